This design comes from an exercise in tuning for small area, a short achievable clock period and few clock cycles on the open sky130 flow, not from production work. The RTL was checked by simulation tests, not by an equivalence proof against the original design. The runs stand in the order in which they began. Some may have run side by side, so a run need not build on the results above it, and the first need not be the original design. Not every run is shown, and edits may drop behaviour that the tests do not exercise.

<file path="flow/config.mk">
export PLATFORM = sky130hd
export DESIGN_NAME = calip_demod
export DESIGN_NICKNAME = calip_demod
export VERILOG_FILES = /design/flow/design.v
export SDC_FILE = /design/flow/constraint.sdc
export NUM_CORES = 4
export LEC_CHECK = 0
export CAP_MARGIN = 20
export CORE_MARGIN = 2
export CORE_UTILIZATION = 40
export PLACE_DENSITY = 0.6
export SLEW_MARGIN = 20
</file>
<file path="flow/constraint.sdc">
create_clock -name core_clock -period 12.0 [get_ports {clk}]
set_input_delay 2.4000 -clock core_clock [delete_from_list [all_inputs] [get_ports {clk}]]
set_output_delay 2.4000 -clock core_clock [all_outputs]
set_load 0.01 [all_outputs]
</file>
<file path="flow/run.sh">
#!/bin/bash
# synth_recipe.tcl (not shown) runs the flow's synth.tcl, then flattens the netlist and writes it again
# the make line also repeats each setting of config.mk as NAME=value (left out here)
make -C /OpenROAD-flow-scripts/flow DESIGN_CONFIG=/design/flow/config.mk WORK_HOME=/design/flow/orfs CLKGATE_MAP_FILE= SYNTH_SCRIPT=/design/flow/synth_recipe.tcl finish
</file>
<file path="flow/design.v">
module calip_demod (
    input  wire        clk,
    input  wire        rst,           
    input  wire        s_valid,
    output wire        s_ready,
    input  wire [11:0] s_sample,      
    input  wire [31:0] s_sin,         
    input  wire [31:0] s_cos,         
    input  wire        s_last,        
    input  wire        s_upd,         
    input  wire        s_rezero,      
    input  wire [15:0] thresh,        
    input  wire [31:0] pitch,         
    input  wire        init,          
    input  wire [16:0] init_angle,    
    output reg         out_valid,
    output reg  [31:0] sum_sin,
    output reg  [31:0] sum_cos,
    output reg  [16:0] angle,
    output reg  [16:0] delta,
    output reg         advanced,
    output reg  [31:0] unwrap,
    output reg  [31:0] pos_phys
);
    localparam ITERS = 20;
    localparam W     = 38;            
    localparam ZW    = 25;            
    localparam [2:0] S_ACC  = 3'd0,
                     S_NORM = 3'd1,
                     S_ROT  = 3'd2,
                     S_FIN  = 3'd3,
                     S_MUL  = 3'd4;
    reg [2:0] state;
    reg       first;                  
    reg       upd_q, rezero_q;
    reg [16:0] last_angle;
    reg signed [W-1:0]  cx, cy;
    reg signed [ZW-1:0] cz;
    reg [4:0]           iter;
    reg                 x_neg, y_neg, both_zero;
    assign s_ready = (state == S_ACC);
    wire [31:0] prod_sin = s_sin * {20'd0, s_sample};
    wire [31:0] prod_cos = s_cos * {20'd0, s_sample};
    wire [31:0] ax = sum_cos[31] ? (~sum_cos + 32'd1) : sum_cos;
    wire [31:0] ay = sum_sin[31] ? (~sum_sin + 32'd1) : sum_sin;
    wire [31:0] m  = ax | ay;
    reg [4:0] lz;
    integer k;
    always @(*) begin
        lz = 5'd0;
        for (k = 0; k < 32; k = k + 1)
            if (m[k]) lz = 5'd31 - k[4:0];
    end
    wire [31:0] nx = ax << lz;
    wire [31:0] ny = ay << lz;
    function [ZW-1:0] atan_tab;
        input [4:0] i;
        case (i)
            5'd0:  atan_tab = 25'd2097152;
            5'd1:  atan_tab = 25'd1238021;
            5'd2:  atan_tab = 25'd654136;
            5'd3:  atan_tab = 25'd332050;
            5'd4:  atan_tab = 25'd166669;
            5'd5:  atan_tab = 25'd83416;
            5'd6:  atan_tab = 25'd41718;
            5'd7:  atan_tab = 25'd20860;
            5'd8:  atan_tab = 25'd10430;
            5'd9:  atan_tab = 25'd5215;
            5'd10: atan_tab = 25'd2608;
            5'd11: atan_tab = 25'd1304;
            5'd12: atan_tab = 25'd652;
            5'd13: atan_tab = 25'd326;
            5'd14: atan_tab = 25'd163;
            5'd15: atan_tab = 25'd81;
            5'd16: atan_tab = 25'd41;
            5'd17: atan_tab = 25'd20;
            5'd18: atan_tab = 25'd10;
            5'd19: atan_tab = 25'd5;
            default: atan_tab = 25'd0;
        endcase
    endfunction
    wire signed [W-1:0]  xs = cx >>> iter;
    wire signed [W-1:0]  ys = cy >>> iter;
    wire signed [ZW-1:0] at = atan_tab(iter);
    localparam signed [ZW-1:0] PI_Z = 25'sd8388608;    
    reg signed [ZW-1:0] r_full;
    always @(*) begin
        case ({x_neg, y_neg})
            2'b00: r_full = cz;
            2'b10: r_full = PI_Z - cz;
            2'b11: r_full = cz - PI_Z;
            default: r_full = -cz;
        endcase
    end
    wire signed [ZW-1:0] r_rnd   = r_full + 25'sd128;
    wire signed [16:0]   a_round = r_rnd[24:8];
    wire signed [16:0]   a_new   = both_zero ? 17'sd0 :
                                   (a_round == -17'sd32768) ? 17'sd32768 : a_round;
    wire signed [17:0] d0 = {a_new[16], a_new} - {last_angle[16], last_angle};
    wire signed [17:0] d  = (d0 >  18'sd32768) ? d0 - 18'sd65536 :
                            (d0 < -18'sd32768) ? d0 + 18'sd65536 : d0;
    wire        [16:0] dmag = d[17] ? (~d[16:0] + 17'd1) : d[16:0];
    wire               adv  = dmag > {1'b0, thresh};
    wire signed [64:0] pos_full = $signed(unwrap) * $signed({1'b0, pitch});
    always @(posedge clk) begin
        if (rst) begin
            state      <= S_ACC;
            first      <= 1'b1;
            upd_q      <= 1'b0;
            rezero_q   <= 1'b0;
            last_angle <= 17'd0;
            out_valid  <= 1'b0;
            sum_sin    <= 32'd0;
            sum_cos    <= 32'd0;
            angle      <= 17'd0;
            delta      <= 17'd0;
            advanced   <= 1'b0;
            unwrap     <= 32'd0;
            pos_phys   <= 32'd0;
            cx         <= {W{1'b0}};
            cy         <= {W{1'b0}};
            cz         <= {ZW{1'b0}};
            iter       <= 5'd0;
            x_neg      <= 1'b0;
            y_neg      <= 1'b0;
            both_zero  <= 1'b0;
        end else begin
            out_valid <= 1'b0;
            case (state)
                S_ACC: begin
                    if (init) begin
                        last_angle <= init_angle;
                        unwrap     <= 32'd0;
                        delta      <= 17'd0;
                        advanced   <= 1'b0;
                    end
                    if (s_valid) begin
                        sum_sin <= first ? prod_sin : sum_sin + prod_sin;
                        sum_cos <= first ? prod_cos : sum_cos + prod_cos;
                        first   <= s_last;
                        if (s_last) begin
                            upd_q    <= s_upd;
                            rezero_q <= s_rezero;
                            state    <= S_NORM;
                        end
                    end
                end
                S_NORM: begin
                    cx        <= {3'b000, nx, 3'b000};
                    cy        <= {3'b000, ny, 3'b000};
                    cz        <= {ZW{1'b0}};
                    iter      <= 5'd0;
                    x_neg     <= sum_cos[31];
                    y_neg     <= sum_sin[31];
                    both_zero <= (m == 32'd0);
                    state     <= S_ROT;
                end
                S_ROT: begin
                    if (!cy[W-1]) begin
                        cx <= cx + ys;
                        cy <= cy - xs;
                        cz <= cz + at;
                    end else begin
                        cx <= cx - ys;
                        cy <= cy + xs;
                        cz <= cz - at;
                    end
                    iter <= iter + 5'd1;
                    if (iter == ITERS - 1)
                        state <= S_FIN;
                end
                S_FIN: begin
                    angle <= a_new;
                    if (upd_q) begin
                        delta <= d[16:0];
                        if (adv) begin
                            last_angle <= a_new;
                            advanced   <= 1'b1;
                        end else begin
                            advanced   <= 1'b0;
                        end
                    end
                    if (rezero_q)
                        unwrap <= 32'd0;
                    else if (upd_q && adv)
                        unwrap <= unwrap + {{15{d[16]}}, d[16:0]};
                    state <= S_MUL;
                end
                S_MUL: begin
                    pos_phys  <= pos_full[47:16];
                    out_valid <= 1'b1;
                    state     <= S_ACC;
                end
                default: state <= S_ACC;
            endcase
        end
    end
endmodule
</file>
==> impl_metrics.ini, run 1 <==
[logic_synthesis]
netlist_top_cells_area = fa_1, ha_1, dfxtp_1
yosysWarnings = 1
synth_top_area_share_pct = 31.29
synth_xor_area_share_pct = 5.453
synth_comb_area_leader = adder cells
synthMuxAreaShare_pct = 4.774
post_synth_and_or_nand_nor_area_fraction_pct = 18.91
synth_fa_ha_area_share_pct = 39.59
ys_seq_area_share_pct = 7.866
ys_seq_elements = 318
synth-edff-count = 0
compound_cell_area_share_of_the_yosys_netlist_pct = 13.82
share_of_synthesized_registers_carrying_an_async_set_or_reset_pct = 0
synth_flop_cell = dfxtp_1
netlist.top_cell.by_area = fa_1
synth_cells = 9882
syn-num-nets = 11830
mappedNetlistArea_um2 = 80930
synth_cell_types = 113
syn_avg_cell_area_um2 = 8.190

[global_routing]
grt_overflow_total = 0
grt_max_degree = 98
grt_pass1_wl_um = 433900
antenna_violations_before_repair = 8
grt_usage_pct = 26.93
grt_pass1_vias = 73190

[detailed_routing]
drt_drc_violations_left = 0
route.vias.total = 71110
routed_wl_um = 277300
route.detailed.wl_per_inst_um = 22.16
route.detailed.vias_per_inst = 5.682
ant_nets = 0
detailedRoute.firstIterationViolations = 5960
detailedRoute.firstPassIterationCount = 7

[place]
placed_cells_incl_taps = 12420
port_buffers = 312
total_half_perimeter_wirelength_after_legalization_and_detailed_placement_um = 217200
pre_cts_slack_ps = 256.0
place_congestion = 0.9374

[timing]
min_period_over_period_pct = 92.90
timing.clock.skew_ps = 34.28
timing.final.ws_setup_ps = 852.4
timing.slew.headroom_pct = 11.74
max_clock_freq_mhz = 89.71
maxSlewViolCount = 0
layout_min_cycle_time_ps = 11150
rsz_0062_raised_after_global_routing = false
setup_viol = 0
tightest_slew_ps = 1307
hold-worst-slack_ps = 448.4
timing.setup.tns_ps = 0
final-hold-violation-count = 0

[critical_path]
required_time_of_the_critical_path_ps = 12570
crit_path_max_incr_delay_ps = 600
timing.rr.start = cz[9]$_SDFFE_PP0N_
criticalPathCategory = reg2reg
startpoint_type = flop
critPathSlowestCell = or4b_1
crit_path_frequent_cell = a21o_1
timing.critical_path.fanout_max = 16
cp-startpoint = cz[9]$_SDFFE_PP0N_
cp-end-kind = flop
critical_path_arrival_ps = 11720

[die]
core_area_um2 = 201700
die_h_um = 453.8
floorplan.initialDensity_pct = 40.12
die_width_um = 453.8
rows = 165
die_area_um2 = 205900
io_pins = 313

[cells_and_area]
fraction_of_layout_instances_using_a_drive_strength_above_1_pct = 5.134
non_filler_instances = 12520
flow.area_growth_from_synthesis_pct = 8.590
layout_commonest_cell = nand2_1
finalNetCount = 11750
layout_common_cells = nand2_1, inv_1, fa_1, nor2_1, ha_1

[worst_hold_path]
path_class_of_the_lowest_slack_min_delay_path = reg2reg
min_from = pos_phys[10]$_SDFFE_PP0P_

[clock_network]
clkSlewWorstSetupHoldPaths_ps = 60
ctsHtreeMaxLevel = 2
cts_root_buf = clkbuf_16
cts_inserted_buffers = 46
clockBufferDepth = 3
cts_tree = built
clock_sink_count = 318
clock_latency_ps = 660

[flow_run]
maxCapViolations = 0

[run_status]
outcome = finished clean
==> cells in the mapped netlist, drive strengths merged (19+ instances only) <==
cell type,count
and3,46
dfxtp,318
buf,95
a21oi,457
o22ai,19
and2,499
clkbuf,507
ha,536
nor2b,52
xnor2,325
or3,55
xor2,178
a311oi,40
mux4,101
nand2,1474
a21o,105
nor2,620
nand3,96
o41ai,31
nor3,196
o21a,59
mux2,46
o211ai,75
a31oi,67
nor4,42
a211oi,119
inv,1413
o31ai,41
o21bai,34
o21ai,318
mux2i,107
fa,1265
or4,31
or2,31
a221oi,27
a22oi,76
nand4,33
nand2b,66
==> routing by layer <==
| metal | track usage, % | vias to the layer above | part of all wire [%] |
|---|---|---|---|
| met3 | 3.662 | 453 | 7.0 |
| met4 | 9.982 | 2 | 4.3 |
| met5 | 0 | - | 0.0047 |
| met1 | 35.34 | 35840 | 41 |
| met2 | 45.08 | 2773 | 47 |
| li1 | - | 32050 | - |
==> sequential cells by signal, summed over array words and instances (netlist names), 22 cells and up <==
signal	count
cx	38
cy	38
pos_phys	32
sum_cos	32
sum_sin	32
unwrap	32
cz	25
at	22
==> cell type report <==
cell class | count | area, um^2
Antenna cell | 6 | 15.01
Timing Repair Buffer | 472 | 4314
Clock inverter | 23 | 291.5
Tap cell | 2672 | 3343
Inverter | 1416 | 5315
Fill cell | 20000 | 113800
Clock buffer | 60 | 1296
Multi-Input combinational cell | 7548 | 66920
Sequential cell | 318 | 6386
==> through the flow <==
step	instance area, um^2	util [%]
after floorplan	80930	-
after global placement	86220	42.74
after detailed placement	86220	42.74
after CTS	87800	43.53
after global routing	87880	43.57
final	87880	43.57
==> worst paths after layout <==
path	endpoint	slack [ps]	depth (start not counted)
setup reg to reg	unwrap[31]$_SDFFE_PP0P_	850	43
hold reg to reg	pos_phys[10]$_SDFFE_PP0P_	450	2
setup / recovery	unwrap[31]$_SDFFE_PP0P_	850	43
hold / removal	pos_phys[10]$_SDFFE_PP0P_	450	2
==> kinds of logic (layout without fill, tap and decap cells) <==
logic type               Yosys count  count (layout)
AO/OA/AOI/OAI                   1684            1686
XOR/XNOR                         503             503
adder cells (fa/ha/maj)         1802            1802
buffers and inverters           2018            1971
flip-flops                       318             318
multiplexers                     254             254
other                              0               6
AND/OR/NAND/NOR                 3303            3303
==> worst max-delay path, delay by kind of cell (launching register included) <==
family                     cells  cell delay, ps
and+or+nand+nor               13            4480
DFF                            1             470
xor gates and xnor gates       3             620
adders and majority gates      3             980
AOI/OAI and AO/OA             20            3790
buffers and inverters          3             500
muxes                          1             240
==> repair_timing <==
action	in CTS	in global routing
gates resized for setup	0	8
setup endpoints to repair	0	49
endpoints found under the hold margin	0	0
setup buffers	0	0
hold buffers	0	0
Testbench counts, summed over its fixed seeds: cycles 58,600.
Power of run 1 is not shown: the default activity estimate is doubtful for this run.
==> inputs of run 2 (changes only) <==
==> flow/design.v (replaced) <==
module calip_demod (
    input  wire        clk,
    input  wire        rst,           
    input  wire        s_valid,
    output wire        s_ready,
    input  wire [11:0] s_sample,      
    input  wire [31:0] s_sin,         
    input  wire [31:0] s_cos,         
    input  wire        s_last,        
    input  wire        s_upd,         
    input  wire        s_rezero,      
    input  wire [15:0] thresh,        
    input  wire [31:0] pitch,         
    input  wire        init,          
    input  wire [16:0] init_angle,    
    output reg         out_valid,
    output reg  [31:0] sum_sin,
    output reg  [31:0] sum_cos,
    output reg  [16:0] angle,
    output reg  [16:0] delta,
    output reg         advanced,
    output reg  [31:0] unwrap,
    output wire [31:0] pos_phys
);
    localparam W  = 38;               
    localparam ZW = 25;               
    reg        rdy_q;
    reg        i_v, i_last, i_upd, i_rz;
    reg [11:0] i_smp;
    reg [31:0] i_sin, i_cos;
    assign s_ready = rdy_q;
    reg [31:0] ms_s, ms_c;            
    reg [31:0] mc_s, mc_c;            
    reg        m_first;               
    reg        m_done;                
    reg        m_upd, m_rz;
    localparam [2:0] A_IDLE = 3'd0, A_ABS = 3'd1, A_NORM = 3'd2,
                     A_ROT  = 3'd3, A_DONE = 3'd4;
    reg [2:0]  a_st;
    reg [4:0]  iter;
    reg [31:0] s1_sin, s1_cos;
    reg        a_upd, a_rz;
    reg        x_neg, y_neg, a_zero;
    reg [W-1:0]  cx, cy;
    reg [ZW-1:0] cz;
    reg        b_busy;
    reg [4:0]  b_cnt;
    reg        b_upd, b_rz;
    reg [16:0] last_angle;
    reg [16:0] dq;
    reg        advq;
    reg [31:0] pitch_q;
    reg [34:0] p_hi;
    reg [15:0] p_lo;
    assign pos_phys = {p_hi[15:0], p_lo};
    wire b_free   = !b_busy || out_valid;
    wire handoff  = (a_st == A_DONE) && b_free;
    wire a_free   = (a_st == A_IDLE) || handoff;
    wire blocked  = m_done && !a_free;
    wire consume  = i_v && !blocked;
    wire xfer     = m_done && a_free;
    wire i_v_n    = rdy_q ? s_valid : (i_v && !consume);
    wire m_done_n = (m_done && !xfer) || (consume && i_last);
    wire a_idle_n = xfer ? 1'b0 : (handoff || a_st == A_IDLE);
    wire a_free_n = a_idle_n;         
    wire rdy_n    = !(i_v_n && m_done_n && !a_free_n);
    wire        clr_acc = consume && m_first;
    wire [11:0] smp_g   = i_smp & {12{consume}};
    function [63:0] csa;              
        input [31:0] a, b, c;
        begin
            csa[31:0]  = a ^ b ^ c;
            csa[63:32] = {((a[30:0] & b[30:0]) | (a[30:0] & c[30:0]) | (b[30:0] & c[30:0])), 1'b0};
        end
    endfunction
    function [63:0] mac_tree;         
        input [31:0] acc_s, acc_c, rf;
        input [11:0] smp;
        reg [31:0] r [0:13];
        reg [63:0] t;
        reg [31:0] l1 [0:9];
        reg [31:0] l2 [0:6];
        reg [31:0] l3 [0:4];
        reg [31:0] l4 [0:3];
        reg [31:0] l5 [0:2];
        integer j;
        begin
            for (j = 0; j < 12; j = j + 1)
                r[j] = (rf & {32{smp[j]}}) << j;
            r[12] = acc_s;
            r[13] = acc_c;
            t = csa(r[0], r[1], r[2]);   l1[0] = t[31:0]; l1[1] = t[63:32];
            t = csa(r[3], r[4], r[5]);   l1[2] = t[31:0]; l1[3] = t[63:32];
            t = csa(r[6], r[7], r[8]);   l1[4] = t[31:0]; l1[5] = t[63:32];
            t = csa(r[9], r[10], r[11]); l1[6] = t[31:0]; l1[7] = t[63:32];
            l1[8] = r[12]; l1[9] = r[13];
            t = csa(l1[0], l1[1], l1[2]); l2[0] = t[31:0]; l2[1] = t[63:32];
            t = csa(l1[3], l1[4], l1[5]); l2[2] = t[31:0]; l2[3] = t[63:32];
            t = csa(l1[6], l1[7], l1[8]); l2[4] = t[31:0]; l2[5] = t[63:32];
            l2[6] = l1[9];
            t = csa(l2[0], l2[1], l2[2]); l3[0] = t[31:0]; l3[1] = t[63:32];
            t = csa(l2[3], l2[4], l2[5]); l3[2] = t[31:0]; l3[3] = t[63:32];
            l3[4] = l2[6];
            t = csa(l3[0], l3[1], l3[2]); l4[0] = t[31:0]; l4[1] = t[63:32];
            l4[2] = l3[3]; l4[3] = l3[4];
            t = csa(l4[0], l4[1], l4[2]); l5[0] = t[31:0]; l5[1] = t[63:32];
            l5[2] = l4[3];
            mac_tree = csa(l5[0], l5[1], l5[2]);
        end
    endfunction
    wire [63:0] ts = mac_tree(ms_s & {32{!clr_acc}}, ms_c & {32{!clr_acc}}, i_sin, smp_g);
    wire [63:0] tc = mac_tree(mc_s & {32{!clr_acc}}, mc_c & {32{!clr_acc}}, i_cos, smp_g);
    wire [31:0] ax = s1_cos[31] ? (~s1_cos + 32'd1) : s1_cos;
    wire [31:0] ay = s1_sin[31] ? (~s1_sin + 32'd1) : s1_sin;
    wire [31:0] m = cx[34:3] | cy[34:3];
    reg [4:0] lz;
    integer k;
    always @(*) begin
        lz = 5'd0;
        for (k = 0; k < 32; k = k + 1)
            if (m[k]) lz = 5'd31 - k[4:0];
    end
    function [ZW-1:0] atan_tab;
        input [4:0] i;
        case (i)
            5'd0:  atan_tab = 25'd2097152;
            5'd1:  atan_tab = 25'd1238021;
            5'd2:  atan_tab = 25'd654136;
            5'd3:  atan_tab = 25'd332050;
            5'd4:  atan_tab = 25'd166669;
            5'd5:  atan_tab = 25'd83416;
            5'd6:  atan_tab = 25'd41718;
            5'd7:  atan_tab = 25'd20860;
            5'd8:  atan_tab = 25'd10430;
            5'd9:  atan_tab = 25'd5215;
            5'd10: atan_tab = 25'd2608;
            5'd11: atan_tab = 25'd1304;
            5'd12: atan_tab = 25'd652;
            5'd13: atan_tab = 25'd326;
            5'd14: atan_tab = 25'd163;
            5'd15: atan_tab = 25'd81;
            5'd16: atan_tab = 25'd41;
            5'd17: atan_tab = 25'd20;
            5'd18: atan_tab = 25'd10;
            5'd19: atan_tab = 25'd5;
            default: atan_tab = 25'd0;
        endcase
    endfunction
    wire signed [W-1:0] sx = $signed(cx) >>> iter;
    wire signed [W-1:0] sy = $signed(cy) >>> iter;
    wire [ZW-1:0]       at = atan_tab(iter);
    wire                ypos = !cy[W-1];
    wire                zadd = ypos ^ x_neg ^ y_neg;
    wire [ZW-1:0] z_init = (x_neg == y_neg) ? (y_neg ? 25'h1800080 : 25'h0000080)
                                             : (y_neg ? 25'h0000080 : 25'h0800080);
    wire [16:0] a_raw = cz[24:8];
    wire [16:0] a_fix = a_zero ? 17'd0 :
                        (a_raw == 17'h18000) ? 17'h08000 : a_raw;
    wire signed [17:0] d0 = {angle[16], angle} - {last_angle[16], last_angle};
    wire signed [17:0] dw = (d0 >  18'sd32768) ? d0 - 18'sd65536 :
                            (d0 < -18'sd32768) ? d0 + 18'sd65536 : d0;
    wire        [16:0] dmag = dq[16] ? (~dq + 17'd1) : dq;
    wire [3:0]  mstep = b_cnt - 5'd4;
    wire [32:0] ue = {unwrap, 1'b0};
    wire [2:0]  bd = ue[{mstep, 1'b0} +: 3];
    wire        b_neg = bd[2] & ~(bd[1] & bd[0]);
    wire        b_one = bd[1] ^ bd[0];
    wire        b_two = (bd[2] & ~bd[1] & ~bd[0]) | (~bd[2] & bd[1] & bd[0]);
    wire [34:0] pmag = ({35{b_one}} & {3'b000, pitch_q}) | ({35{b_two}} & {2'b00, pitch_q, 1'b0});
    wire [34:0] psum = p_hi + (pmag ^ {35{b_neg}}) + {34'd0, b_neg};
    always @(posedge clk) begin
        if (rdy_q) begin
            i_smp  <= s_sample;
            i_sin  <= s_sin;
            i_cos  <= s_cos;
            i_last <= s_last;
            i_upd  <= s_upd;
            i_rz   <= s_rezero;
        end
        ms_s <= ts[31:0];
        ms_c <= ts[63:32];
        mc_s <= tc[31:0];
        mc_c <= tc[63:32];
        if (consume) m_first <= i_last;
        if (consume && i_last) begin
            m_upd <= i_upd;
            m_rz  <= i_rz;
        end
        if (xfer) begin
            s1_sin <= ms_s + ms_c;
            s1_cos <= mc_s + mc_c;
            a_upd  <= m_upd;
            a_rz   <= m_rz;
        end
        case (a_st)
            A_ABS: begin
                cx     <= {3'b000, ax, 3'b000};
                cy     <= {3'b000, ay, 3'b000};
                x_neg  <= s1_cos[31];
                y_neg  <= s1_sin[31];
            end
            A_NORM: begin
                cx     <= cx << lz;
                cy     <= cy << lz;
                a_zero <= (m == 32'd0);
                cz     <= z_init;
                iter   <= 5'd0;
            end
            A_ROT: begin
                if (ypos) begin
                    cx <= cx + sy;
                    cy <= cy - sx;
                end else begin
                    cx <= cx - sy;
                    cy <= cy + sx;
                end
                cz   <= zadd ? cz + at : cz - at;
                iter <= iter + 5'd1;
            end
            default: ;
        endcase
        if (handoff) begin
            sum_sin <= s1_sin;
            sum_cos <= s1_cos;
            angle   <= a_fix;
            b_upd   <= a_upd;
            b_rz    <= a_rz;
        end
        pitch_q <= pitch;
        if (b_busy) begin
            if (b_cnt == 5'd1) dq <= dw[16:0];
            if (b_cnt == 5'd2) advq <= (dmag > {1'b0, thresh});
            if (b_cnt == 5'd3) p_hi <= 35'd0;
            if (b_cnt >= 5'd4 && !out_valid) begin
                p_hi <= {{2{psum[34]}}, psum[34:2]};
                p_lo <= {psum[1:0], p_lo[15:2]};
            end
        end
        if (rst) begin
            rdy_q      <= 1'b1;
            i_v        <= 1'b0;
            m_first    <= 1'b1;
            m_done     <= 1'b0;
            a_st       <= A_IDLE;
            b_busy     <= 1'b0;
            b_cnt      <= 5'd0;
            out_valid  <= 1'b0;
            last_angle <= 17'd0;
            unwrap     <= 32'd0;
            delta      <= 17'd0;
            advanced   <= 1'b0;
        end else begin
            rdy_q  <= rdy_n;
            i_v    <= i_v_n;
            m_done <= m_done_n;
            case (a_st)
                A_IDLE: ;
                A_ABS:  a_st <= A_NORM;
                A_NORM: a_st <= A_ROT;
                A_ROT:  if (iter == 5'd19) a_st <= A_DONE;
                default: if (handoff) a_st <= A_IDLE;
            endcase
            if (xfer) a_st <= A_ABS;
            out_valid <= 1'b0;
            if (handoff) begin
                b_busy <= 1'b1;
                b_cnt  <= 5'd1;
            end else if (b_busy && !out_valid) begin
                b_cnt <= b_cnt + 5'd1;
                if (b_cnt == 5'd19) out_valid <= 1'b1;
            end else if (out_valid) begin
                b_busy <= 1'b0;
            end
            if (b_busy && b_cnt == 5'd3) begin
                if (b_upd) begin
                    delta    <= dq;
                    advanced <= advq;
                    if (advq) last_angle <= angle;
                end
                if (b_rz)
                    unwrap <= 32'd0;
                else if (b_upd && advq)
                    unwrap <= unwrap + {{15{dq[16]}}, dq};
            end
            if (init) begin
                last_angle <= init_angle;
                unwrap     <= 32'd0;
                delta      <= 17'd0;
                advanced   <= 1'b0;
            end
        end
    end
endmodule
==> impl_metrics.ini, run 2 <==
[place]
placed_cells_incl_taps = 8854
total_half_perimeter_wirelength_after_legalization_and_detailed_placement_um = 152200
port_buffers = 312
placement.cell_area_um2 = 69870
place_congestion = 0.9625

[clock_network]
clock_sink_count = 663
post_cts_resized = 0
cts_tree = built
cts_inserted_buffers = 84
cts_hold_repair.buffers = 0
cts_root_buf = clkbuf_16
ctsHtreeMaxLevel = 3
clock_latency_ps = 740
clockBufferDepth = 3
clkSlewWorstSetupHoldPaths_ps = 60
post_cts.repair.setup_buffers = 0

[global_routing]
grt_max_degree = 82
antenna_violations_before_repair = 6
grt_pass1_vias = 51350
grt_overflow_total = 0
grt_pass1_wl_um = 313100
grt_usage_pct = 24.52

[timing]
final-hold-violation-count = 0
min_period_over_period_pct = 64.83
rsz_0062_raised_after_global_routing = false
tightest_slew_ps = 1117
setup_viol = 0
max_clock_freq_mhz = 128.5
maxSlewViolCount = 0
layout_min_cycle_time_ps = 7780
timing.setup.tns_ps = 0
timing.clock.skew_ps = 73.90
timing.slew.headroom_pct = 25.53

[die]
die_area_um2 = 165400
io_pins = 313
rows = 147
core_area_um2 = 160800
die_h_um = 406.7
floorplan.initialDensity_pct = 40.36
die_width_um = 406.7

[cells_and_area]
final_core_density_pct = 45.32
flow.area_growth_from_synthesis_pct = 12.30
postLayoutCellArea_um2 = 72850
top_regs = cx (38), cy (38), p_hi (33)
non_filler_instances = 9014
fraction_of_layout_instances_using_a_drive_strength_above_1_pct = 6.539
layout_commonest_cell = and2_1
layout_common_cells = and2_1, inv_1, fa_1, nand2_1, edfxtp_1
finalNetCount = 7849
filler_cell_count = 15400

[logic_synthesis]
ys_seq_area_share_pct = 26.72
syn_avg_cell_area_um2 = 9.723
ys_top_cells_by_count = and2_1, inv_1, fa_1
netlist_top_cells_area = edfxtp_1, fa_1, dfxtp_1
synth_top_area_share_pct = 18.79
synthMostInstantiatedCell = and2_1
synth_flop_cell = edfxtp_1
synth-edff-count = 406
yosysWarnings = 13
netlist.top_cell.by_area = edfxtp_1
syn-num-nets = 7740
ys_seq_elements = 663
share_of_synthesized_registers_carrying_an_async_set_or_reset_pct = 0
synth_cells = 6672
mappedNetlistArea_um2 = 64870
synth_cell_types = 92

[detailed_routing]
route.detailed.vias_per_inst = 5.630
route.vias.total = 50750
route.detailed.wl_per_inst_um = 22.54
ant_nets = 0
routed_wl_um = 203200
detailedRoute.firstPassIterationCount = 9
drt_drc_violations_left = 0
detailedRoute.firstIterationViolations = 4525

[critical_path]
required_time_of_the_critical_path_ps = 12470
startpoint_type = flop
cp-end-kind = flop
criticalPathCategory = reg2reg
critical_path_arrival_ps = 8240
timing.critical_path.fanout_max = 48

[flow_run]
maxCapViolations = 0

[run_status]
outcome = finished clean

[worst_hold_path]
path_class_of_the_lowest_slack_min_delay_path = reg2reg
==> run 2: cell types whose count changed in the layout (fill, tap and decap cells not counted), moves of 91 or more <==
cell	change
nor3_1	-108
o21ai_0	-91
mux2i_1	+132
nand2_1	-930
ha_1	-212
edfxtp_1	+406
inv_1	-816
and2_1	+112
fa_1	-669
a21oi_1	-131
nor2_1	-234
==> run 2: final timing paths <==
check                                       start          endpoint  slack [ps]  cells past startpoint
worst max-delay path            iter[1]$_DFFE_PN_  cy[36]$_DFFE_PN_        4220                     22
worst min register to register    i_upd$_DFFE_PP_   m_upd$_DFFE_PP_         420                      0
worst min-delay path              i_upd$_DFFE_PP_   m_upd$_DFFE_PP_         420                      0
worst max register to register  iter[1]$_DFFE_PN_  cy[36]$_DFFE_PN_        4220                     22
==> run 2: cells by family (layout without fill, tap and decap cells) <==
| logic type | count (synthesis) | count (layout) | synth area share, % |
|---|---|---|---|
| fa+ha+maj | 920 | 920 | 24.64 |
| xor+xnor | 442 | 442 | 5.967 |
| other cells | 0 | 3 | 0 |
| compound gates | 1259 | 1259 | 12.80 |
| buf+inv | 980 | 1159 | 5.948 |
| simple gates | 2006 | 2006 | 15.70 |
| mux | 402 | 402 | 8.218 |
| flops | 663 | 663 | 26.72 |
==> run 2: per-stage QoR <==
step                hold slack [ps]  setup WS [ps]
floorplan                     400.0           5646
global placement              402.7           4351
detailed placement            405.4           4296
CTS                           419.9           4264
global route                  428.1           3699
finish                        416.5           4220
==> run 2: worst max-delay path, stage by stage (launching register included) <==
cell      delay, ps
edfxtp_1        320
buf_4           440
buf_4           700
mux4_1          790
mux4_2          540
mux2_2          280
a211o_1         280
or3_1           370
nor4_2          410
and2_1          230
nor2b_1         520
a21oi_1         160
xnor2_1         170
ha_1            370
a21oi_1         180
o21ai_0         130
or3_1           360
a21oi_1         310
o21a_1          300
o21ai_0         120
a31oi_1         200
xor2_1          170
o32ai_1         100
==> run 2: layout make-up <==
class                   instances  area (um^2)  share of cell area, %
clock buffers                 117         2421                  3.323
diodes                          3        7.507                0.01030
clock inverters                39        530.5                 0.7282
repair buffers                403         3814                  5.235
inverters                     600         2252                  3.091
flip-flops and latches        663        17340                  23.80
multi-input cells            5029        43790                  60.10
well taps                    2160         2703                  3.710
==> run 2: routing by layer <==
| layer | global-route usage [%] | part of all wire (%) | up-vias |
|---|---|---|---|
| li1 | - | - | 23230 |
| met1 | 33.20 | 43 | 25240 |
| met2 | 38.64 | 45 | 1869 |
| met3 | 4.658 | 7.6 | 409 |
| met4 | 9.539 | 4.2 | 6 |
| met5 | 0.8921 | 0.11 | - |
Testbench counts for the RTL of run 2, summed over its fixed seeds: cycles 37,394.
Power of run 2 is not shown: the default activity estimate is doubtful for this run.
==> inputs of run 3 (changes only) <==
==> flow/design.v (replaced) <==
module calip_demod (
    input  wire        clk,
    input  wire        rst,           
    input  wire        s_valid,
    output wire        s_ready,
    input  wire [11:0] s_sample,      
    input  wire [31:0] s_sin,         
    input  wire [31:0] s_cos,         
    input  wire        s_last,        
    input  wire        s_upd,         
    input  wire        s_rezero,      
    input  wire [15:0] thresh,        
    input  wire [31:0] pitch,         
    input  wire        init,          
    input  wire [16:0] init_angle,    
    output reg         out_valid,
    output reg  [31:0] sum_sin,
    output reg  [31:0] sum_cos,
    output reg  [16:0] angle,
    output reg  [16:0] delta,
    output reg         advanced,
    output reg  [31:0] unwrap,
    output wire [31:0] pos_phys
);
    localparam W  = 38;               
    localparam ZW = 25;               
    reg        rdy_q;
    reg        i_v, i_last, i_upd, i_rz;
    reg [5:0]  i_neg, i_one, i_two;   
    reg        i_b6;                  
    reg [31:0] i_sin, i_cos;
    assign s_ready = rdy_q;
    reg [31:0] ms_s, ms_c;            
    reg [31:0] mc_s, mc_c;            
    reg        m_first;               
    reg        m_done;                
    reg        m_upd, m_rz;
    reg        a_idle, a_abs, a_norm, a_rot, a_done;    
    reg        xfer, handoff;         
    reg [4:0]  iter;
    reg [4:0]  sq;                    
    reg [3:0]  sr;                    
    reg [31:0] s1_sin, s1_cos;
    reg        a_upd, a_rz;
    reg        x_neg, y_neg, a_zero;
    reg [W-1:0]  cx, cy;
    reg [ZW-1:0] cz;
    reg        b_busy;
    reg [4:0]  b_cnt;
    reg        b_upd, b_rz;
    reg [16:0] last_angle;
    reg [16:0] dq;
    reg        advq;
    reg [31:0] pitch_q;
    reg [2:0]  bd;                    
    reg [34:0] p_hi;
    reg [15:0] p_lo;
    assign pos_phys = {p_hi[15:0], p_lo};
    wire a_free   = a_idle || handoff;
    wire last_it  = sq[4] && sr[3];   
    wire vin        = s_valid && rdy_q;
    wire m_done_n   = (m_done && !xfer) || (i_v && i_last);
    wire a_idle_n   = a_free && !xfer;
    wire a_rot_n    = a_norm || (a_rot && !last_it);
    wire a_done_n   = (a_rot && last_it) || (a_done && !handoff);
    wire ov_n       = b_busy && !out_valid && (b_cnt == 5'd19);
    wire b_busy_n   = handoff || (b_busy && !out_valid);
    wire b_free_n   = !b_busy_n || ov_n;
    wire handoff_n  = a_done_n && b_free_n;
    wire a_free_n   = a_idle_n || handoff_n;
    wire xfer_n     = m_done_n && a_free_n;
    wire a_idle_nn  = a_free_n && !xfer_n;
    wire m_done_nn  = (m_done_n && !xfer_n) || (vin && s_last);
    wire rdy_n      = !(m_done_nn && !a_idle_nn);
    wire clr_acc = i_v && m_first;
    function [63:0] csa;              
        input [31:0] a, b, c;
        begin
            csa[31:0]  = a ^ b ^ c;
            csa[63:32] = {((a[30:0] & b[30:0]) | (a[30:0] & c[30:0]) | (b[30:0] & c[30:0])), 1'b0};
        end
    endfunction
    function [31:0] brow;             
        input [31:0] rf;
        input neg, one, two;
        begin
            brow = (({32{one}} & rf) | ({32{two}} & {rf[30:0], 1'b0})) ^ {32{neg}};
        end
    endfunction
    function [63:0] mac_tree;         
        input [31:0] acc_s, acc_c, rf;
        input [5:0]  neg, one, two;
        input        b6;
        reg [31:0] r [0:7];
        reg [31:0] ng;
        reg [63:0] t;
        reg [31:0] l1 [0:6];
        reg [31:0] l2 [0:4];
        reg [31:0] l3 [0:3];
        reg [31:0] l4 [0:2];
        integer j;
        begin
            for (j = 0; j < 6; j = j + 1)
                r[j] = brow(rf, neg[j], one[j], two[j]) << (2 * j);
            r[6] = (rf & {32{b6}}) << 12;
            ng   = {20'd0, 1'b0, neg[5], 1'b0, neg[4], 1'b0, neg[3],
                    1'b0, neg[2], 1'b0, neg[1], 1'b0, neg[0]};
            t = csa(r[0], r[1], r[2]); l1[0] = t[31:0]; l1[1] = t[63:32];
            t = csa(r[3], r[4], r[5]); l1[2] = t[31:0]; l1[3] = t[63:32];
            t = csa(r[6], ng, acc_s);  l1[4] = t[31:0]; l1[5] = t[63:32];
            l1[6] = acc_c;
            t = csa(l1[0], l1[1], l1[2]); l2[0] = t[31:0]; l2[1] = t[63:32];
            t = csa(l1[3], l1[4], l1[5]); l2[2] = t[31:0]; l2[3] = t[63:32];
            l2[4] = l1[6];
            t = csa(l2[0], l2[1], l2[2]); l3[0] = t[31:0]; l3[1] = t[63:32];
            l3[2] = l2[3]; l3[3] = l2[4];
            t = csa(l3[0], l3[1], l3[2]); l4[0] = t[31:0]; l4[1] = t[63:32];
            l4[2] = l3[3];
            mac_tree = csa(l4[0], l4[1], l4[2]);
        end
    endfunction
    wire [63:0] ts = mac_tree(ms_s & {32{!clr_acc}}, ms_c & {32{!clr_acc}}, i_sin,
                              i_neg, i_one, i_two, i_b6);
    wire [63:0] tc = mac_tree(mc_s & {32{!clr_acc}}, mc_c & {32{!clr_acc}}, i_cos,
                              i_neg, i_one, i_two, i_b6);
    wire [13:0] se = {1'b0, s_sample, 1'b0};
    reg  [5:0]  e_neg, e_one, e_two;
    integer q;
    always @(*) begin
        for (q = 0; q < 6; q = q + 1) begin
            e_neg[q] = vin & se[2*q+2] & ~(se[2*q+1] & se[2*q]);
            e_one[q] = vin & (se[2*q+1] ^ se[2*q]);
            e_two[q] = vin & ((se[2*q+2] & ~se[2*q+1] & ~se[2*q]) |
                              (~se[2*q+2] & se[2*q+1] & se[2*q]));
        end
    end
    wire [31:0] ax = s1_cos[31] ? (~s1_cos + 32'd1) : s1_cos;
    wire [31:0] ay = s1_sin[31] ? (~s1_sin + 32'd1) : s1_sin;
    wire [31:0] m = cx[34:3] | cy[34:3];
    reg [4:0] lz;
    integer k;
    always @(*) begin
        lz = 5'd0;
        for (k = 0; k < 32; k = k + 1)
            if (m[k]) lz = 5'd31 - k[4:0];
    end
    function [ZW-1:0] atan_tab;
        input [4:0] i;
        case (i)
            5'd0:  atan_tab = 25'd2097152;
            5'd1:  atan_tab = 25'd1238021;
            5'd2:  atan_tab = 25'd654136;
            5'd3:  atan_tab = 25'd332050;
            5'd4:  atan_tab = 25'd166669;
            5'd5:  atan_tab = 25'd83416;
            5'd6:  atan_tab = 25'd41718;
            5'd7:  atan_tab = 25'd20860;
            5'd8:  atan_tab = 25'd10430;
            5'd9:  atan_tab = 25'd5215;
            5'd10: atan_tab = 25'd2608;
            5'd11: atan_tab = 25'd1304;
            5'd12: atan_tab = 25'd652;
            5'd13: atan_tab = 25'd326;
            5'd14: atan_tab = 25'd163;
            5'd15: atan_tab = 25'd81;
            5'd16: atan_tab = 25'd41;
            5'd17: atan_tab = 25'd20;
            5'd18: atan_tab = 25'd10;
            5'd19: atan_tab = 25'd5;
            default: atan_tab = 25'd0;
        endcase
    endfunction
    function [W-1:0] ashr;
        input [W-1:0] v;
        input [4:0]   cq;
        input [3:0]   fr;
        reg   [W-1:0] c;
        begin
            c = ({W{cq[0]}} & v) |
                ({W{cq[1]}} & {{4{v[W-1]}},  v[W-1:4]}) |
                ({W{cq[2]}} & {{8{v[W-1]}},  v[W-1:8]}) |
                ({W{cq[3]}} & {{12{v[W-1]}}, v[W-1:12]}) |
                ({W{cq[4]}} & {{16{v[W-1]}}, v[W-1:16]});
            ashr = ({W{fr[0]}} & c) |
                   ({W{fr[1]}} & {{1{c[W-1]}}, c[W-1:1]}) |
                   ({W{fr[2]}} & {{2{c[W-1]}}, c[W-1:2]}) |
                   ({W{fr[3]}} & {{3{c[W-1]}}, c[W-1:3]});
        end
    endfunction
    wire [W-1:0]  sx   = ashr(cx, sq, sr);
    wire [W-1:0]  sy   = ashr(cy, sq, sr);
    wire [ZW-1:0] at   = atan_tab(iter);
    wire          ypos = !cy[W-1];
    wire          zadd = ypos ^ x_neg ^ y_neg;
    wire [W-1:0]  cx_n = cx + (sy ^ {W{!ypos}}) + {{(W-1){1'b0}}, !ypos};
    wire [W-1:0]  cy_n = cy + (sx ^ {W{ypos}})  + {{(W-1){1'b0}}, ypos};
    wire [ZW-1:0] cz_n = cz + (at ^ {ZW{!zadd}}) + {{(ZW-1){1'b0}}, !zadd};
    wire [ZW-1:0] z_init = (x_neg == y_neg) ? (y_neg ? 25'h1800080 : 25'h0000080)
                                             : (y_neg ? 25'h0000080 : 25'h0800080);
    wire [16:0] a_raw = cz[24:8];
    wire [16:0] a_fix = a_zero ? 17'd0 :
                        (a_raw == 17'h18000) ? 17'h08000 : a_raw;
    wire signed [17:0] d0 = {angle[16], angle} - {last_angle[16], last_angle};
    wire signed [17:0] dw = (d0 >  18'sd32768) ? d0 - 18'sd65536 :
                            (d0 < -18'sd32768) ? d0 + 18'sd65536 : d0;
    wire        [16:0] dmag = dq[16] ? (~dq + 17'd1) : dq;
    wire [3:0]  nstep = b_cnt - 5'd3;
    wire [32:0] ue    = {unwrap, 1'b0};
    wire [1:0]  un_lo = b_rz ? 2'd0 :
                        (b_upd && advq) ? unwrap[1:0] + dq[1:0] : unwrap[1:0];
    wire [2:0]  bd_n  = (b_cnt == 5'd3) ? {un_lo, 1'b0} : ue[{nstep, 1'b0} +: 3];
    wire        b_neg = bd[2] & ~(bd[1] & bd[0]);
    wire        b_one = bd[1] ^ bd[0];
    wire        b_two = (bd[2] & ~bd[1] & ~bd[0]) | (~bd[2] & bd[1] & bd[0]);
    wire [34:0] pmag  = ({35{b_one}} & {3'b000, pitch_q}) | ({35{b_two}} & {2'b00, pitch_q, 1'b0});
    wire [34:0] psum  = p_hi + (pmag ^ {35{b_neg}}) + {34'd0, b_neg};
    always @(posedge clk) begin
        i_neg  <= e_neg;
        i_one  <= e_one;
        i_two  <= e_two;
        i_b6   <= vin & s_sample[11];
        i_sin  <= s_sin;
        i_cos  <= s_cos;
        i_last <= s_last;
        i_upd  <= s_upd;
        i_rz   <= s_rezero;
        ms_s <= ts[31:0];
        ms_c <= ts[63:32];
        mc_s <= tc[31:0];
        mc_c <= tc[63:32];
        if (i_v) m_first <= i_last;
        if (i_v && i_last) begin
            m_upd <= i_upd;
            m_rz  <= i_rz;
        end
        if (xfer) begin
            s1_sin <= ms_s + ms_c;
            s1_cos <= mc_s + mc_c;
            a_upd  <= m_upd;
            a_rz   <= m_rz;
        end
        if (a_abs) begin
            cx <= {3'b000, ax, 3'b000};
            cy <= {3'b000, ay, 3'b000};
        end else if (a_norm) begin
            cx <= cx << lz;
            cy <= cy << lz;
        end else begin
            cx <= cx_n;
            cy <= cy_n;
        end
        if (a_abs) begin
            x_neg  <= s1_cos[31];
            y_neg  <= s1_sin[31];
        end
        if (a_norm) begin
            a_zero <= (m == 32'd0);
            cz     <= z_init;
            iter   <= 5'd0;
            sq     <= 5'b00001;
            sr     <= 4'b0001;
        end else if (a_rot) begin
            cz   <= cz_n;
            iter <= iter + 5'd1;
            sr   <= {sr[2:0], sr[3]};
            if (sr[3]) sq <= {sq[3:0], 1'b0};
        end
        if (handoff) begin
            sum_sin <= s1_sin;
            sum_cos <= s1_cos;
            angle   <= a_fix;
            b_upd   <= a_upd;
            b_rz    <= a_rz;
        end
        pitch_q <= pitch;
        bd      <= bd_n;
        dq   <= dw[16:0];                        
        advq <= (dmag > {1'b0, thresh});         
        p_hi <= (b_cnt == 5'd3) ? 35'd0 : {{2{psum[34]}}, psum[34:2]};
        p_lo <= {psum[1:0], p_lo[15:2]};
        if (rst) begin
            rdy_q      <= 1'b1;
            i_v        <= 1'b0;
            m_first    <= 1'b1;
            m_done     <= 1'b0;
            a_idle     <= 1'b1;
            a_abs      <= 1'b0;
            a_norm     <= 1'b0;
            a_rot      <= 1'b0;
            a_done     <= 1'b0;
            xfer       <= 1'b0;
            handoff    <= 1'b0;
            b_busy     <= 1'b0;
            b_cnt      <= 5'd0;
            out_valid  <= 1'b0;
            last_angle <= 17'd0;
            unwrap     <= 32'd0;
            delta      <= 17'd0;
            advanced   <= 1'b0;
        end else begin
            rdy_q  <= rdy_n;
            i_v    <= vin;
            m_done <= m_done_n;
            xfer    <= xfer_n;
            handoff <= handoff_n;
            a_idle  <= a_idle_n;
            a_abs   <= xfer;
            a_norm  <= a_abs;
            a_rot   <= a_rot_n;
            a_done  <= a_done_n;
            out_valid <= ov_n;
            if (handoff) begin
                b_busy <= 1'b1;
                b_cnt  <= 5'd1;
            end else if (b_busy && !out_valid) begin
                b_cnt <= b_cnt + 5'd1;
            end else if (out_valid) begin
                b_busy <= 1'b0;
                b_cnt  <= 5'd0;
            end
            if (b_cnt == 5'd3) begin
                if (b_upd) begin
                    delta    <= dq;
                    advanced <= advq;
                    if (advq) last_angle <= angle;
                end
                if (b_rz)
                    unwrap <= 32'd0;
                else if (b_upd && advq)
                    unwrap <= unwrap + {{15{dq[16]}}, dq};
            end
            if (init) begin
                last_angle <= init_angle;
                unwrap     <= 32'd0;
                delta      <= 17'd0;
                advanced   <= 1'b0;
            end
        end
    end
endmodule
==> impl_metrics.ini, run 3 <==
[timing]
max_clock_freq_mhz = 180.7
maxSlewViolCount = 0
setup_viol = 0
timing.slew.headroom_pct = 23.69
rsz_0062_raised_after_global_routing = false
final-hold-violation-count = 0
timing.final.ws_setup_ps = 6467
layout_min_cycle_time_ps = 5533
timing.setup.tns_ps = 0
min_period_over_period_pct = 46.11
tightest_slew_ps = 1145
timing.clock.skew_ps = 27.92

[logic_synthesis]
synth_top_area_share_pct = 17.56
ys_seq_area_share_pct = 26.85
synth-edff-count = 179
synth_flop_cell = dfxtp_1
synth_cells = 6318
synth_cell_types = 91
share_of_synthesized_registers_carrying_an_async_set_or_reset_pct = 0
syn-num-nets = 7181
netlist_top_cells_area = dfxtp_1, fa_1, edfxtp_1
yosysWarnings = 11
mappedNetlistArea_um2 = 57820
ys_seq_elements = 686
syn_avg_cell_area_um2 = 9.151
netlist.top_cell.by_area = dfxtp_1
synthMostInstantiatedCell = xnor2_1
ys_top_cells_by_count = xnor2_1, inv_1, dfxtp_1

[critical_path]
critical_path_cell_count = 20
required_time_of_the_critical_path_ps = 12570
startpoint_type = flop
crit_path_max_incr_delay_ps = 960
cp_cell_sequence = buf_4 > a222oi_1 > nand2_1 > a22o_1 > a221oi_1 > xnor2_1 > ha_1 > a21o_1 > a21o_1 > a21oi_1 > nor2b_1 > a21oi_1 > a311oi_4 > o21ai_2 > o41a_1 > a41o_1 > o41ai_2 > xnor2_1 > o22ai_1 > nor3b_2
cp-end-kind = flop
critical_path_arrival_ps = 6100
criticalPathCategory = reg2reg
cp_top_family = compound AO/OA/AOI/OAI gates
worstPathBufferInverterCount = 1
worstRegToRegCells = 20
reg2reg_setup_slack_ps = 6470
critPathSlowestCell = dfxtp_1
timing.critical_path.fanout_max = 27

[detailed_routing]
route.vias.total = 47610
drt_drc_violations_left = 0
ant_nets = 0
routed_wl_um = 179200
detailedRoute.firstIterationViolations = 4689
route.detailed.vias_per_inst = 5.737
detailedRoute.firstPassIterationCount = 14
route.detailed.wl_per_inst_um = 21.59

[die]
die_h_um = 384.2
floorplan.initialDensity_pct = 40.30
rows = 139
die_width_um = 384.2
io_pins = 313
core_area_um2 = 143500
die_area_um2 = 147600

[worst_hold_path]
hold_depth = 0
path_class_of_the_lowest_slack_min_delay_path = reg2reg

[global_routing]
grt_usage_pct = 23.90
antenna_violations_before_repair = 2
grt_overflow_total = 0
grt_pass1_vias = 46810
grt_pass1_wl_um = 278400
grt_max_degree = 118

[cells_and_area]
finalNetCount = 7185
top_regs = cx (38), cy (38), p_hi (33)
fraction_of_layout_instances_using_a_drive_strength_above_1_pct = 4.926
layout_commonest_cell = xnor2_1
filler_cell_count = 13810
layout_common_cells = xnor2_1, inv_1, dfxtp_1, a22oi_1, nor2_1
flow.area_growth_from_synthesis_pct = 12.53

[place]
place_congestion = 0.9671
port_buffers = 312
pre_cts_slack_ps = 6560
total_half_perimeter_wirelength_after_legalization_and_detailed_placement_um = 132100

[clock_network]
post_cts_resized = 0
cts_root_buf = clkbuf_16
cts_inserted_buffers = 84
clock_sink_count = 686
clkSlewWorstSetupHoldPaths_ps = 60
post_cts.repair.setup_buffers = 0
cts_hold_repair.buffers = 0
ctsHtreeMaxLevel = 3
cts_tree = built
clockBufferDepth = 3
clock_latency_ps = 720

[run_status]
outcome = finished clean

[flow_run]
maxCapViolations = 0
[run 3: changes by cell type in the layout (fill, tap and decap cells not counted), sizes merged, moves of 227 or more]
cell    before  now
xnor2      303  573
fa         596  354
edfxtp     406  179
and2       605  180
a22oi       83  435
dfxtp      257  507
[run 3: area by class of cell]
cell class | instances | area [um^2] | share of cell area (%)
Antenna cell | 1 | 2.502 | 0.003846
Clock inverter | 48 | 544.3 | 0.8366
Multi-Input combinational cell | 4623 | 38490 | 59.17
Clock buffer | 110 | 2387 | 3.669
Tap cell | 1903 | 2381 | 3.660
Inverter | 549 | 2061 | 3.167
Timing Repair Buffer | 378 | 3613 | 5.554
Sequential cell | 686 | 15580 | 23.94
[run 3: per-stage QoR]
stage | hold WS, ps | cell area, um^2 | util [%] | std cells
after global placement | 336.8 | 62120 | 43.30 | 8139
final | 348.1 | 65060 | 45.34 | 8298
after floorplan | 381.7 | 57820 | - | 6318
after detailed placement | 335.6 | 62130 | 43.30 | 8139
after CTS | 350.3 | 65060 | 45.34 | 8297
after global routing | 354.1 | 65060 | 45.34 | 8297
[run 3: kinds of logic (layout without fill, tap and decap cells)]
family / count (synthesis) / count (layout) / share of synthesized area (%)
compound gates: 1595 / 1595 / 19.47
simple gates: 1332 / 1332 / 11.20
buf+inv: 1009 / 1085 / 6.696
xor+xnor: 741 / 741 / 11.25
fa+ha+maj: 716 / 716 / 20.09
flops: 686 / 686 / 26.85
mux: 239 / 239 / 4.445
other cells: 0 / 1 / 0
[run 3: final timing paths]
path / startpoint / to
worst max register to register: sq[4]$_SDFFE_PP0P_ / cx[37]$_SDFFE_PP0P_
worst min-delay path: p_lo[3]$_DFF_P_ / p_lo[1]$_DFF_P_
worst max-delay path: sq[4]$_SDFFE_PP0P_ / cx[37]$_SDFFE_PP0P_
worst min register to register: p_lo[3]$_DFF_P_ / p_lo[1]$_DFF_P_
[run 3: routing by layer]
layer  global-route usage, %  share of wire, %  vias up
met4                   6.943               3.1        0
met1                   32.67                44    23220
li1                        -                 -    22250
met5                       0                 0        -
met3                   3.840               7.1      291
met2                   38.80                46     1852
Testbench counts for the RTL of run 3, summed over its fixed seeds: cycles 37,394.
Power of run 3 is not shown: the default activity estimate is doubtful for this run.
==> inputs of run 4 (changes only) <==
==> flow/flow/run.sh (new file) <==
#!/bin/bash
set -euo pipefail
export SETUP_SLACK_MARGIN=8
bash standard.sh finish > standard_flow.log 2>&1
==> flow/standard.sh (new file) <==
#!/bin/bash
# synth_recipe.tcl (not shown) runs the flow's synth.tcl, then flattens the netlist and writes it again
# the make line also repeats each setting of config.mk as NAME=value (left out here)
make -C /OpenROAD-flow-scripts/flow DESIGN_CONFIG=/design/flow/config.mk WORK_HOME=/design/flow/orfs CLKGATE_MAP_FILE= SYNTH_SCRIPT=/design/flow/synth_recipe.tcl "${@:-finish}"
removed: flow/run.sh
==> impl_metrics.ini, run 4 <==
[die]
rows = 139
die_h_um = 384.2
core_area_um2 = 143500
die_width_um = 384.2
io_pins = 313
floorplan.initialDensity_pct = 40.30
die_area_um2 = 147600

[critical_path]
required_time_of_the_critical_path_ps = 12550
critical_path_arrival_ps = 5360
cp-end-kind = flop
timing.critical_path.fanout_max = 13
timing.rr.start = sq[4]$_SDFFE_PP0P_
cp_cell_sequence = buf_4 > buf_16 > a222oi_1 > nand2_1 > a22o_1 > a221oi_1 > xnor2_1 > ha_1 > and3_2 > a311oi_2 > nand3_1 > o211ai_1 > a31oi_2 > o21a_1 > a21o_1 > a21oi_1 > xor2_1 > o221a_2 > a21oi_1
reg2reg_setup_slack_ps = 7200
startpoint_type = flop
crit_path_max_incr_delay_ps = 380
cp-startpoint = sq[4]$_SDFFE_PP0P_
crit_path_frequent_cell = a21oi_1
criticalPathCategory = reg2reg
critPathSlowestCell = dfxtp_4

[logic_synthesis]
syn_avg_cell_area_um2 = 9.151
netlist_top_cells_area = dfxtp_1, fa_1, edfxtp_1
share_of_synthesized_registers_carrying_an_async_set_or_reset_pct = 0
ys_top_cells_by_count = xnor2_1, inv_1, dfxtp_1
synth_cell_types = 91
netlist.top_cell.by_area = dfxtp_1
ys_seq_area_share_pct = 26.85
syn-num-nets = 7181
synth_top_area_share_pct = 17.56
synthMostInstantiatedCell = xnor2_1
ys_seq_elements = 686
mappedNetlistArea_um2 = 57820
synth_flop_cell = dfxtp_1
yosysWarnings = 11
synth-edff-count = 179
synth_cells = 6318

[global_routing]
grt_usage_pct = 24.25
antenna_violations_before_repair = 3
grt_pass1_vias = 47420
gr-usage-met3_pct = 4.002
grt_overflow_total = 0
grt.met1_usage_pct = 33.01
globalRoute.busiestLayer = met2
grt_pass1_wl_um = 281800
grtUsageMet2_pct = 38.77
grt_max_degree = 118

[cells_and_area]
non_filler_instances = 8490
fraction_of_layout_instances_using_a_drive_strength_above_1_pct = 11.95
finalNetCount = 7382
layout_common_cells = xnor2_1, inv_1, a22oi_1, dfxtp_1, nor2_1
flow.area_growth_from_synthesis_pct = 18.70
layout_commonest_cell = xnor2_1
num_antenna_cells = 0
top_regs = cx (38), cy (38), p_hi (33)

[clock_network]
clockBufferDepth = 3
clkSlewWorstSetupHoldPaths_ps = 60
ctsHtreeMaxLevel = 3
cts_tree = built
cts_hold_repair.buffers = 0
clock_sink_count = 686
clock_latency_ps = 710
cts_root_buf = clkbuf_16
cts_inserted_buffers = 83

[worst_hold_path]
path_class_of_the_lowest_slack_min_delay_path = reg2reg
min_from = p_lo[4]$_DFF_P_

[timing]
timing.setup.tns_ps = 0
min_period_over_period_pct = 40.02
setup_viol = 0
final-hold-violation-count = 0
timing.slew.headroom_pct = 29.91
timing.final.ws_setup_ps = 7198
rsz_0062_raised_after_global_routing = true
timing.clock.skew_ps = 29.01
tightest_slew_ps = 1044
maxSlewViolCount = 0
max_clock_freq_mhz = 208.2
layout_min_cycle_time_ps = 4802

[place]
placed_cells_incl_taps = 8149
pre_cts_slack_ps = 6870
port_buffers = 312
place_congestion = 0.9523
total_half_perimeter_wirelength_after_legalization_and_detailed_placement_um = 131200

[detailed_routing]
detailedRoute.firstIterationViolations = 4554
detailedRoute.firstPassIterationCount = 10
ant_nets = 0
route.vias.total = 48680
route.detailed.wl_per_inst_um = 21.81
drt_drc_violations_left = 0
routed_wl_um = 185200
route.detailed.vias_per_inst = 5.733

[run_status]
outcome = finished clean

[flow_run]
maxCapViolations = 0
-- run 4: cell type report --
cell class | count | area (um^2)
clock buffers | 116 | 2399
clock inverters | 37 | 407.9
fillers | 13580 | 74850
inverters | 549 | 2068
multi-input cells | 4623 | 39980
flip-flops and latches | 686 | 15690
well taps | 1903 | 2381
repair buffers | 576 | 5704
-- run 4: per-stage QoR --
step	instance area, um^2	hold slack, ps	utilization, %
after floorplan	58090	381.7	-
after global placement	62360	340.1	43.47
after detailed placement	62360	337.3	43.47
after CTS	67170	350.8	46.82
after global routing	68630	355.9	47.83
final	68630	344.2	47.83
-- run 4: what timing repair did --
| action | in CTS | in global routing |
|---|---|---|
| setup endpoints to repair | 355 | 125 |
| gates resized for setup | 438 | 206 |
| pin swaps | 115 | 160 |
| hold endpoints to repair | 0 | 0 |
| setup buffers | 109 | 67 |
| gates cloned | 9 | 3 |
-- run 4: worst paths after layout --
check                    end  depth (start not counted)
max           cy[30]$_DFF_P_                         19
min          p_lo[2]$_DFF_P_                          0
max reg2reg   cy[30]$_DFF_P_                         19
min reg2reg  p_lo[2]$_DFF_P_                          0
-- run 4: logic make-up after synthesis --
logic type,synth area share [%]
AND/OR/NAND/NOR,11.20
flip-flops,26.85
adder cells (fa/ha/maj),20.09
buffers and inverters,6.696
multiplexers,4.445
AO/OA/AOI/OAI,19.47
XOR/XNOR,11.25
-- run 4: routing by layer --
layer,vias up,wire (um)
li1,22690,-
met1,23620,80420
met2,1947,83340
met3,416,13860
met4,4,7509
met5,-,29
-- run 4: worst max-delay path, delay by kind of cell (launching register included) --
kind | cells | cell delay (ps)
compound gates | 11 | 2510
xor+xnor | 2 | 480
fa+ha+maj | 1 | 340
buf+inv | 2 | 300
flops | 1 | 380
simple gates | 3 | 640
Power of run 4 is not shown: the default activity estimate is doubtful for this run.
==> inputs of run 5 (changes only) <==
--- a/flow/design.v
+++ b/flow/design.v
@@ -35,7 +35,7 @@
     reg        m_first;               
     reg        m_done;                
     reg        m_upd, m_rz;
-    reg        a_idle, a_abs, a_norm, a_rot, a_done;    
+    reg        a_idle, a_norm, a_rot, a_done;    
     reg        xfer, handoff;         
     reg [4:0]  iter;
     reg [4:0]  sq;                    
@@ -49,24 +49,23 @@
     reg [4:0]  b_cnt;
     reg        b_upd, b_rz;
     reg [16:0] last_angle;
-    reg [16:0] dq;
-    reg        advq;
-    reg [31:0] pitch_q;
-    reg [2:0]  bd;                    
+    reg        b_neg, b_one, b_two;   
     reg [34:0] p_hi;
-    reg [15:0] p_lo;
-    assign pos_phys = {p_hi[15:0], p_lo};
+    reg [17:0] p_lo;
+    assign pos_phys = {p_hi[13:0], p_lo};
     wire a_free   = a_idle || handoff;
     wire last_it  = sq[4] && sr[3];   
+    wire next_last = sq[4] && sr[2];  
     wire vin        = s_valid && rdy_q;
     wire m_done_n   = (m_done && !xfer) || (i_v && i_last);
     wire a_idle_n   = a_free && !xfer;
     wire a_rot_n    = a_norm || (a_rot && !last_it);
-    wire a_done_n   = (a_rot && last_it) || (a_done && !handoff);
-    wire ov_n       = b_busy && !out_valid && (b_cnt == 5'd19);
+    wire a_done_n   = (a_rot && last_it && !handoff) || (a_done && !handoff);
+    wire a_last_n   = a_rot && next_last;
+    wire ov_n       = b_busy && !out_valid && (b_cnt == 5'd20);
     wire b_busy_n   = handoff || (b_busy && !out_valid);
     wire b_free_n   = !b_busy_n || ov_n;
-    wire handoff_n  = a_done_n && b_free_n;
+    wire handoff_n  = (a_done_n || a_last_n) && b_free_n;
     wire a_free_n   = a_idle_n || handoff_n;
     wire xfer_n     = m_done_n && a_free_n;
     wire a_idle_nn  = a_free_n && !xfer_n;
@@ -136,7 +135,7 @@
     end
     wire [31:0] ax = s1_cos[31] ? (~s1_cos + 32'd1) : s1_cos;
     wire [31:0] ay = s1_sin[31] ? (~s1_sin + 32'd1) : s1_sin;
-    wire [31:0] m = cx[34:3] | cy[34:3];
+    wire [31:0] m = ax | ay;
     reg [4:0] lz;
     integer k;
     always @(*) begin
@@ -192,28 +191,31 @@
     wire [ZW-1:0] at   = atan_tab(iter);
     wire          ypos = !cy[W-1];
     wire          zadd = ypos ^ x_neg ^ y_neg;
-    wire [W-1:0]  cx_n = cx + (sy ^ {W{!ypos}}) + {{(W-1){1'b0}}, !ypos};
-    wire [W-1:0]  cy_n = cy + (sx ^ {W{ypos}})  + {{(W-1){1'b0}}, ypos};
-    wire [ZW-1:0] cz_n = cz + (at ^ {ZW{!zadd}}) + {{(ZW-1){1'b0}}, !zadd};
-    wire [ZW-1:0] z_init = (x_neg == y_neg) ? (y_neg ? 25'h1800080 : 25'h0000080)
-                                             : (y_neg ? 25'h0000080 : 25'h0800080);
-    wire [16:0] a_raw = cz[24:8];
+    wire [W:0]    cx_t = {cx, 1'b1} + {sy ^ {W{!ypos}}, !ypos};
+    wire [W:0]    cy_t = {cy, 1'b1} + {sx ^ {W{ypos}}, ypos};
+    wire [ZW:0]   cz_t = {cz, 1'b1} + {at ^ {ZW{!zadd}}, !zadd};
+    wire [W-1:0]  cx_n = cx_t[W:1];
+    wire [W-1:0]  cy_n = cy_t[W:1];
+    wire [ZW-1:0] cz_n = cz_t[ZW:1];
+    wire          xn0 = s1_cos[31], yn0 = s1_sin[31];
+    wire [ZW-1:0] z_init = (xn0 == yn0) ? (yn0 ? 25'h1800080 : 25'h0000080)
+                                         : (yn0 ? 25'h0000080 : 25'h0800080);
+    wire [ZW-1:0] cz_f = a_rot ? cz_n : cz;    
+    wire [16:0] a_raw = cz_f[24:8];
     wire [16:0] a_fix = a_zero ? 17'd0 :
                         (a_raw == 17'h18000) ? 17'h08000 : a_raw;
     wire signed [17:0] d0 = {angle[16], angle} - {last_angle[16], last_angle};
     wire signed [17:0] dw = (d0 >  18'sd32768) ? d0 - 18'sd65536 :
                             (d0 < -18'sd32768) ? d0 + 18'sd65536 : d0;
-    wire        [16:0] dmag = dq[16] ? (~dq + 17'd1) : dq;
-    wire [3:0]  nstep = b_cnt - 5'd3;
-    wire [32:0] ue    = {unwrap, 1'b0};
-    wire [1:0]  un_lo = b_rz ? 2'd0 :
-                        (b_upd && advq) ? unwrap[1:0] + dq[1:0] : unwrap[1:0];
-    wire [2:0]  bd_n  = (b_cnt == 5'd3) ? {un_lo, 1'b0} : ue[{nstep, 1'b0} +: 3];
-    wire        b_neg = bd[2] & ~(bd[1] & bd[0]);
-    wire        b_one = bd[1] ^ bd[0];
-    wire        b_two = (bd[2] & ~bd[1] & ~bd[0]) | (~bd[2] & bd[1] & bd[0]);
-    wire [34:0] pmag  = ({35{b_one}} & {3'b000, pitch_q}) | ({35{b_two}} & {2'b00, pitch_q, 1'b0});
-    wire [34:0] psum  = p_hi + (pmag ^ {35{b_neg}}) + {34'd0, b_neg};
+    wire               d_big = ($signed(delta) > $signed({1'b0, thresh})) ||
+                               ($signed(delta) < -$signed({1'b0, thresh}));
+    wire [4:0]  nstep = b_cnt - 5'd3;
+    wire [34:0] pe    = {2'b00, pitch, 1'b0};
+    wire [2:0]  bd_n  = pe[{nstep, 1'b0} +: 3];
+    wire [34:0] pmag  = ({35{b_one}} & {{3{unwrap[31]}}, unwrap}) |
+                        ({35{b_two}} & {{2{unwrap[31]}}, unwrap, 1'b0});
+    wire [35:0] ps_t  = {p_hi, 1'b1} + {pmag ^ {35{b_neg}}, b_neg};
+    wire [34:0] psum  = ps_t[35:1];
     always @(posedge clk) begin
         i_neg  <= e_neg;
         i_one  <= e_one;
@@ -239,21 +241,16 @@
             a_upd  <= m_upd;
             a_rz   <= m_rz;
         end
-        if (a_abs) begin
-            cx <= {3'b000, ax, 3'b000};
-            cy <= {3'b000, ay, 3'b000};
-        end else if (a_norm) begin
-            cx <= cx << lz;
-            cy <= cy << lz;
+        if (a_norm) begin
+            cx <= {3'b000, ax << lz, 3'b000};
+            cy <= {3'b000, ay << lz, 3'b000};
         end else begin
             cx <= cx_n;
             cy <= cy_n;
         end
-        if (a_abs) begin
-            x_neg  <= s1_cos[31];
-            y_neg  <= s1_sin[31];
-        end
         if (a_norm) begin
+            x_neg  <= xn0;
+            y_neg  <= yn0;
             a_zero <= (m == 32'd0);
             cz     <= z_init;
             iter   <= 5'd0;
@@ -272,19 +269,17 @@
             b_upd   <= a_upd;
             b_rz    <= a_rz;
         end
-        pitch_q <= pitch;
-        bd      <= bd_n;
-        dq   <= dw[16:0];                        
-        advq <= (dmag > {1'b0, thresh});         
+        b_neg   <= bd_n[2] & ~(bd_n[1] & bd_n[0]);
+        b_one   <= bd_n[1] ^ bd_n[0];
+        b_two   <= (bd_n[2] & ~bd_n[1] & ~bd_n[0]) | (~bd_n[2] & bd_n[1] & bd_n[0]);
         p_hi <= (b_cnt == 5'd3) ? 35'd0 : {{2{psum[34]}}, psum[34:2]};
-        p_lo <= {psum[1:0], p_lo[15:2]};
+        p_lo <= {psum[1:0], p_lo[17:2]};
         if (rst) begin
             rdy_q      <= 1'b1;
             i_v        <= 1'b0;
             m_first    <= 1'b1;
             m_done     <= 1'b0;
             a_idle     <= 1'b1;
-            a_abs      <= 1'b0;
             a_norm     <= 1'b0;
             a_rot      <= 1'b0;
             a_done     <= 1'b0;
@@ -304,8 +299,7 @@
             xfer    <= xfer_n;
             handoff <= handoff_n;
             a_idle  <= a_idle_n;
-            a_abs   <= xfer;
-            a_norm  <= a_abs;
+            a_norm  <= xfer;
             a_rot   <= a_rot_n;
             a_done  <= a_done_n;
             out_valid <= ov_n;
@@ -318,16 +312,17 @@
                 b_busy <= 1'b0;
                 b_cnt  <= 5'd0;
             end
+            if (b_cnt == 5'd1 && b_upd)
+                delta <= dw[16:0];
+            if (b_cnt == 5'd2 && b_upd)
+                advanced <= d_big;
             if (b_cnt == 5'd3) begin
-                if (b_upd) begin
-                    delta    <= dq;
-                    advanced <= advq;
-                    if (advq) last_angle <= angle;
-                end
+                if (b_upd && advanced)
+                    last_angle <= angle;
                 if (b_rz)
                     unwrap <= 32'd0;
-                else if (b_upd && advq)
-                    unwrap <= unwrap + {{15{dq[16]}}, dq};
+                else if (b_upd && advanced)
+                    unwrap <= unwrap + {{15{delta[16]}}, delta};
             end
             if (init) begin
                 last_angle <= init_angle;
==> impl_metrics.ini, run 5 <==
[detailed_routing]
route.vias.total = 49890
route.detailed.vias_per_inst = 5.839
drt_drc_violations_left = 0
route.detailed.wl_per_inst_um = 23.75
routed_wl_um = 202900
detailedRoute.firstPassIterationCount = 10
detailedRoute.firstIterationViolations = 4572
ant_nets = 0

[timing]
timing.final.ws_setup_ps = 6929
rsz_0062_raised_after_global_routing = true
min_period_over_period_pct = 42.26
timing.slew.headroom_pct = 30.21
maxSlewViolCount = 0
timing.setup.tns_ps = 0
max_clock_freq_mhz = 197.2
timing.clock.skew_ps = 25.83
layout_min_cycle_time_ps = 5071
final-hold-violation-count = 0
setup_viol = 0
tightest_slew_ps = 1047

[critical_path]
critical_path_arrival_ps = 5690
cp-end-kind = flop
cp_cell_sequence = nor4_4 > buf_4 > buf_4 > a41oi_1 > xnor2_1 > nand3_1 > nor3_1 > a21oi_1 > a221oi_4 > a2bb2oi_4 > a31oi_4 > buf_12 > buf_6 > buf_16 > buf_12 > buf_12 > mux2i_4 > a211oi_2 > a31oi_4 > o22ai_2 > a221o_1 > a21oi_2
startpoint_type = flop
required_time_of_the_critical_path_ps = 12610
crit_path_frequent_cell = buf_12
crit_path_max_incr_delay_ps = 590
critPathSlowestCell = xnor2_1
criticalPathCategory = reg2reg
timing.critical_path.fanout_max = 7

[global_routing]
grt.met1_usage_pct = 33.52
grt_pass1_wl_um = 291900
grt_max_degree = 69
antenna_violations_before_repair = 3
gr-usage-met3_pct = 4.864
grt_overflow_total = 0
grt_pass1_vias = 48590
grt_usage_pct = 26.15
globalRoute.busiestLayer = met2
grtUsageMet2_pct = 43.53

[place]
pre_cts_slack_ps = 5963
total_half_perimeter_wirelength_after_legalization_and_detailed_placement_um = 134400
placement.cell_area_um2 = 60950
port_buffers = 312
place_congestion = 0.9560

[cells_and_area]
top_regs = cx (38), cy (38), p_hi (33)
layout_commonest_cell = xnor2_1
flow.area_growth_from_synthesis_pct = 28.07
finalNetCount = 7486
fraction_of_layout_instances_using_a_drive_strength_above_1_pct = 19.15
layout_common_cells = xnor2_1, inv_1, a22oi_1, dfxtp_1, ha_1
num_antenna_cells = 0
postLayoutCellArea_um2 = 71660

[clock_network]
clock_latency_ps = 700
clockBufferDepth = 3
ctsHtreeMaxLevel = 3
clock_sink_count = 637
cts_hold_repair.buffers = 0
cts_tree = built
cts_root_buf = clkbuf_16
cts_inserted_buffers = 81
clkSlewWorstSetupHoldPaths_ps = 60

[logic_synthesis]
synth_top_area_share_pct = 16.99
netlist.top_cell.by_area = dfxtp_1
netlist_top_cells_area = dfxtp_1, fa_1, xnor2_1
synth-edff-count = 162
ys_seq_elements = 637
syn-num-nets = 6983
synth_flop_cell = dfxtp_1
yosysWarnings = 11
ys_seq_area_share_pct = 25.69
mappedNetlistArea_um2 = 55960
synthMostInstantiatedCell = xnor2_1
syn_avg_cell_area_um2 = 9.172
ys_top_cells_by_count = xnor2_1, inv_1, dfxtp_1
synth_cell_types = 90
share_of_synthesized_registers_carrying_an_async_set_or_reset_pct = 0
synth_cells = 6101

[die]
die_h_um = 378.0
die_area_um2 = 142900
die_width_um = 378.0
io_pins = 313
rows = 137
core_area_um2 = 139200
floorplan.initialDensity_pct = 40.20

[run_status]
outcome = finished clean

[flow_run]
maxCapViolations = 0

[worst_hold_path]
path_class_of_the_lowest_slack_min_delay_path = reg2reg
-- run 5: changes by cell type after synthesis, moves of 17 or more --
| cell | change |
|---|---|
| a21oi_1 | -44 |
| buf_1 | -19 |
| clkbuf_1 | -54 |
| dfxtp_1 | -32 |
| edfxtp_1 | -17 |
| ha_1 | +23 |
| mux2i_1 | -53 |
| nand2_1 | -34 |
| o21ai_0 | -21 |
| xnor2_1 | +31 |
-- run 5: layer usage --
metal | up-vias | routed length (um)
met5 | - | 13
met4 | 2 | 10390
met3 | 541 | 16870
met2 | 2300 | 94280
met1 | 24430 | 81360
li1 | 22620 | -
-- run 5: worst max-delay path, delay by kind of cell (launching register included) --
| kind | cells | cell delay, ps |
|---|---|---|
| AOI/OAI and AO/OA | 10 | 1730 |
| and+or+nand+nor | 3 | 940 |
| DFF | 1 | 530 |
| xor gates and xnor gates | 1 | 590 |
| muxes | 1 | 270 |
| buffers and inverters | 7 | 930 |
-- run 5: final timing paths --
check                 startpoint               to  slack [ps]  cells after the start
max          s1_cos[3]$_DFFE_PP_   cx[33]$_DFF_P_        6930                     22
min              p_lo[7]$_DFF_P_  p_lo[5]$_DFF_P_         340                      0
max reg2reg  s1_cos[3]$_DFFE_PP_   cx[33]$_DFF_P_        6930                     22
min reg2reg      p_lo[7]$_DFF_P_  p_lo[5]$_DFF_P_         340                      0
-- run 5: final cells by class --
type / count / area [um^2]
multi-input combinational: 4533 / 41530
clock inverter: 53 / 668.1
clock buffer: 95 / 2152
sequential: 637 / 14570
tap: 1876 / 2347
fill: 12730 / 67530
timing repair buffer: 810 / 8335
inverter: 541 / 2051
-- run 5: through the flow --
stage / instances / utilization (%) / hold WS [ps]
after floorplan: 6101 / - / 381.7
after global placement: 7952 / 43.79 / 337.3
after detailed placement: 7952 / 43.79 / 340.3
after CTS: 8353 / 48.99 / 343.6
after global routing: 8545 / 51.49 / 346.6
final: 8545 / 51.49 / 339.8
-- run 5: cell families after synthesis --
kind of cell | after synthesis | share of synthesized area, %
flip-flops | 637 | 25.69
AO/OA/AOI/OAI | 1562 | 19.93
AND/OR/NAND/NOR | 1276 | 11.13
XOR/XNOR | 761 | 11.94
buffers and inverters | 938 | 6.487
multiplexers | 192 | 3.698
adder cells (fa/ha/maj) | 735 | 21.13
-- run 5: repair_timing --
| action | in CTS | in global routing |
|---|---|---|
| pin swaps | 186 | 195 |
| setup buffers | 236 | 163 |
| resized for setup | 723 | 315 |
| setup endpoints to repair | 367 | 151 |
| cloned | 17 | 29 |
Testbench counts for the RTL of run 5, summed over its fixed seeds: cycles 37,114.
Power of run 5 is not shown: the default activity estimate is doubtful for this run.
==> inputs of run 6 (changes only) <==
==> flow/design.v: back to that of run 3 <==
--- a/flow/config.mk
+++ b/flow/config.mk
@@ -10,3 +10,4 @@
 export CORE_UTILIZATION = 40
 export PLACE_DENSITY = 0.6
 export SLEW_MARGIN = 20
+export TNS_END_PERCENT = 10
==> impl_metrics.ini, run 6 <==
[timing]
tightest_slew_ps = 1004
setup_viol = 0
layout_min_cycle_time_ps = 4818
min_period_over_period_pct = 40.15
maxSlewViolCount = 0
timing.slew.headroom_pct = 33.04
rsz_0062_raised_after_global_routing = true
max_clock_freq_mhz = 207.6
timing.clock.skew_ps = 32.50
final-hold-violation-count = 0
timing.setup.tns_ps = 0

[place]
port_buffers = 312
place_congestion = 0.9325
total_half_perimeter_wirelength_after_legalization_and_detailed_placement_um = 132100

[logic_synthesis]
synth_flop_cell = dfxtp_1
ys_seq_elements = 686
share_of_synthesized_registers_carrying_an_async_set_or_reset_pct = 0
synthMostInstantiatedCell = xnor2_1
syn_avg_cell_area_um2 = 9.151
synth_top_area_share_pct = 17.56
netlist.top_cell.by_area = dfxtp_1
synth_cells = 6318
ys_top_cells_by_count = xnor2_1, inv_1, dfxtp_1
mappedNetlistArea_um2 = 57820
synth_cell_types = 91
ys_seq_area_share_pct = 26.85
yosysWarnings = 11
synth-edff-count = 179
netlist_top_cells_area = dfxtp_1, fa_1, edfxtp_1
syn-num-nets = 7181

[critical_path]
crit_path_frequent_cell = a21o_1
crit_path_max_incr_delay_ps = 390
required_time_of_the_critical_path_ps = 12570
startpoint_type = flop
criticalPathCategory = reg2reg
cp_cell_sequence = bufbuf_16 > a222oi_1 > nand2_1 > a221oi_2 > xnor2_1 > ha_1 > o21a_1 > o211ai_1 > o221ai_2 > a21o_1 > a21o_1 > a22oi_2 > a211o_1 > a31oi_4 > a41o_4 > a21o_1 > a21oi_2 > a311oi_1 > a2111oi_1
timing.critical_path.fanout_max = 13
critPathSlowestCell = ha_1
critical_path_arrival_ps = 5390
cp-end-kind = flop

[cells_and_area]
top_regs = cx (38), cy (38), p_hi (33)
fraction_of_layout_instances_using_a_drive_strength_above_1_pct = 10.36
layout_common_cells = xnor2_1, inv_1, dfxtp_1, a22oi_1, nor2_1
layout_commonest_cell = xnor2_1
finalNetCount = 7337
flow.area_growth_from_synthesis_pct = 17.46

[global_routing]
grt.met1_usage_pct = 33.28
grt_pass1_wl_um = 284100
globalRoute.busiestLayer = met2
grt_pass1_vias = 47930
grtUsageMet2_pct = 38.75
grt_usage_pct = 24.38
antenna_violations_before_repair = 3
gr-usage-met3_pct = 4.068
grt_overflow_total = 0
grt_max_degree = 118

[die]
core_area_um2 = 143500
die_width_um = 384.2
rows = 139
io_pins = 313
floorplan.initialDensity_pct = 40.30
die_h_um = 384.2
die_area_um2 = 147600

[clock_network]
clock_sink_count = 686
cts_hold_repair.buffers = 0
ctsHtreeMaxLevel = 3
cts_inserted_buffers = 83
clockBufferDepth = 3
clkSlewWorstSetupHoldPaths_ps = 60
clock_latency_ps = 710
cts_tree = built
cts_root_buf = clkbuf_16

[detailed_routing]
route.vias.total = 48810
detailedRoute.firstIterationViolations = 5248
ant_nets = 0
drt_drc_violations_left = 0
detailedRoute.firstPassIterationCount = 10
route.detailed.vias_per_inst = 5.777
route.detailed.wl_per_inst_um = 21.87
routed_wl_um = 184700

[run_status]
outcome = finished clean

[flow_run]
maxCapViolations = 0

[worst_hold_path]
path_class_of_the_lowest_slack_min_delay_path = reg2reg
[run 6: critical path: cells and delay by family, from the launching register on]
family | cells | cell delay [ps]
AOI/OAI and AO/OA | 15 | 3270
xor gates and xnor gates | 1 | 140
adders and majority gates | 1 | 390
buffers and inverters | 1 | 290
DFF | 1 | 370
and+or+nand+nor | 1 | 200
[run 6: timing repair]
action | in CTS | in global routing
setup buffers | 91 | 47
setup endpoints to repair | 363 | 372
pin swaps | 122 | 154
gates resized for setup | 202 | 173
cloned | 8 | 2
[run 6: through the flow]
| stage | setup WS (ps) | std cells | util [%] | cell area (um^2) | hold WS, ps |
|---|---|---|---|---|---|
| 2_1_floorplan | 7542 | 6318 | - | 57960 | 381.7 |
| 3_3_place_gp | 6787 | 8144 | 43.37 | 62230 | 339.0 |
| 3_5_place_dp | 6847 | 8144 | 43.37 | 62230 | 338.7 |
| 4_1_cts | 7180 | 8397 | 46.55 | 66790 | 350.8 |
| 5_1_grt | 7036 | 8446 | 47.33 | 67910 | 354.8 |
| 6_report | 7182 | 8448 | 47.33 | 67910 | 349.3 |
[run 6: layout make-up]
| class | count | area (um^2) |
|---|---|---|
| diodes | 2 | 5.005 |
| fillers | 13630 | 75570 |
| multi-input cells | 4623 | 39650 |
| well taps | 1903 | 2381 |
| clock buffers | 116 | 2352 |
| repair buffers | 531 | 5328 |
| inverters | 549 | 2061 |
| clock inverters | 38 | 476.7 |
| flip-flops and latches | 686 | 15660 |
[run 6: layer usage]
layer  wire, um  vias up
li1           -    22620
met4       6666        0
met2      83320     1905
met5          0        -
met3      13620      382
met1      81140    23900
[run 6: worst paths after layout]
path / start / end / slack (ps) / cells past startpoint
max: sq[4]$_SDFFE_PP0P_ / cy[37]$_SDFFE_PP0P_ / 7180 / 19
min: p_lo[2]$_DFF_P_ / p_lo[0]$_DFF_P_ / 350 / 0
max reg2reg: sq[4]$_SDFFE_PP0P_ / cy[37]$_SDFFE_PP0P_ / 7180 / 19
min reg2reg: p_lo[2]$_DFF_P_ / p_lo[0]$_DFF_P_ / 350 / 0
[run 6: cells by family after synthesis]
kind of cell               after synthesis  synth area share, %
AOI/OAI and AO/OA                     1595                19.47
and+or+nand+nor                       1332                11.20
buffers and inverters                 1009                6.696
xor gates and xnor gates               741                11.25
adders and majority gates              716                20.09
DFF                                    686                26.85
muxes                                  239                4.445
Testbench counts for the RTL of run 6, summed over its fixed seeds: cycles 37,394.
Power of run 6 is not shown: the default activity estimate is doubtful for this run.
==> inputs of run 7 (changes only) <==
--- a/flow/design.v
+++ b/flow/design.v
@@ -23,6 +23,8 @@
     output wire [31:0] pos_phys
 );
     localparam W  = 38;               
+    localparam WX = 37;               
+    localparam WY = 36;               
     localparam ZW = 25;               
     reg        rdy_q;
     reg        i_v, i_last, i_upd, i_rz;
@@ -35,38 +37,40 @@
     reg        m_first;               
     reg        m_done;                
     reg        m_upd, m_rz;
-    reg        a_idle, a_abs, a_norm, a_rot, a_done;    
+    reg        a_idle, a_norm, a_rot, a_done;    
     reg        xfer, handoff;         
     reg [4:0]  iter;
     reg [4:0]  sq;                    
     reg [3:0]  sr;                    
+    reg [4:0]  sq2;                   
+    reg [3:0]  sr2;                   
     reg [31:0] s1_sin, s1_cos;
     reg        a_upd, a_rz;
     reg        x_neg, y_neg, a_zero;
-    reg [W-1:0]  cx, cy;
+    reg [WX-1:0] cx;
+    reg [WY-1:0] cy;
     reg [ZW-1:0] cz;
     reg        b_busy;
     reg [4:0]  b_cnt;
     reg        b_upd, b_rz;
     reg [16:0] last_angle;
-    reg [16:0] dq;
-    reg        advq;
-    reg [31:0] pitch_q;
-    reg [2:0]  bd;                    
+    reg        b_neg, b_one, b_two;   
     reg [34:0] p_hi;
-    reg [15:0] p_lo;
-    assign pos_phys = {p_hi[15:0], p_lo};
+    reg [17:0] p_lo;
+    assign pos_phys = {p_hi[13:0], p_lo};
     wire a_free   = a_idle || handoff;
     wire last_it  = sq[4] && sr[3];   
+    wire next_last = sq[4] && sr[2];  
     wire vin        = s_valid && rdy_q;
     wire m_done_n   = (m_done && !xfer) || (i_v && i_last);
     wire a_idle_n   = a_free && !xfer;
     wire a_rot_n    = a_norm || (a_rot && !last_it);
-    wire a_done_n   = (a_rot && last_it) || (a_done && !handoff);
-    wire ov_n       = b_busy && !out_valid && (b_cnt == 5'd19);
+    wire a_done_n   = (a_rot && last_it && !handoff) || (a_done && !handoff);
+    wire a_last_n   = a_rot && next_last;
+    wire ov_n       = b_busy && !out_valid && (b_cnt == 5'd20);
     wire b_busy_n   = handoff || (b_busy && !out_valid);
     wire b_free_n   = !b_busy_n || ov_n;
-    wire handoff_n  = a_done_n && b_free_n;
+    wire handoff_n  = (a_done_n || a_last_n) && b_free_n;
     wire a_free_n   = a_idle_n || handoff_n;
     wire xfer_n     = m_done_n && a_free_n;
     wire a_idle_nn  = a_free_n && !xfer_n;
@@ -136,7 +140,7 @@
     end
     wire [31:0] ax = s1_cos[31] ? (~s1_cos + 32'd1) : s1_cos;
     wire [31:0] ay = s1_sin[31] ? (~s1_sin + 32'd1) : s1_sin;
-    wire [31:0] m = cx[34:3] | cy[34:3];
+    wire [31:0] m = ax | ay;
     reg [4:0] lz;
     integer k;
     always @(*) begin
@@ -187,33 +191,36 @@
                    ({W{fr[3]}} & {{3{c[W-1]}}, c[W-1:3]});
         end
     endfunction
-    wire [W-1:0]  sx   = ashr(cx, sq, sr);
-    wire [W-1:0]  sy   = ashr(cy, sq, sr);
+    wire [W-1:0]  sx   = ashr({{(W-WX){1'b0}}, cx} ^ {W{ypos}}, sq, sr);
+    wire [W-1:0]  sy   = ashr({{(W-WY){cy[WY-1]}}, cy} ^ {W{!ypos}}, sq2, sr2);
     wire [ZW-1:0] at   = atan_tab(iter);
-    wire          ypos = !cy[W-1];
+    wire          ypos = !cy[WY-1];
     wire          zadd = ypos ^ x_neg ^ y_neg;
-    wire [W-1:0]  cx_n = cx + (sy ^ {W{!ypos}}) + {{(W-1){1'b0}}, !ypos};
-    wire [W-1:0]  cy_n = cy + (sx ^ {W{ypos}})  + {{(W-1){1'b0}}, ypos};
-    wire [ZW-1:0] cz_n = cz + (at ^ {ZW{!zadd}}) + {{(ZW-1){1'b0}}, !zadd};
-    wire [ZW-1:0] z_init = (x_neg == y_neg) ? (y_neg ? 25'h1800080 : 25'h0000080)
-                                             : (y_neg ? 25'h0000080 : 25'h0800080);
-    wire [16:0] a_raw = cz[24:8];
+    wire [WX:0]   cx_t = {cx, 1'b1} + {sy[WX-1:0], !ypos};
+    wire [WY:0]   cy_t = {cy, 1'b1} + {sx[WY-1:0], ypos};
+    wire [ZW:0]   cz_t = {cz, 1'b1} + {at ^ {ZW{!zadd}}, !zadd};
+    wire [WX-1:0] cx_n = cx_t[WX:1];
+    wire [WY-1:0] cy_n = cy_t[WY:1];
+    wire [ZW-1:0] cz_n = cz_t[ZW:1];
+    wire          xn0 = s1_cos[31], yn0 = s1_sin[31];
+    wire [ZW-1:0] z_init = (xn0 == yn0) ? (yn0 ? 25'h1800080 : 25'h0000080)
+                                         : (yn0 ? 25'h0000080 : 25'h0800080);
+    wire [ZW-1:0] cz_f = a_rot ? cz_n : cz;    
+    wire [16:0] a_raw = cz_f[24:8];
     wire [16:0] a_fix = a_zero ? 17'd0 :
                         (a_raw == 17'h18000) ? 17'h08000 : a_raw;
     wire signed [17:0] d0 = {angle[16], angle} - {last_angle[16], last_angle};
     wire signed [17:0] dw = (d0 >  18'sd32768) ? d0 - 18'sd65536 :
                             (d0 < -18'sd32768) ? d0 + 18'sd65536 : d0;
-    wire        [16:0] dmag = dq[16] ? (~dq + 17'd1) : dq;
-    wire [3:0]  nstep = b_cnt - 5'd3;
-    wire [32:0] ue    = {unwrap, 1'b0};
-    wire [1:0]  un_lo = b_rz ? 2'd0 :
-                        (b_upd && advq) ? unwrap[1:0] + dq[1:0] : unwrap[1:0];
-    wire [2:0]  bd_n  = (b_cnt == 5'd3) ? {un_lo, 1'b0} : ue[{nstep, 1'b0} +: 3];
-    wire        b_neg = bd[2] & ~(bd[1] & bd[0]);
-    wire        b_one = bd[1] ^ bd[0];
-    wire        b_two = (bd[2] & ~bd[1] & ~bd[0]) | (~bd[2] & bd[1] & bd[0]);
-    wire [34:0] pmag  = ({35{b_one}} & {3'b000, pitch_q}) | ({35{b_two}} & {2'b00, pitch_q, 1'b0});
-    wire [34:0] psum  = p_hi + (pmag ^ {35{b_neg}}) + {34'd0, b_neg};
+    wire               d_big = ($signed(delta) > $signed({1'b0, thresh})) ||
+                               ($signed(delta) < -$signed({1'b0, thresh}));
+    wire [4:0]  nstep = b_cnt - 5'd3;
+    wire [34:0] pe    = {2'b00, pitch, 1'b0};
+    wire [2:0]  bd_n  = pe[{nstep, 1'b0} +: 3];
+    wire [34:0] pmag  = ({35{b_one}} & {{3{unwrap[31]}}, unwrap}) |
+                        ({35{b_two}} & {{2{unwrap[31]}}, unwrap, 1'b0});
+    wire [35:0] ps_t  = {p_hi, 1'b1} + {pmag ^ {35{b_neg}}, b_neg};
+    wire [34:0] psum  = ps_t[35:1];
     always @(posedge clk) begin
         i_neg  <= e_neg;
         i_one  <= e_one;
@@ -239,31 +246,30 @@
             a_upd  <= m_upd;
             a_rz   <= m_rz;
         end
-        if (a_abs) begin
-            cx <= {3'b000, ax, 3'b000};
-            cy <= {3'b000, ay, 3'b000};
-        end else if (a_norm) begin
-            cx <= cx << lz;
-            cy <= cy << lz;
+        if (a_norm) begin
+            cx <= {2'b00, ax << lz, 3'b000};
+            cy <= {1'b0, ay << lz, 3'b000};
         end else begin
             cx <= cx_n;
             cy <= cy_n;
         end
-        if (a_abs) begin
-            x_neg  <= s1_cos[31];
-            y_neg  <= s1_sin[31];
-        end
         if (a_norm) begin
+            x_neg  <= xn0;
+            y_neg  <= yn0;
             a_zero <= (m == 32'd0);
             cz     <= z_init;
             iter   <= 5'd0;
             sq     <= 5'b00001;
+            sq2    <= 5'b00001;
+            sr2    <= 4'b0001;
             sr     <= 4'b0001;
         end else if (a_rot) begin
             cz   <= cz_n;
             iter <= iter + 5'd1;
             sr   <= {sr[2:0], sr[3]};
             if (sr[3]) sq <= {sq[3:0], 1'b0};
+            sr2  <= {sr2[2:0], sr2[3]};
+            if (sr2[3]) sq2 <= {sq2[3:0], 1'b0};
         end
         if (handoff) begin
             sum_sin <= s1_sin;
@@ -272,19 +278,17 @@
             b_upd   <= a_upd;
             b_rz    <= a_rz;
         end
-        pitch_q <= pitch;
-        bd      <= bd_n;
-        dq   <= dw[16:0];                        
-        advq <= (dmag > {1'b0, thresh});         
+        b_neg   <= bd_n[2] & ~(bd_n[1] & bd_n[0]);
+        b_one   <= bd_n[1] ^ bd_n[0];
+        b_two   <= (bd_n[2] & ~bd_n[1] & ~bd_n[0]) | (~bd_n[2] & bd_n[1] & bd_n[0]);
         p_hi <= (b_cnt == 5'd3) ? 35'd0 : {{2{psum[34]}}, psum[34:2]};
-        p_lo <= {psum[1:0], p_lo[15:2]};
+        p_lo <= {psum[1:0], p_lo[17:2]};
         if (rst) begin
             rdy_q      <= 1'b1;
             i_v        <= 1'b0;
             m_first    <= 1'b1;
             m_done     <= 1'b0;
             a_idle     <= 1'b1;
-            a_abs      <= 1'b0;
             a_norm     <= 1'b0;
             a_rot      <= 1'b0;
             a_done     <= 1'b0;
@@ -304,8 +308,7 @@
             xfer    <= xfer_n;
             handoff <= handoff_n;
             a_idle  <= a_idle_n;
-            a_abs   <= xfer;
-            a_norm  <= a_abs;
+            a_norm  <= xfer;
             a_rot   <= a_rot_n;
             a_done  <= a_done_n;
             out_valid <= ov_n;
@@ -318,16 +321,17 @@
                 b_busy <= 1'b0;
                 b_cnt  <= 5'd0;
             end
+            if (b_cnt == 5'd1 && b_upd)
+                delta <= dw[16:0];
+            if (b_cnt == 5'd2 && b_upd)
+                advanced <= d_big;
             if (b_cnt == 5'd3) begin
-                if (b_upd) begin
-                    delta    <= dq;
-                    advanced <= advq;
-                    if (advq) last_angle <= angle;
-                end
+                if (b_upd && advanced)
+                    last_angle <= angle;
                 if (b_rz)
                     unwrap <= 32'd0;
-                else if (b_upd && advq)
-                    unwrap <= unwrap + {{15{dq[16]}}, dq};
+                else if (b_upd && advanced)
+                    unwrap <= unwrap + {{15{delta[16]}}, delta};
             end
             if (init) begin
                 last_angle <= init_angle;
==> impl_metrics.ini, run 7 <==
[clock_network]
clock_sink_count = 643
cts_root_buf = clkbuf_16
clock_latency_ps = 720
ctsHtreeMaxLevel = 3
cts_inserted_buffers = 81
clockBufferDepth = 3
clkSlewWorstSetupHoldPaths_ps = 60
cts_tree = built

[logic_synthesis]
synth_cell_types = 110
syn-num-nets = 7138
ys_top_cells_by_count = xnor2_1, a22oi_1, inv_1
share_of_synthesized_registers_carrying_an_async_set_or_reset_pct = 0
netlist_top_cells_area = dfxtp_1, fa_1, xnor2_1
ys_seq_area_share_pct = 25.38
synthMostInstantiatedCell = xnor2_1
yosysWarnings = 11
synth_flop_cell = dfxtp_1
synth-edff-count = 162
synth_top_area_share_pct = 16.86
synth_cells = 6258
netlist.top_cell.by_area = dfxtp_1
syn_avg_cell_area_um2 = 9.126
ys_seq_elements = 643
mappedNetlistArea_um2 = 57110

[detailed_routing]
route.detailed.vias_per_inst = 5.787
detailedRoute.firstPassIterationCount = 12
routed_wl_um = 189100
detailedRoute.firstIterationViolations = 4936
drt_drc_violations_left = 0
route.vias.total = 49500
ant_nets = 0
route.detailed.wl_per_inst_um = 22.11

[place]
pre_cts_slack_ps = 5570
port_buffers = 312
total_half_perimeter_wirelength_after_legalization_and_detailed_placement_um = 134800
place_congestion = 0.9427

[cells_and_area]
finalNetCount = 7474
layout_commonest_cell = a22oi_1
registers.top_by_ff_count = cx
final_core_density_pct = 49.10
layout_common_cells = a22oi_1, xnor2_1, inv_1, dfxtp_1, nand2_1
largest_reg_flops = 37
top_regs = cx (37), cy (36), p_hi (33)
filler_cell_count = 13190
flow.area_growth_from_synthesis_pct = 21.73
fraction_of_layout_instances_using_a_drive_strength_above_1_pct = 13.95

[timing]
layout_min_cycle_time_ps = 4872
timing.setup.tns_ps = 0
setup_viol = 0
max_clock_freq_mhz = 205.2
timing.clock.skew_ps = 44.85
final-hold-violation-count = 0
min_period_over_period_pct = 40.60
timing.slew.headroom_pct = 22.53
maxSlewViolCount = 0
rsz_0062_raised_after_global_routing = true
tightest_slew_ps = 1160
hold-worst-slack_ps = 348.4
timing.final.ws_setup_ps = 7128

[run_status]
outcome = finished clean

[critical_path]
critical_path_arrival_ps = 5440
critPathSlowestCell = dfxtp_4
worstPathBufferInverterCount = 2
crit_path_max_incr_delay_ps = 490
required_time_of_the_critical_path_ps = 12570
cp-end-kind = flop
criticalPathCategory = reg2reg
cp_cell_sequence = buf_16 > xnor2_2 > a222oi_1 > nand2_1 > and2_1 > or4_4 > buf_6 > ha_4 > nor2b_4 > o31a_1 > o311a_1 > nor2_2 > a211o_1 > a21o_1 > o21a_1 > o21ai_2 > o221ai_2 > a31oi_4 > a31oi_2 > xor2_1 > a22oi_1
cp_top_family = compound AO/OA/AOI/OAI gates
startpoint_type = flop
timing.critical_path.fanout_max = 8

[global_routing]
antenna_violations_before_repair = 8
grt_pass1_wl_um = 287900
grt_pass1_vias = 48000
grt_usage_pct = 24.94
grt_overflow_total = 0
grt_max_degree = 89

[die]
die_width_um = 381.9
rows = 138
floorplan.initialDensity_pct = 40.34
die_h_um = 381.9
core_area_um2 = 141600
die_area_um2 = 145800
io_pins = 313

[flow_run]
maxCapViolations = 0

[worst_hold_path]
path_class_of_the_lowest_slack_min_delay_path = reg2reg
-- run 7: cell types whose count changed in the layout (fill, tap and decap cells not counted), moves of 26 or more --
cell and delta:
a22oi_1 +126, buf_4 +102, mux2i_1 -83, a22o_1 -61, nand2_1 +47, a221oi_1 -45
o21ai_0 -41, a21oi_1 -37, inv_1 -35, a221oi_2 -30, xnor2_1 -28, xnor2_2 +26
xor2_2 +26
-- run 7: worst paths after layout --
kind	cells past startpoint	start	end	slack, ps
worst min-delay path	0	p_lo[10]$_DFF_P_	p_lo[8]$_DFF_P_	350
worst max-delay path	21	cy[35]$_SDFF_PP0_	cy[34]$_DFF_P_	7130
worst min register to register	0	p_lo[10]$_DFF_P_	p_lo[8]$_DFF_P_	350
worst max register to register	21	cy[35]$_SDFF_PP0_	cy[34]$_DFF_P_	7130
-- run 7: metrics by stage --
step	std cells	area [um^2]
finish	8555	69520
global route	8554	69520
CTS	8475	67760
detailed placement	8127	61570
global placement	8127	61570
floorplan	6258	57320
-- run 7: timing repair --
action                     4_1_cts  5_1_grt
gates cloned                    20        3
resized for setup              282      258
setup buffers                  178       71
hold buffers                     0        0
setup endpoints to repair      393      406
pin swaps                      119      119
-- run 7: cell families after synthesis --
family | share of synthesized area (%)
AO/OA/AOI/OAI | 19.55
AND/OR/NAND/NOR | 12.40
buffers and inverters | 6.347
XOR/XNOR | 11.68
adder cells (fa/ha/maj) | 20.68
flip-flops | 25.38
multiplexers | 3.965
-- run 7: final cells by class --
type                       instances  area [um^2]  area share (%)
inverter                         525         1984           2.854
clock inverter                    36        495.5          0.7127
tap                             1890         2365           3.401
clock buffer                     114         2399           3.450
timing repair buffer             638         6372           9.166
antenna                            4        10.01         0.01440
sequential                       643        14580           20.97
multi-input combinational       4705        41320           59.43
-- run 7: worst register-to-register path: stages, from the launching register on --
cell and delay [ps]:
dfxtp_4 490, buf_16 200, xnor2_2 100, a222oi_1 360
nand2_1 150, and2_1 180, or4_4 490, buf_6 140
ha_4 200, nor2b_4 120, o31a_1 280, o311a_1 330
nor2_2 120, a211o_1 170, a21o_1 150, o21a_1 150
o21ai_2 90, o221ai_2 270, a31oi_4 160, a31oi_2 210
xor2_1 240, a22oi_1 120
-- run 7: per-layer routing --
metal / global-route usage (%) / up-vias / part of all wire, %
met5: 0 / - / 0.022
met4: 10.02 / 6 / 4.3
met3: 3.823 / 438 / 7.1
met2: 39.94 / 2054 / 46
met1: 33.62 / 24180 / 43
li1: - / 22830 / -
Testbench counts for the RTL of run 7, summed over its fixed seeds: cycles 37,114.
Power of run 7 is not shown: the default activity estimate is doubtful for this run.
==> inputs of run 8 (changes only) <==
--- a/flow/design.v
+++ b/flow/design.v
@@ -23,8 +23,6 @@
     output wire [31:0] pos_phys
 );
     localparam W  = 38;               
-    localparam WX = 37;               
-    localparam WY = 36;               
     localparam ZW = 25;               
     reg        rdy_q;
     reg        i_v, i_last, i_upd, i_rz;
@@ -37,18 +35,15 @@
     reg        m_first;               
     reg        m_done;                
     reg        m_upd, m_rz;
-    reg        a_idle, a_norm, a_rot, a_done;    
+    reg        a_idle, a_abs, a_norm, a_rot, a_done;    
     reg        xfer, handoff;         
     reg [4:0]  iter;
     reg [4:0]  sq;                    
     reg [3:0]  sr;                    
-    reg [4:0]  sq2;                   
-    reg [3:0]  sr2;                   
     reg [31:0] s1_sin, s1_cos;
     reg        a_upd, a_rz;
     reg        x_neg, y_neg, a_zero;
-    reg [WX-1:0] cx;
-    reg [WY-1:0] cy;
+    reg [W-1:0]  cx, cy;
     reg [ZW-1:0] cz;
     reg        b_busy;
     reg [4:0]  b_cnt;
@@ -60,17 +55,15 @@
     assign pos_phys = {p_hi[13:0], p_lo};
     wire a_free   = a_idle || handoff;
     wire last_it  = sq[4] && sr[3];   
-    wire next_last = sq[4] && sr[2];  
     wire vin        = s_valid && rdy_q;
     wire m_done_n   = (m_done && !xfer) || (i_v && i_last);
     wire a_idle_n   = a_free && !xfer;
     wire a_rot_n    = a_norm || (a_rot && !last_it);
-    wire a_done_n   = (a_rot && last_it && !handoff) || (a_done && !handoff);
-    wire a_last_n   = a_rot && next_last;
+    wire a_done_n   = (a_rot && last_it) || (a_done && !handoff);
     wire ov_n       = b_busy && !out_valid && (b_cnt == 5'd20);
     wire b_busy_n   = handoff || (b_busy && !out_valid);
     wire b_free_n   = !b_busy_n || ov_n;
-    wire handoff_n  = (a_done_n || a_last_n) && b_free_n;
+    wire handoff_n  = a_done_n && b_free_n;
     wire a_free_n   = a_idle_n || handoff_n;
     wire xfer_n     = m_done_n && a_free_n;
     wire a_idle_nn  = a_free_n && !xfer_n;
@@ -140,7 +133,7 @@
     end
     wire [31:0] ax = s1_cos[31] ? (~s1_cos + 32'd1) : s1_cos;
     wire [31:0] ay = s1_sin[31] ? (~s1_sin + 32'd1) : s1_sin;
-    wire [31:0] m = ax | ay;
+    wire [31:0] m = cx[34:3] | cy[34:3];
     reg [4:0] lz;
     integer k;
     always @(*) begin
@@ -191,29 +184,26 @@
                    ({W{fr[3]}} & {{3{c[W-1]}}, c[W-1:3]});
         end
     endfunction
-    wire [W-1:0]  sx   = ashr({{(W-WX){1'b0}}, cx} ^ {W{ypos}}, sq, sr);
-    wire [W-1:0]  sy   = ashr({{(W-WY){cy[WY-1]}}, cy} ^ {W{!ypos}}, sq2, sr2);
+    wire [W-1:0]  sx   = ashr(cx, sq, sr);
+    wire [W-1:0]  sy   = ashr(cy, sq, sr);
     wire [ZW-1:0] at   = atan_tab(iter);
-    wire          ypos = !cy[WY-1];
+    wire          ypos = !cy[W-1];
     wire          zadd = ypos ^ x_neg ^ y_neg;
-    wire [WX:0]   cx_t = {cx, 1'b1} + {sy[WX-1:0], !ypos};
-    wire [WY:0]   cy_t = {cy, 1'b1} + {sx[WY-1:0], ypos};
+    wire [W:0]    cx_t = {cx, 1'b1} + {sy ^ {W{!ypos}}, !ypos};
+    wire [W:0]    cy_t = {cy, 1'b1} + {sx ^ {W{ypos}}, ypos};
     wire [ZW:0]   cz_t = {cz, 1'b1} + {at ^ {ZW{!zadd}}, !zadd};
-    wire [WX-1:0] cx_n = cx_t[WX:1];
-    wire [WY-1:0] cy_n = cy_t[WY:1];
+    wire [W-1:0]  cx_n = cx_t[W:1];
+    wire [W-1:0]  cy_n = cy_t[W:1];
     wire [ZW-1:0] cz_n = cz_t[ZW:1];
-    wire          xn0 = s1_cos[31], yn0 = s1_sin[31];
-    wire [ZW-1:0] z_init = (xn0 == yn0) ? (yn0 ? 25'h1800080 : 25'h0000080)
-                                         : (yn0 ? 25'h0000080 : 25'h0800080);
-    wire [ZW-1:0] cz_f = a_rot ? cz_n : cz;    
-    wire [16:0] a_raw = cz_f[24:8];
+    wire [ZW-1:0] z_init = (x_neg == y_neg) ? (y_neg ? 25'h1800080 : 25'h0000080)
+                                             : (y_neg ? 25'h0000080 : 25'h0800080);
+    wire [16:0] a_raw = cz[24:8];
     wire [16:0] a_fix = a_zero ? 17'd0 :
                         (a_raw == 17'h18000) ? 17'h08000 : a_raw;
     wire signed [17:0] d0 = {angle[16], angle} - {last_angle[16], last_angle};
     wire signed [17:0] dw = (d0 >  18'sd32768) ? d0 - 18'sd65536 :
                             (d0 < -18'sd32768) ? d0 + 18'sd65536 : d0;
-    wire               d_big = ($signed(delta) > $signed({1'b0, thresh})) ||
-                               ($signed(delta) < -$signed({1'b0, thresh}));
+    wire        [16:0] dmag = delta[16] ? (~delta + 17'd1) : delta;
     wire [4:0]  nstep = b_cnt - 5'd3;
     wire [34:0] pe    = {2'b00, pitch, 1'b0};
     wire [2:0]  bd_n  = pe[{nstep, 1'b0} +: 3];
@@ -246,30 +236,31 @@
             a_upd  <= m_upd;
             a_rz   <= m_rz;
         end
-        if (a_norm) begin
-            cx <= {2'b00, ax << lz, 3'b000};
-            cy <= {1'b0, ay << lz, 3'b000};
+        if (a_abs) begin
+            cx <= {3'b000, ax, 3'b000};
+            cy <= {3'b000, ay, 3'b000};
+        end else if (a_norm) begin
+            cx <= cx << lz;
+            cy <= cy << lz;
         end else begin
             cx <= cx_n;
             cy <= cy_n;
         end
+        if (a_abs) begin
+            x_neg  <= s1_cos[31];
+            y_neg  <= s1_sin[31];
+        end
         if (a_norm) begin
-            x_neg  <= xn0;
-            y_neg  <= yn0;
             a_zero <= (m == 32'd0);
             cz     <= z_init;
             iter   <= 5'd0;
             sq     <= 5'b00001;
-            sq2    <= 5'b00001;
-            sr2    <= 4'b0001;
             sr     <= 4'b0001;
         end else if (a_rot) begin
             cz   <= cz_n;
             iter <= iter + 5'd1;
             sr   <= {sr[2:0], sr[3]};
             if (sr[3]) sq <= {sq[3:0], 1'b0};
-            sr2  <= {sr2[2:0], sr2[3]};
-            if (sr2[3]) sq2 <= {sq2[3:0], 1'b0};
         end
         if (handoff) begin
             sum_sin <= s1_sin;
@@ -289,6 +280,7 @@
             m_first    <= 1'b1;
             m_done     <= 1'b0;
             a_idle     <= 1'b1;
+            a_abs      <= 1'b0;
             a_norm     <= 1'b0;
             a_rot      <= 1'b0;
             a_done     <= 1'b0;
@@ -308,7 +300,8 @@
             xfer    <= xfer_n;
             handoff <= handoff_n;
             a_idle  <= a_idle_n;
-            a_norm  <= xfer;
+            a_abs   <= xfer;
+            a_norm  <= a_abs;
             a_rot   <= a_rot_n;
             a_done  <= a_done_n;
             out_valid <= ov_n;
@@ -324,7 +317,7 @@
             if (b_cnt == 5'd1 && b_upd)
                 delta <= dw[16:0];
             if (b_cnt == 5'd2 && b_upd)
-                advanced <= d_big;
+                advanced <= (dmag > {1'b0, thresh});
             if (b_cnt == 5'd3) begin
                 if (b_upd && advanced)
                     last_angle <= angle;
--- a/flow/config.mk
+++ b/flow/config.mk
@@ -7,7 +7,7 @@
 export LEC_CHECK = 0
 export CAP_MARGIN = 20
 export CORE_MARGIN = 2
-export CORE_UTILIZATION = 40
-export PLACE_DENSITY = 0.6
+export CORE_UTILIZATION = 50
+export PLACE_DENSITY = 0.65
 export SLEW_MARGIN = 20
 export TNS_END_PERCENT = 10
==> impl_metrics.ini, run 8 <==
[cells_and_area]
finalNetCount = 7278
postLayoutCellArea_um2 = 66460
top_regs = cx (38), cy (38), p_hi (33)
flow.area_growth_from_synthesis_pct = 15.92
layout_commonest_cell = xnor2_1
layout_common_cells = xnor2_1, inv_1, a22oi_1, dfxtp_1, ha_1
fraction_of_layout_instances_using_a_drive_strength_above_1_pct = 9.461

[timing]
max_clock_freq_mhz = 215.0
timing.slew.headroom_pct = 27.17
tightest_slew_ps = 1088
maxSlewViolCount = 0
timing.clock.skew_ps = 32.49
final-hold-violation-count = 0
rsz_0062_raised_after_global_routing = true
layout_min_cycle_time_ps = 4650
min_period_over_period_pct = 38.75
timing.setup.tns_ps = 0
setup_viol = 0

[clock_network]
clock_latency_ps = 690
cts_inserted_buffers = 78
clkSlewWorstSetupHoldPaths_ps = 70
clockBufferDepth = 3
cts_tree = built
clock_sink_count = 638
ctsHtreeMaxLevel = 3
cts_root_buf = clkbuf_16

[logic_synthesis]
synth_cells = 6277
ys_seq_elements = 638
synth_cell_types = 104
ys_top_cells_by_count = xnor2_1, inv_1, dfxtp_1
syn-num-nets = 7142
share_of_synthesized_registers_carrying_an_async_set_or_reset_pct = 0
synth_top_area_share_pct = 16.03
mappedNetlistArea_um2 = 57330
netlist.top_cell.by_area = dfxtp_1
synth-edff-count = 179
netlist_top_cells_area = dfxtp_1, fa_1, edfxtp_1
syn_avg_cell_area_um2 = 9.133
ys_seq_area_share_pct = 25.40
synthMostInstantiatedCell = xnor2_1
synth_flop_cell = dfxtp_1
yosysWarnings = 11

[place]
total_half_perimeter_wirelength_after_legalization_and_detailed_placement_um = 131800
place_congestion = 0.9682
port_buffers = 312
placement.cell_area_um2 = 61240

[critical_path]
crit_path_max_incr_delay_ps = 600
required_time_of_the_critical_path_ps = 12570
cp_top_family = compound AO/OA/AOI/OAI gates
cp-end-kind = flop
critical_path_arrival_ps = 5220
startpoint_type = flop
worstPathBufferInverterCount = 2
criticalPathCategory = reg2reg
critPathSlowestCell = a31oi_1
cp_cell_sequence = nor4_1 > nand3_1 > a211o_1 > o21ai_4 > buf_6 > inv_2 > a31oi_1 > o21ai_1 > mux2i_1 > o221ai_1 > a221o_1
timing.critical_path.fanout_max = 41

[detailed_routing]
ant_nets = 0
routed_wl_um = 185500
detailedRoute.firstIterationViolations = 5792
drt_drc_violations_left = 0
detailedRoute.firstPassIterationCount = 17
route.detailed.wl_per_inst_um = 23.21
route.detailed.vias_per_inst = 6.158
route.vias.total = 49220

[die]
die_width_um = 342.6
floorplan.initialDensity_pct = 50.27
die_h_um = 342.6
core_area_um2 = 114000
io_pins = 313
die_area_um2 = 117400
rows = 124

[global_routing]
grt_max_degree = 78
grt_overflow_total = 0
grt_pass1_vias = 47300
grt_pass1_wl_um = 280500
grt_usage_pct = 30.33
antenna_violations_before_repair = 9

[run_status]
outcome = finished clean

[flow_run]
maxCapViolations = 0

[worst_hold_path]
path_class_of_the_lowest_slack_min_delay_path = reg2reg
run 8: layout make-up:
class | count | area, um^2
clock buffer | 99 | 2165
clock inverter | 47 | 588.1
timing repair buffer | 501 | 5281
fill | 10070 | 47580
sequential | 638 | 14720
multi-input combinational | 4648 | 39760
inverter | 546 | 2049
antenna | 3 | 7.507
tap | 1512 | 1892
run 8: cells by family after synthesis:
| kind of cell | Yosys count | synth area share [%] |
|---|---|---|
| mux | 235 | 4.404 |
| simple gates | 1288 | 10.98 |
| xor+xnor | 752 | 11.51 |
| compound gates | 1655 | 20.76 |
| flops | 638 | 25.40 |
| fa+ha+maj | 718 | 20.25 |
| buf+inv | 991 | 6.696 |
run 8: path summary, 6_finish.rpt:
check / from / end / slack [ps] / cells after the start
setup / recovery: cy[26]$_DFF_P_ / cx[30]$_DFF_P_ / 7350 / 11
hold / removal: p_lo[16]$_DFF_P_ / p_lo[14]$_DFF_P_ / 350 / 0
setup reg to reg: cy[26]$_DFF_P_ / cx[30]$_DFF_P_ / 7350 / 11
hold reg to reg: p_lo[16]$_DFF_P_ / p_lo[14]$_DFF_P_ / 350 / 0
run 8: metal layers:
layer  global-route usage (%)  share of wire [%]  wire length [um]
met5                        0              0.030                55
met3                    5.053                8.4             15520
met2                    46.79                 44             81490
met1                    42.65                 43             80680
met4                    11.25                4.2              7782
run 8: per-stage QoR:
stage	hold slack (ps)	util (%)	setup slack, ps	std cells
5_1_grt	353.0	58.27	7242	7992
4_1_cts	348.2	56.91	7474	7918
2_1_floorplan	381.7	-	7862	6277
3_5_place_dp	336.9	53.70	6936	7715
6_report	347.8	58.28	7350	7994
3_3_place_gp	332.3	53.70	6993	7715
run 8: timing repair:
item	4_1_cts	5_1_grt
cloned	3	10
pin swaps	70	91
setup endpoints to repair	301	312
hold buffers	0	0
setup buffers	54	61
resized for setup	99	192
Testbench counts for the RTL of run 8, summed over its fixed seeds: cycles 37,402.
Power of run 8 is not shown: the default activity estimate is doubtful for this run.
==> inputs of run 9 (changes only) <==
==> flow/design.v: back to that of run 3 <==
==> impl_metrics.ini, run 9 <==
[run_status]
outcome = finished clean

[logic_synthesis]
share_of_synthesized_registers_carrying_an_async_set_or_reset_pct = 0
syn-num-nets = 7181
ys_seq_area_share_pct = 26.85
synth_cell_types = 91
ys_seq_elements = 686
syn_avg_cell_area_um2 = 9.151
mappedNetlistArea_um2 = 57820
synth_flop_cell = dfxtp_1
synth_cells = 6318
ys_top_cells_by_count = xnor2_1, inv_1, dfxtp_1
synth_top_area_share_pct = 17.56
netlist.top_cell.by_area = dfxtp_1
yosysWarnings = 11
netlist_top_cells_area = dfxtp_1, fa_1, edfxtp_1
synth-edff-count = 179
synthMostInstantiatedCell = xnor2_1

[worst_hold_path]
path_class_of_the_lowest_slack_min_delay_path = reg2reg

[cells_and_area]
layout_commonest_cell = xnor2_1
final_core_density_pct = 58.70
finalNetCount = 7335
layout_common_cells = xnor2_1, inv_1, dfxtp_1, a22oi_1, nor2_1
top_regs = cx (38), cy (38), p_hi (33)
non_filler_instances = 8053
fraction_of_layout_instances_using_a_drive_strength_above_1_pct = 9.468
flow.area_growth_from_synthesis_pct = 16.24
filler_cell_count = 10040

[clock_network]
ctsHtreeMaxLevel = 3
clock_sink_count = 686
cts_hold_repair.buffers = 0
clockBufferDepth = 3
clkSlewWorstSetupHoldPaths_ps = 60
clock_latency_ps = 690
cts_inserted_buffers = 82
cts_tree = built
cts_root_buf = clkbuf_16

[place]
placed_cells_incl_taps = 7749
total_half_perimeter_wirelength_after_legalization_and_detailed_placement_um = 124500
place_congestion = 0.9647
port_buffers = 312

[global_routing]
grt_overflow_total = 0
grt_usage_pct = 28.89
grt_pass1_wl_um = 271900
antenna_violations_before_repair = 5
grt_pass1_vias = 47970
grt_max_degree = 88

[flow_run]
maxCapViolations = 0

[critical_path]
critPathSlowestCell = dfxtp_1
timing.critical_path.fanout_max = 10
cp-end-kind = flop
crit_path_max_incr_delay_ps = 530
criticalPathCategory = reg2reg
critical_path_arrival_ps = 5340
cp_cell_sequence = a222oi_1 > nand2_1 > buf_4 > a221oi_2 > xnor2_1 > ha_2 > a21o_1 > a21o_1 > a21oi_1 > o21ai_1 > a32o_1 > o21ai_1 > o21ai_2 > o41a_1 > a41o_1 > o41ai_2 > xnor2_1 > o22ai_1 > nor3b_2
startpoint_type = flop
worstPathBufferInverterCount = 1
required_time_of_the_critical_path_ps = 12520
cp_top_family = compound AO/OA/AOI/OAI gates

[timing]
timing.slew.headroom_pct = 17.89
timing.clock.skew_ps = 41.94
rsz_0062_raised_after_global_routing = true
maxSlewViolCount = 0
min_period_over_period_pct = 40.17
timing.setup.tns_ps = 0
max_clock_freq_mhz = 207.4
layout_min_cycle_time_ps = 4821
tightest_slew_ps = 1232
final-hold-violation-count = 0
setup_viol = 0
hold-worst-slack_ps = 350.0

[die]
die_area_um2 = 118400
floorplan.initialDensity_pct = 50.50
die_h_um = 344.1
rows = 124
core_area_um2 = 114500
die_width_um = 344.1
io_pins = 313

[detailed_routing]
route.detailed.vias_per_inst = 6.086
detailedRoute.firstPassIterationCount = 13
route.vias.total = 49010
route.detailed.wl_per_inst_um = 22.06
drt_drc_violations_left = 0
ant_nets = 0
routed_wl_um = 177600
detailedRoute.firstIterationViolations = 5014
[run 9: cell count changes after synthesis, moves of 15 or more]
cell,change
buf_2,-21
dfxtp_1,+48
nor2_1,+17
mux2_2,-28
nand2_1,+22
o21ai_0,+22
mux2i_1,+30
a21o_1,-15
clkbuf_1,+34
xor2_1,-30
xnor2_1,+19
[run 9: what timing repair did]
item | in CTS | in global routing
pin swaps | 88 | 84
hold endpoints to repair | 0 | 0
resized for setup | 145 | 167
setup buffers | 73 | 65
endpoints found under the setup margin | 290 | 320
gates cloned | 7 | 6
[run 9: area by class of cell]
type / count / area, um^2 / share of cell area, %
Antenna cell: 3 / 7.507 / 0.01117
Sequential cell: 686 / 15670 / 23.32
Tap cell: 1512 / 1892 / 2.815
Inverter: 549 / 2061 / 3.066
Clock inverter: 40 / 488.0 / 0.7261
Multi-Input combinational cell: 4625 / 39300 / 58.47
Clock buffer: 110 / 2332 / 3.470
Timing Repair Buffer: 528 / 5454 / 8.115
[run 9: per-layer routing]
| metal | routed length, um | global-route usage, % | vias up |
|---|---|---|---|
| met3 | 14100 | 4.751 | 450 |
| li1 | - | - | 22560 |
| met5 | 23 | 0 | - |
| met4 | 7962 | 11.44 | 4 |
| met1 | 75300 | 38.95 | 23890 |
| met2 | 80260 | 46.34 | 2108 |
[run 9: cells by family (layout without fill, tap and decap cells)]
| group | Yosys count | after routing | synth area share (%) |
|---|---|---|---|
| simple gates | 1332 | 1333 | 11.20 |
| flops | 686 | 686 | 26.85 |
| mux | 239 | 239 | 4.445 |
| compound gates | 1595 | 1596 | 19.47 |
| other cells | 0 | 3 | 0 |
| xor+xnor | 741 | 741 | 11.25 |
| buf+inv | 1009 | 1227 | 6.696 |
| fa+ha+maj | 716 | 716 | 20.09 |
[run 9: path summary, 6_finish.rpt]
path | start | to | slack, ps | cells after the start
max | cy[21]$_DFF_P_ | cx[37]$_SDFFE_PP0P_ | 7180 | 19
min | p_lo[14]$_DFF_P_ | p_lo[12]$_DFF_P_ | 350 | 0
max reg2reg | cy[21]$_DFF_P_ | cx[37]$_SDFFE_PP0P_ | 7180 | 19
min reg2reg | p_lo[14]$_DFF_P_ | p_lo[12]$_DFF_P_ | 350 | 0
[run 9: per-stage QoR]
step | area (um^2) | worst slack, ps
after floorplan | 57960 | 7542
after global placement | 61710 | 6848
after detailed placement | 61710 | 6902
after CTS | 65800 | 7352
after global routing | 67200 | 7102
final | 67210 | 7179
Testbench counts for the RTL of run 9, summed over its fixed seeds: cycles 37,394.
Power of run 9 is not shown: the default activity estimate is doubtful for this run.
==> inputs of run 10 (changes only) <==
==> flow/design.v: back to that of run 8 <==
--- a/flow/config.mk
+++ b/flow/config.mk
@@ -7,7 +7,7 @@
 export LEC_CHECK = 0
 export CAP_MARGIN = 20
 export CORE_MARGIN = 2
-export CORE_UTILIZATION = 50
-export PLACE_DENSITY = 0.65
+export CORE_UTILIZATION = 60
+export PLACE_DENSITY = 0.72
 export SLEW_MARGIN = 20
 export TNS_END_PERCENT = 10
==> impl_metrics.ini, run 10 <==
[run_status]
outcome = finished clean

[clock_network]
cts_tree = built
clockBufferDepth = 3
ctsHtreeMaxLevel = 3
cts_root_buf = clkbuf_16
clkSlewWorstSetupHoldPaths_ps = 60
cts_inserted_buffers = 76
clock_sink_count = 638
clock_latency_ps = 670

[logic_synthesis]
syn_avg_cell_area_um2 = 9.133
synthMostInstantiatedCell = xnor2_1
synth_flop_cell = dfxtp_1
ys_seq_area_share_pct = 25.40
synth-edff-count = 179
netlist.top_cell.by_area = dfxtp_1
ys_seq_elements = 638
share_of_synthesized_registers_carrying_an_async_set_or_reset_pct = 0
synth_top_area_share_pct = 16.03
synth_cells = 6277
synth_cell_types = 104
syn-num-nets = 7142
ys_top_cells_by_count = xnor2_1, inv_1, dfxtp_1
mappedNetlistArea_um2 = 57330
netlist_top_cells_area = dfxtp_1, fa_1, edfxtp_1
yosysWarnings = 11

[timing]
max_clock_freq_mhz = 215.9
maxSlewViolCount = 0
timing.clock.skew_ps = 29.69
tightest_slew_ps = 994.1
final-hold-violation-count = 0
timing.slew.headroom_pct = 33.73
layout_min_cycle_time_ps = 4631
setup_viol = 0
rsz_0062_raised_after_global_routing = true
timing.final.ws_setup_ps = 7369
timing.setup.tns_ps = 0
min_period_over_period_pct = 38.60

[critical_path]
cp_top_family = compound AO/OA/AOI/OAI gates
cp-end-kind = flop
required_time_of_the_critical_path_ps = 12540
crit_path_max_incr_delay_ps = 440
startpoint_type = flop
timing.critical_path.fanout_max = 26
worstPathBufferInverterCount = 1
critical_path_arrival_ps = 5170
critPathSlowestCell = a222oi_1
cp_cell_sequence = buf_12 > a222oi_1 > a21boi_1 > a2111oi_4 > xnor2_1 > ha_1 > a21o_1 > a21oi_2 > o211ai_1 > a31o_1 > a211o_1 > a31o_4 > a31oi_4 > o211ai_1 > nand3_1 > a31oi_1 > xnor2_1 > a211o_1
criticalPathCategory = reg2reg

[place]
total_half_perimeter_wirelength_after_legalization_and_detailed_placement_um = 128500
placed_cells_incl_taps = 7472
pre_cts_slack_ps = 6703
place_congestion = 1.008
port_buffers = 312

[global_routing]
grt_pass1_vias = 48280
antenna_violations_before_repair = 6
grt_max_degree = 82
grt_pass1_wl_um = 278900
grt_overflow_total = 0
grt_usage_pct = 35.82

[detailed_routing]
routed_wl_um = 183200
detailedRoute.firstIterationViolations = 6170
drt_drc_violations_left = 0
route.vias.total = 49980
route.detailed.wl_per_inst_um = 23.70
detailedRoute.firstPassIterationCount = 12
ant_nets = 0
route.detailed.vias_per_inst = 6.463

[cells_and_area]
flow.area_growth_from_synthesis_pct = 15.21
non_filler_instances = 7733
fraction_of_layout_instances_using_a_drive_strength_above_1_pct = 9.202
top_regs = cx (38), cy (38), p_hi (33)
layout_common_cells = xnor2_1, inv_1, a22oi_1, dfxtp_1
layout_commonest_cell = xnor2_1
finalNetCount = 7269

[worst_hold_path]
path_class_of_the_lowest_slack_min_delay_path = reg2reg

[die]
io_pins = 313
die_area_um2 = 98040
core_area_um2 = 94870
die_width_um = 313.1
die_h_um = 313.1
rows = 113
floorplan.initialDensity_pct = 60.43

[flow_run]
maxCapViolations = 0
[run 10: cell type report]
cell class	instances	area, um^2
antenna	2	5.005
clock buffer	94	2072
clock inverter	46	631.9
fill	7421	28820
inverter	546	2049
multi-input combinational	4649	39770
sequential	638	14710
tap	1265	1583
timing repair buffer	493	5231
[run 10: metrics by stage]
step | hold WS, ps | instance area, um^2 | utilization [%]
after detailed placement | 336.6 | 60970 | 64.27
after global placement | 334.2 | 60950 | 64.24
final | 345.5 | 66050 | 69.62
after global routing | 352.2 | 66050 | 69.62
after floorplan | 381.7 | 57580 | -
after CTS | 347.7 | 65000 | 68.52
[run 10: routing by layer]
layer  track usage, %  wire length, um  part of all wire [%]
met4            14.23             8177                   4.5
met2            55.72            81640                    45
met1            49.09            75240                    41
met5                0               45                 0.025
met3            7.166            18130                   9.9
[run 10: logic make-up (layout without fill, tap and decap cells)]
kind of cell,after synthesis,count (layout),share of synthesized area [%]
AOI/OAI and AO/OA,1655,1656,20.76
DFF,638,638,25.40
and+or+nand+nor,1288,1288,10.98
adders and majority gates,718,718,20.25
buffers and inverters,991,1179,6.696
muxes,235,235,4.404
other,0,2,0
xor gates and xnor gates,752,752,11.51
[run 10: worst paths after layout]
check | startpoint | end | slack [ps] | depth (start not counted)
hold / removal | p_lo[6]$_DFF_P_ | p_lo[4]$_DFF_P_ | 350 | 0
hold reg to reg | p_lo[6]$_DFF_P_ | p_lo[4]$_DFF_P_ | 350 | 0
setup / recovery | sq[4]$_SDFFE_PP0P_ | cx[34]$_DFF_P_ | 7370 | 18
setup reg to reg | sq[4]$_SDFFE_PP0P_ | cx[34]$_DFF_P_ | 7370 | 18
[run 10: what timing repair did]
action / 4_1_cts / 5_1_grt
pin swaps: 87 / 61
setup buffers: 69 / 34
gates resized for setup: 129 / 147
cloned: 9 / 5
endpoints found under the hold margin: 0 / 0
hold buffers: 0 / 0
setup endpoints to repair: 295 / 294
Testbench counts for the RTL of run 10, summed over its fixed seeds: cycles 37,402.
Power of run 10 is not shown: the default activity estimate is doubtful for this run.

[re-timing with driven ports]
The results above use ideal ports. As a check the final layouts listed here were re-extracted and re-timed, cells and wires unchanged.
Step 1 assumes that a clkbuf_16 drives the clock port and a buf_2 every other input.
Step 2 also shifts input and output timing later by t, the mid clock arrival at the registers, as if the neighbouring blocks saw the same clock.
Three values: ideal ports, drivers, drivers and shift; two values: the first two.
run	t (ns)	setup WS [ns]	worst setup path after step 2	cell pins on the clock port's net
run 1	0.731	0.852 / 0.852 / 0.378	input to register	1
run 2	0.799	4.220 / 4.220 / 4.220	register to register	1
run 3	0.785	6.467 / 6.467 / 6.467	register to register	1
run 4	0.772	7.198 / 7.198 / 7.198	register to register	1
run 5	0.760	6.929 / 6.929 / 6.929	register to register	1
run 6	0.782	7.182 / 7.182 / 6.911	input to register	1
run 7	0.778	7.128 / 7.128 / 6.914	input to register	1
run 8	0.747	7.350 / 7.350 / 7.192	input to register	1
run 9	0.746	7.179 / 7.179 / 6.937	input to register	1
run 10	0.726	7.369 / 7.369 / 7.209	input to register	1
After both steps every run listed still meets setup and hold. The setup slack of run 1, which loses most, moves by 0.000 ns with the drivers and by -0.474 ns with both steps.
